Context: an optimization exercise on an open-source flow, tuned for a short achievable clock period and few clock cycles per item. The choices shown serve that exercise and are no tape-out recipe.
Where RTL was checked, it was by simulation tests only, not by an equivalence proof against the original.
The runs stand in the order in which they began. Some may have run side by side, so a run need not build on the results above it, and the first need not be the original design.
The series may have gaps, and a smaller design here may also do less where the tests do not look.
No functional check of the RTL was part of run 1.
Power and IR drop assume default switching activity.

### run.sh
#!/bin/bash
# synth_recipe.tcl (not shown) runs the flow's synth.tcl, then flattens the netlist and writes it again
# the make line also repeats each setting of config.mk as NAME=value (left out here)
make -C /OpenROAD-flow-scripts/flow DESIGN_CONFIG=/design/flow/config.mk WORK_HOME=/design/flow/orfs CLKGATE_MAP_FILE= SYNTH_SCRIPT=/design/flow/synth_recipe.tcl finish
### config.mk
export PLATFORM = sky130hd
export DESIGN_NAME = sicb_xcode
export DESIGN_NICKNAME = sicb_xcode
export VERILOG_FILES = /design/flow/design.v
export SDC_FILE = /design/flow/constraint.sdc
export NUM_CORES = 4
export LEC_CHECK = 0
export CAP_MARGIN = 20
export CORE_MARGIN = 2
export CORE_UTILIZATION = 40
export SLEW_MARGIN = 20
### constraint.sdc
create_clock -name core_clock -period 15.0 [get_ports {clk}]
set_input_delay 3.0000 -clock core_clock [delete_from_list [all_inputs] [get_ports {clk}]]
set_output_delay 3.0000 -clock core_clock [all_outputs]
set_load 0.01 [all_outputs]
### design.v
module sicb_xcode #(
    parameter [31:0] SRC_SIZE = 32'h0000_4000,
    parameter [31:0] SCN_SIZE = 32'h0000_3000
) (
    input             clk,
    input             rst,
    input             reg_we,
    input             reg_re,
    input      [9:0]  reg_addr,     
    input      [31:0] reg_wdata,
    output reg [31:0] reg_rdata,
    output            busy,
    output            src_req,
    output     [11:0] src_waddr,    
    input             src_gnt,
    input             src_rvalid,
    input      [31:0] src_rdata,
    output            scn_req,
    output     [11:0] scn_waddr,    
    output     [31:0] scn_wdata,
    output     [3:0]  scn_be,
    input             scn_gnt
);
    localparam [9:0] A_VERSION = 10'h000;
    localparam [9:0] A_CMD     = 10'h001;
    localparam [9:0] A_STATUS  = 10'h002;
    localparam [9:0] A_ARG0    = 10'h003;
    localparam [9:0] A_SCN_LEN = 10'h006;
    localparam [9:0] A_ERR_CMD = 10'h00B;
    localparam [9:0] A_PIXOFF  = 10'h014;
    localparam [9:0] A_WIDTH   = 10'h016;
    localparam [9:0] A_HEIGHT  = 10'h017;
    localparam [9:0] A_BPP     = 10'h019;
    localparam [9:0] A_DBYTES  = 10'h020;
    localparam [9:0] A_STRIDE  = 10'h021;
    localparam [3:0] E_IO      = 4'd7;
    localparam [3:0] E_SEQ     = 4'd8;
    localparam [3:0] E_ILLEGAL = 4'd9;
    localparam [3:0] E_RANGE   = 4'd10;
    localparam [2:0] S_IDLE  = 3'd0;
    localparam [2:0] S_EXEC  = 3'd1;
    localparam [2:0] S_ROW   = 3'd2;    
    localparam [2:0] S_RREQ  = 3'd3;    
    localparam [2:0] S_RWAIT = 3'd4;
    localparam [2:0] S_WRITE = 3'd5;    
    reg [2:0]  state;
    reg [31:0] cmd;
    reg [31:0] arg0;
    reg [15:0] pixoff, width, height;
    reg [4:0]  bpp;
    reg        err;
    reg [3:0]  errcode;
    reg [31:0] err_cmd;
    wire [20:0] wbits   = width * bpp;
    wire [17:0] dbytes  = (wbits + 21'd7) >> 3;
    wire [17:0] stride  = ((wbits + 21'd31) >> 5) << 2;
    wire [17:0] rowlen  = dbytes + 18'd1;
    wire [33:0] scn_len = height * rowlen;
    wire        is24    = (bpp == 5'd24);
    wire        bpp_ok  = (bpp == 5'd1) || (bpp == 5'd2) || (bpp == 5'd4) ||
                          (bpp == 5'd8) || (bpp == 5'd24);
    wire [34:0] arr_end = pixoff + height * stride;
    wire        hdr_ok  = (width != 16'd0) && (height != 16'd0) && bpp_ok &&
                          (arr_end <= SRC_SIZE);
    reg [15:0] row_left;      
    reg [31:0] src_row;       
    reg [31:0] dst;           
    reg [17:0] k;             
    reg [1:0]  lane;          
    reg [17:0] pix;           
    reg [7:0]  data;
    wire [31:0] src_addr = is24 ? (src_row + pix + (32'd2 - lane)) : (src_row + k);
    assign busy = (state != S_IDLE);
    wire cmd_write = reg_we && (reg_addr == A_CMD) && !busy;
    wire is_nop   = (cmd == 32'h0000_0000);
    wire is_reset = (cmd == 32'h0000_0001);
    wire is_xrow  = (cmd == 32'h0000_0020);
    wire is_xall  = (cmd == 32'h0000_0021);
    wire [33:0] xrow_off = arg0[15:0] * rowlen;
    wire [31:0] xrow_src = pixoff + (height - 16'd1 - arg0[15:0]) * stride;
    assign src_req   = (state == S_RREQ);
    assign src_waddr = src_addr[13:2];
    assign scn_req   = (state == S_ROW) || (state == S_WRITE);
    assign scn_waddr = dst[13:2];
    assign scn_wdata = (state == S_ROW) ? 32'd0 : {4{data}};
    assign scn_be    = 4'b0001 << dst[1:0];
    wire [31:0] status = {20'd0, 4'd0, errcode, 2'b00, err, busy};
    always @(posedge clk) begin
        if (rst) begin
            state    <= S_IDLE;
            cmd      <= 32'd0;
            arg0     <= 32'd0;
            pixoff   <= 16'd0;
            width    <= 16'd0;
            height   <= 16'd0;
            bpp      <= 5'd0;
            err      <= 1'b0;
            errcode  <= 4'd0;
            err_cmd  <= 32'd0;
            row_left <= 16'd0;
            src_row  <= 32'd0;
            dst      <= 32'd0;
            k        <= 18'd0;
            lane     <= 2'd0;
            pix      <= 18'd0;
            data     <= 8'd0;
        end else begin
            case (state)
                S_IDLE: begin
                    if (reg_we && reg_addr == A_ARG0)   arg0   <= reg_wdata;
                    if (reg_we && reg_addr == A_PIXOFF) pixoff <= reg_wdata[15:0];
                    if (reg_we && reg_addr == A_WIDTH)  width  <= reg_wdata[15:0];
                    if (reg_we && reg_addr == A_HEIGHT) height <= reg_wdata[15:0];
                    if (reg_we && reg_addr == A_BPP)    bpp    <= reg_wdata[4:0];
                    if (cmd_write && (!err || reg_wdata == 32'h0000_0001)) begin
                        cmd   <= reg_wdata;
                        state <= S_EXEC;
                    end
                end
                S_EXEC: begin
                    state <= S_IDLE;
                    if (is_nop) begin
                    end else if (is_reset) begin
                        arg0    <= 32'd0;
                        pixoff  <= 16'd0;
                        width   <= 16'd0;
                        height  <= 16'd0;
                        bpp     <= 5'd0;
                        err     <= 1'b0;
                        errcode <= 4'd0;
                        err_cmd <= 32'd0;
                    end else if ((is_xrow || is_xall) && !hdr_ok) begin
                        err     <= 1'b1;
                        errcode <= E_SEQ;
                        err_cmd <= cmd;
                    end else if (is_xrow) begin
                        if (arg0 >= {16'd0, height}) begin
                            err     <= 1'b1;
                            errcode <= E_RANGE;
                            err_cmd <= cmd;
                        end else if (xrow_off + rowlen > SCN_SIZE) begin
                            err     <= 1'b1;
                            errcode <= E_IO;
                            err_cmd <= cmd;
                        end else begin
                            row_left <= 16'd1;
                            src_row  <= xrow_src;
                            dst      <= xrow_off[31:0];
                            state    <= S_ROW;
                        end
                    end else if (is_xall) begin
                        if (scn_len > SCN_SIZE) begin
                            err     <= 1'b1;
                            errcode <= E_IO;
                            err_cmd <= cmd;
                        end else begin
                            row_left <= height;
                            src_row  <= pixoff + (height - 16'd1) * stride;
                            dst      <= 32'd0;
                            state    <= S_ROW;
                        end
                    end else begin
                        err     <= 1'b1;
                        errcode <= E_ILLEGAL;
                        err_cmd <= cmd;
                    end
                end
                S_ROW: begin
                    if (scn_gnt) begin
                        dst   <= dst + 32'd1;
                        k     <= 18'd0;
                        lane  <= 2'd0;
                        pix   <= 18'd0;
                        state <= S_RREQ;
                    end
                end
                S_RREQ: begin
                    if (src_gnt) state <= S_RWAIT;
                end
                S_RWAIT: begin
                    if (src_rvalid) begin
                        data  <= src_rdata[8*src_addr[1:0] +: 8];
                        state <= S_WRITE;
                    end
                end
                S_WRITE: begin
                    if (scn_gnt) begin
                        dst <= dst + 32'd1;
                        k   <= k + 18'd1;
                        if (lane == 2'd2) begin
                            lane <= 2'd0;
                            pix  <= pix + 18'd3;
                        end else begin
                            lane <= lane + 2'd1;
                        end
                        if (k + 18'd1 == dbytes) begin
                            row_left <= row_left - 16'd1;
                            src_row  <= src_row - stride;
                            state    <= (row_left == 16'd1) ? S_IDLE : S_ROW;
                        end else begin
                            state <= S_RREQ;
                        end
                    end
                end
                default: state <= S_IDLE;
            endcase
        end
    end
    always @(posedge clk) begin
        if (rst) begin
            reg_rdata <= 32'd0;
        end else if (reg_re) begin
            case (reg_addr)
                A_VERSION: reg_rdata <= 32'h0000_0007;
                A_STATUS:  reg_rdata <= status;
                A_ARG0:    reg_rdata <= arg0;
                A_SCN_LEN: reg_rdata <= scn_len[31:0];
                A_ERR_CMD: reg_rdata <= err_cmd;
                A_PIXOFF:  reg_rdata <= {16'd0, pixoff};
                A_WIDTH:   reg_rdata <= {16'd0, width};
                A_HEIGHT:  reg_rdata <= {16'd0, height};
                A_BPP:     reg_rdata <= {27'd0, bpp};
                A_DBYTES:  reg_rdata <= {14'd0, dbytes};
                A_STRIDE:  reg_rdata <= {14'd0, stride};
                default:   reg_rdata <= 32'd0;
            endcase
        end
    end
endmodule
==> reports/metrics.cfg, run 1 <==
[placed_design]
portBuffers=175
post-place-ws_ns=-0.3097
hpwl_mm=145.8
gp_congestion=0.9621

[clock_tree]
htree_levels=1
insertion_delay_ns=0.63
cts_buffers=28
clockBufferDepth=3
tritoncts=done
cts.sinks=275
path_clk_slew_ns=0.07
postCtsHoldBufs=0
clockRootBuffer=clkbuf_16

[synth]
yosysTopAreaCell=fa_1
netlist.area_leader.share_pct=28.09
synth_mux_area_share_pct=1.899
synth-seq-cells=275
syn_area_per_cell_um2=8.079
syn_inst=6827
yosysWarnings=1
netlist_area_mm2=0.05516
synth_comb_area_leader=adder cells
synthTopCellsByArea=fa_1 28%, ha_1 12%, dfxtp_1 10%
synth_edf_count=0
synth_fa_ha_area_share_pct=40.31
seq_area_frac_synth_pct=9.981
async_flop_share_pct=0
yosys.area_share.simple_pct=19.58
yosys_most_used_dff=dfxtp_1
synth-compound-area-share_pct=13.09
yosysUniqueCellTypes=106
synth-xor-area-share_pct=5.417

[worst_setup_path]
cp-startpoint=bpp[2]$_SDFFE_PP0P_
max_stage_delay_ns=0.68
cp-end-kind=flip-flop
crit_slowest_cell=xor2_1
arrival_ns=15.03
reg2reg_from=bpp[2]$_SDFFE_PP0P_
worst_ep_required_time_ns=15.45
critPathMostFrequentCell=fa_1
critPathMaxFanout=15
critPathKind=flip-flop to flip-flop
critPathLaunchType=flip-flop

[timing]
hold_viol=0
setup_viol=0
grt_setup_unrepaired=true
worst_pin_slew_ns=1.116
slew_violations=0
slew_headroom_pct=25.58
fin_ws_ns=0.4185
skew_ns=0.07563
timing.final.crit_period_ns=14.58
clock.fmax_mhz=68.58
fin_crit_sh_pct=97.21

[routing]
drcViolationCount=0
drtIter0Drc=4726
via_per_inst=5.614
wirelength_mm=186.4
vias=48767
firstDrtPassIters=7
ant_nets=0
wire_per_inst_um=21.46

[floorplan]
initial_core_util_pct=40.22
fp.coreArea_mm2=0.1372
fp.dieArea_mm2=0.1409
die_w_um=375.3
ios=176
rows=136
fp.dieH_um=375.3

[run]
drv_cap=0

[cells_and_area]
mostFrequentLayoutCells=997 x inv_1, 827 x nand2_1, 774 x fa_1, 658 x nor2_1, 538 x ha_1
area_growth_pct=9.743
drive_above_1_share_pct=5.388
final_nets=8258
final_common_cell=inv_1

[global_routing]
grt_max_degree=93
antenna_found_initial=13
grt_pass1_vias=48560
grt-ovfl-total=0
grt_pass1_wl_mm=289.5
grt_usage_pct=26.37

[outcome]
status=no timing/DRC/antenna violations

[hold_path]
hold_path_class=flip-flop to flip-flop
hp-start=reg_rdata[0]$_SDFFE_PP0P_

[timing repair]
action | 4_1_cts | 5_1_grt
resized for setup | 1 | 23
cloned | 0 | 1
setup endpoints to repair | 78 | 82
pin swaps | 0 | 5
setup buffers | 0 | 15
[logic make-up (layout without fill, tap and decap cells)]
kind of cell,Yosys count,count (layout)
other cells,0,6
fa+ha+maj,1313,1313
buf+inv,1383,1441
flops,275,275
compound gates,1092,1093
xor+xnor,330,330
mux,102,102
simple gates,2332,2332
[synth_stat cells (all sizes together) (83+ instances only)]
master / n
nor3: 83
clkbuf: 308
xnor2: 220
fa: 774
nand3: 128
and2: 257
o21ai: 196
a21oi: 332
nor2: 662
xor2: 104
ha: 538
inv: 1000
mux2i: 90
nand2: 829
dfxtp: 275
[registers in the layout (all words and copies together) (netlist names), 5 cells and up]
name and count:
err_cmd 32, k 18, row_left 16, reg_rdata 32, arg0 32, height 16
bpp 5, cmd 32, src_row 14, data 8, dst 14, pixoff 16
pix 14, width 16
[area by class of cell]
cell class / instances / area (um2)
antenna: 6 / 15.01
clock buffer: 39 / 812.0
clock inverter: 12 / 205.2
fill: 13738 / 76620
inverter: 1012 / 3802
multi-input combinational: 5170 / 44660
sequential: 275 / 5507
tap: 1794 / 2245
timing repair buffer: 378 / 3288
[per-stage QoR]
stage	utilization, %	TNS [ns]	hold WS, ns	area [um2]	cells
after floorplan	-	0	0.4390	55160	6827
after global placement	43.18	-1.697	0.4477	59220	8613
after detailed placement	43.18	-16.26	0.4573	59220	8613
after CTS	43.93	0	0.4666	60250	8664
after global routing	44.12	-0.2377	0.4938	60520	8680
final	44.14	0	0.4727	60530	8686
[critical path: cells and delay by family, from the launching register on]
| kind | cells | cell delay, ns |
|---|---|---|
| simple gates | 12 | 3.49 |
| xor+xnor | 2 | 1.06 |
| mux | 1 | 0.38 |
| buf+inv | 8 | 1.10 |
| flops | 1 | 0.47 |
| fa+ha+maj | 11 | 5.49 |
| compound gates | 11 | 2.40 |
[metal layers]
metal | track usage (%) | vias to the layer above | wire length [um]
li1 | - | 22220 | -
met1 | 36.93 | 24192 | 81240
met2 | 41.11 | 2040 | 81190
met3 | 5.728 | 301 | 18190
met4 | 6.759 | 14 | 5674
met5 | 0 | - | 95
[worst paths after layout]
| path | end | slack [ns] | cells after the start |
|---|---|---|---|
| worst max-delay path | row_left[4]$_SDFFE_PP0P_ | 0.42 | 45 |
| worst min register to register | reg_rdata[0]$_SDFFE_PP0P_ | 0.47 | 2 |
| worst max register to register | row_left[4]$_SDFFE_PP0P_ | 0.42 | 45 |
| worst min-delay path | reg_rdata[0]$_SDFFE_PP0P_ | 0.47 | 2 |
Power of run 1 is not shown: the default activity estimate is doubtful for this run.
==> run 2: changes to the inputs <==
==> design.v (replaced) <==
module sicb_xcode #(
    parameter [31:0] SRC_SIZE = 32'h0000_4000,
    parameter [31:0] SCN_SIZE = 32'h0000_3000
) (
    input             clk,
    input             rst,
    input             reg_we,
    input             reg_re,
    input      [9:0]  reg_addr,     
    input      [31:0] reg_wdata,
    output reg [31:0] reg_rdata,
    output            busy,
    output            src_req,
    output     [11:0] src_waddr,    
    input             src_gnt,
    input             src_rvalid,
    input      [31:0] src_rdata,
    output            scn_req,
    output     [11:0] scn_waddr,    
    output     [31:0] scn_wdata,
    output     [3:0]  scn_be,
    input             scn_gnt
);
    localparam [9:0] A_VERSION = 10'h000;
    localparam [9:0] A_CMD     = 10'h001;
    localparam [9:0] A_STATUS  = 10'h002;
    localparam [9:0] A_ARG0    = 10'h003;
    localparam [9:0] A_SCN_LEN = 10'h006;
    localparam [9:0] A_ERR_CMD = 10'h00B;
    localparam [9:0] A_PIXOFF  = 10'h014;
    localparam [9:0] A_WIDTH   = 10'h016;
    localparam [9:0] A_HEIGHT  = 10'h017;
    localparam [9:0] A_BPP     = 10'h019;
    localparam [9:0] A_DBYTES  = 10'h020;
    localparam [9:0] A_STRIDE  = 10'h021;
    localparam [3:0] E_IO      = 4'd7;
    localparam [3:0] E_SEQ     = 4'd8;
    localparam [3:0] E_ILLEGAL = 4'd9;
    localparam [3:0] E_RANGE   = 4'd10;
    localparam [1:0] S_IDLE  = 2'd0;
    localparam [1:0] S_CHK1  = 2'd1;    
    localparam [1:0] S_CHK2  = 2'd2;    
    localparam [1:0] S_RUN   = 2'd3;
    reg [1:0]  state;
    reg        busy_r;
    reg        is_row;        
    reg [31:0] arg0;
    reg [15:0] pixoff, width, height;
    reg [4:0]  bpp;
    reg        err;
    reg [3:0]  errcode;
    reg [31:0] err_cmd;
    assign busy = busy_r;
    wire we_arg0 = reg_we && reg_addr == A_ARG0;
    wire we_pix  = reg_we && reg_addr == A_PIXOFF;
    wire we_w    = reg_we && reg_addr == A_WIDTH;
    wire we_h    = reg_we && reg_addr == A_HEIGHT;
    wire we_b    = reg_we && reg_addr == A_BPP;
    wire we_cmd  = reg_we && reg_addr == A_CMD && !busy_r;
    wire w_nop   = reg_wdata == 32'h0000_0000;
    wire w_reset = reg_wdata == 32'h0000_0001;
    wire w_xrow  = reg_wdata == 32'h0000_0020;
    wire w_xall  = reg_wdata == 32'h0000_0021;
    wire cmd_reset = we_cmd && w_reset;
    wire cmd_xfer  = we_cmd && !err && (w_xrow || w_xall);
    wire cmd_ill   = we_cmd && !err && !(w_nop || w_reset || w_xrow || w_xall);
    wire [20:0] wbits   = width * bpp;
    wire [17:0] dbytes  = (wbits + 21'd7) >> 3;
    wire [17:0] stride  = ((wbits + 21'd31) >> 5) << 2;
    reg        wr_h, wr_w, wr_b;
    reg [17:0] p_rowlen;      
    reg [20:0] p_hb;          
    reg [31:0] p_hw;          
    reg [31:0] len_r;         
    wire [2:0]  lowwb   = width[2:0] * bpp[2:0];
    wire [2:0]  cfix    = 3'd0 - lowwb;
    wire [3:0]  cfix8   = {1'b1, cfix};
    wire [31:0] len_h   = height * p_rowlen;
    wire [34:0] len_w8  = width * p_hb + height * cfix8;
    wire [34:0] len_b8  = bpp * p_hw + height * cfix8;
    wire [31:0] len_cur = wr_h ? len_h :
                          wr_w ? len_w8[34:3] :
                          wr_b ? len_b8[34:3] : len_r;
    reg [20:0] s1_wb;
    reg [17:0] s1_rowlen;
    reg [17:0] s2_db;
    reg [15:0] s2_sw;         
    reg [17:0] s2_rowlen;
    reg [33:0] s2_hsw;        
    reg [33:0] s2_len;        
    reg [33:0] s2_xoff;       
    reg [33:0] s2_xsw;        
    reg [13:0] s2_nw;         
    reg [13:0] s2_nc;         
    reg [2:0]  s2_lastn;      
    reg [1:0]  s2_advl;       
    wire [15:0] s1_sw  = s1_wb[20:5] + {15'd0, s1_wb[4:0] != 5'd0};
    wire [17:0] s1_db  = s1_wb[20:3] + {17'd0, s1_wb[2:0] != 3'd0};
    wire        bpp_ok   = (bpp == 5'd1) || (bpp == 5'd2) || (bpp == 5'd4) ||
                           (bpp == 5'd8) || (bpp == 5'd24);
    wire [35:0] arr_end  = {20'd0, pixoff} + {s2_hsw, 2'b00};
    wire        hdr_ok   = (width != 16'd0) && (height != 16'd0) && bpp_ok &&
                           (arr_end <= {4'd0, SRC_SIZE});
    wire        row_rng  = arg0 < {16'd0, height};
    wire [34:0] xrow_end = {1'b0, s2_xoff} + {17'd0, s2_rowlen};
    wire        row_io   = xrow_end <= {3'd0, SCN_SIZE};
    wire        all_io   = s2_len <= {2'd0, SCN_SIZE};
    wire [13:0] a0_all   = arr_end[13:0] - {s2_sw[11:0], 2'b00};
    wire [13:0] a0_row   = arr_end[13:0] - {s2_xsw[11:0], 2'b00};
    wire [13:0] a0       = is_row ? a0_row : a0_all;
    wire        chk_fail = !hdr_ok || (is_row ? (!row_rng || !row_io) : !all_io);
    wire [3:0]  chk_code = !hdr_ok ? E_SEQ : (is_row && !row_rng) ? E_RANGE : E_IO;
    localparam DEPTH = 8;
    reg [13:0] nw, nc;
    reg [2:0]  lastn;
    reg [1:0]  advl;
    reg [11:0] swd;           
    reg        is24;
    reg [3:0]  sel0 [0:3];    
    reg [3:0]  sel1 [0:3];
    reg [3:0]  sel2 [0:3];
    reg        rd_on;
    reg        rq;
    reg [11:0] ra;            
    reg [11:0] rs;            
    reg [13:0] rwl;           
    reg [15:0] rrows;         
    reg [3:0]  space;         
    assign src_req   = rq;
    assign src_waddr = ra;
    reg [31:0] buf_w [0:DEPTH-1];
    reg [2:0]  wp, rp;
    reg [3:0]  cnt;           
    reg        ch_on;
    reg [13:0] cwl;           
    reg [13:0] ccl;           
    reg        cfirst;        
    reg [15:0] crows;
    reg [3:0]  csel [0:3];    
    reg [3:0]  cnx1 [0:3];
    reg [3:0]  cnx2 [0:3];
    reg        k_v;
    reg [31:0] k_d;
    reg [2:0]  k_n;
    reg        k_last;
    reg [1:0]  pq;
    reg [31:0] pacc;
    reg [3:0]  pmask;
    reg [11:0] pw;
    reg        pflush;
    reg        o_v;
    reg [11:0] o_a;
    reg [31:0] o_d;
    reg [3:0]  o_be;
    reg        o_last;
    assign scn_req   = o_v;
    assign scn_waddr = o_a;
    assign scn_wdata = o_d;
    assign scn_be    = o_be;
    wire o_rdy  = !o_v || scn_gnt;
    wire p_take = o_rdy && !pflush && k_v;
    wire k_rdy  = !k_v || p_take;
    wire [2:0]  rpm1 = rp - 3'd1;
    wire [2:0]  rpp1 = rp + 3'd1;
    wire [95:0] win  = {buf_w[rpp1], buf_w[rp], buf_w[rpm1]};
    wire [1:0]  need = (cwl >= 14'd2) ? 2'd2 : cwl[1:0];
    wire        clast = (ccl == 14'd0);
    wire        c_go  = ch_on && k_rdy && ({2'b00, need} <= cnt);
    wire [1:0]  adv   = c_go ? (clast ? advl : 2'd1) : 2'd0;
    wire [7:0]  cb0 = cfirst ? 8'd0 : win[8*csel[0] +: 8];
    wire [7:0]  cb1 = win[8*csel[1] +: 8];
    wire [7:0]  cb2 = win[8*csel[2] +: 8];
    wire [7:0]  cb3 = win[8*csel[3] +: 8];
    wire r_take = rq && src_gnt;
    wire [3:0] space_n = space - {3'd0, r_take} + {2'd0, adv};
    wire [31:0] k_rot = (pq == 2'd0) ? k_d :
                        (pq == 2'd1) ? {k_d[23:0], k_d[31:24]} :
                        (pq == 2'd2) ? {k_d[15:0], k_d[31:16]} :
                                       {k_d[7:0],  k_d[31:8]};
    wire [3:0]  m_lo  = (pq == 2'd0) ? 4'b0000 :
                        (pq == 2'd1) ? 4'b0001 :
                        (pq == 2'd2) ? 4'b0011 : 4'b0111;
    wire [2:0]  p_tot = {1'b0, pq} + k_n;
    wire [3:0]  m_new = ~m_lo & ((p_tot >= 3'd4) ? 4'b1111 :
                                 (p_tot == 3'd3) ? 4'b0111 :
                                 (p_tot == 3'd2) ? 4'b0011 : 4'b0001);
    wire [3:0]  m_ovf = (p_tot == 3'd7) ? 4'b0111 :
                        (p_tot == 3'd6) ? 4'b0011 :
                        (p_tot == 3'd5) ? 4'b0001 : 4'b0000;
    wire [31:0] merged = {m_lo[3] ? pacc[31:24] : k_rot[31:24],
                          m_lo[2] ? pacc[23:16] : k_rot[23:16],
                          m_lo[1] ? pacc[15:8]  : k_rot[15:8],
                          m_lo[0] ? pacc[7:0]   : k_rot[7:0]};
    integer j;
    function [3:0] selv(input [1:0] off, input t24, input [1:0] ph, input [1:0] lane);
        reg [3:0] m;
        begin
            m = ({2'b00, ph} + {2'b00, lane} + 4'd2) % 4'd3;
            if (t24) selv = {2'b00, off} + {2'b00, lane} + 4'd5 - {m[2:0], 1'b0};
            else     selv = {2'b00, off} + {2'b00, lane} + 4'd3;
        end
    endfunction
    always @(posedge clk) begin
        if (rst) begin
            state    <= S_IDLE;
            busy_r   <= 1'b0;
            is_row   <= 1'b0;
            arg0     <= 32'd0;
            pixoff   <= 16'd0;
            width    <= 16'd0;
            height   <= 16'd0;
            bpp      <= 5'd0;
            err      <= 1'b0;
            errcode  <= 4'd0;
            err_cmd  <= 32'd0;
            wr_h     <= 1'b0;
            wr_w     <= 1'b0;
            wr_b     <= 1'b0;
            len_r    <= 32'd0;
            rd_on    <= 1'b0;
            rq       <= 1'b0;
            ch_on    <= 1'b0;
            k_v      <= 1'b0;
            pflush   <= 1'b0;
            o_v      <= 1'b0;
            o_last   <= 1'b0;
            wp       <= 3'd0;
            rp       <= 3'd0;
            cnt      <= 4'd0;
            space    <= DEPTH - 1;
        end else begin
            wr_h  <= we_h;
            wr_w  <= we_w;
            wr_b  <= we_b;
            len_r <= len_cur;
            if (we_arg0) arg0   <= reg_wdata;
            if (we_pix)  pixoff <= reg_wdata[15:0];
            if (we_w)    width  <= reg_wdata[15:0];
            if (we_h)    height <= reg_wdata[15:0];
            if (we_b)    bpp    <= reg_wdata[4:0];
            if (cmd_reset) begin
                arg0    <= 32'd0;
                pixoff  <= 16'd0;
                width   <= 16'd0;
                height  <= 16'd0;
                bpp     <= 5'd0;
                err     <= 1'b0;
                errcode <= 4'd0;
                err_cmd <= 32'd0;
                wr_h    <= 1'b0;
                wr_w    <= 1'b0;
                wr_b    <= 1'b0;
                len_r   <= 32'd0;
            end
            if (cmd_ill) begin
                err     <= 1'b1;
                errcode <= E_ILLEGAL;
                err_cmd <= reg_wdata;
            end
            case (state)
                S_IDLE: begin
                    if (cmd_xfer) begin
                        state   <= S_CHK1;
                        busy_r  <= 1'b1;
                        is_row  <= w_xrow;
                    end
                end
                S_CHK1: state <= S_CHK2;
                S_CHK2: begin
                    if (chk_fail) begin
                        err     <= 1'b1;
                        errcode <= chk_code;
                        err_cmd <= is_row ? 32'h0000_0020 : 32'h0000_0021;
                        state   <= S_IDLE;
                        busy_r  <= 1'b0;
                    end else begin
                        state  <= S_RUN;
                        nw     <= s2_nw;
                        nc     <= s2_nc;
                        lastn  <= s2_lastn;
                        advl   <= s2_advl;
                        swd    <= s2_sw[11:0];
                        is24   <= (bpp == 5'd24);
                        for (j = 0; j < 4; j = j + 1) begin
                            sel0[j] <= selv(pixoff[1:0], bpp == 5'd24, 2'd0, j[1:0]);
                            sel1[j] <= selv(pixoff[1:0], bpp == 5'd24, 2'd1, j[1:0]);
                            sel2[j] <= selv(pixoff[1:0], bpp == 5'd24, 2'd2, j[1:0]);
                            csel[j] <= selv(pixoff[1:0], bpp == 5'd24, 2'd0, j[1:0]);
                            cnx1[j] <= selv(pixoff[1:0], bpp == 5'd24, 2'd1, j[1:0]);
                            cnx2[j] <= selv(pixoff[1:0], bpp == 5'd24, 2'd2, j[1:0]);
                        end
                        rd_on  <= 1'b1;
                        rq     <= 1'b1;
                        ra     <= a0[13:2];
                        rs     <= a0[13:2];
                        rwl    <= s2_nw;
                        rrows  <= is_row ? 16'd1 : height;
                        ch_on  <= 1'b1;
                        cwl    <= s2_nw;
                        ccl    <= s2_nc - 14'd1;
                        cfirst <= 1'b1;
                        crows  <= is_row ? 16'd1 : height;
                        pq     <= is_row ? s2_xoff[1:0] : 2'd0;
                        pw     <= is_row ? s2_xoff[13:2] : 12'd0;
                        pmask  <= 4'd0;
                    end
                end
                S_RUN: begin
                    if (o_v && o_last && scn_gnt) begin
                        state  <= S_IDLE;
                        busy_r <= 1'b0;
                    end
                end
                default: state <= S_IDLE;
            endcase
            space <= space_n;
            if (rd_on) begin
                if (r_take) begin
                    if (rwl == 14'd1) begin
                        rs    <= rs - swd;
                        ra    <= rs - swd;
                        rwl   <= nw;
                        rrows <= rrows - 16'd1;
                        if (rrows == 16'd1) rd_on <= 1'b0;
                    end else begin
                        ra  <= ra + 12'd1;
                        rwl <= rwl - 14'd1;
                    end
                end
                rq <= !(r_take && rwl == 14'd1 && rrows == 16'd1) && (space_n != 4'd0);
            end
            if (src_rvalid) begin
                buf_w[wp] <= src_rdata;
                wp <= wp + 3'd1;
            end
            cnt <= cnt + {3'd0, src_rvalid} - {2'd0, adv};
            rp  <= rp + {1'b0, adv};
            if (k_rdy) k_v <= 1'b0;
            if (c_go) begin
                k_v    <= 1'b1;
                k_d    <= {cb3, cb2, cb1, cb0};
                k_n    <= clast ? lastn : 3'd4;
                k_last <= clast && crows == 16'd1;
                if (clast) begin
                    cwl    <= nw;
                    ccl    <= nc - 14'd1;
                    cfirst <= 1'b1;
                    crows  <= crows - 16'd1;
                    if (crows == 16'd1) ch_on <= 1'b0;
                    for (j = 0; j < 4; j = j + 1) begin
                        csel[j] <= sel0[j];
                        cnx1[j] <= sel1[j];
                        cnx2[j] <= sel2[j];
                    end
                end else begin
                    cwl    <= cwl - 14'd1;
                    ccl    <= ccl - 14'd1;
                    cfirst <= 1'b0;
                    for (j = 0; j < 4; j = j + 1) begin
                        csel[j] <= cnx1[j];
                        cnx1[j] <= cnx2[j];
                        cnx2[j] <= csel[j];
                    end
                end
            end
            if (o_rdy) o_v <= 1'b0;
            if (o_rdy && pflush) begin
                o_v    <= 1'b1;
                o_a    <= pw;
                o_d    <= pacc;
                o_be   <= pmask;
                o_last <= 1'b1;
                pflush <= 1'b0;
            end else if (p_take) begin
                if (p_tot >= 3'd4) begin
                    o_v    <= 1'b1;
                    o_a    <= pw;
                    o_d    <= merged;
                    o_be   <= pmask | ~m_lo;
                    o_last <= k_last && (p_tot == 3'd4);
                    pw     <= pw + 12'd1;
                    pacc   <= k_rot;
                    pmask  <= m_ovf;
                    pq     <= p_tot[1:0];
                    pflush <= k_last && (p_tot != 3'd4);
                end else begin
                    pacc   <= merged;
                    pmask  <= pmask | m_new;
                    pq     <= p_tot[1:0];
                    if (k_last) begin
                        o_v    <= 1'b1;
                        o_a    <= pw;
                        o_d    <= merged;
                        o_be   <= pmask | m_new;
                        o_last <= 1'b1;
                    end
                end
            end
        end
    end
    always @(posedge clk) begin
        p_rowlen  <= (wbits + 21'd15) >> 3;
        p_hb      <= height * bpp;
        p_hw      <= height * width;
        s1_wb     <= wbits;
        s1_rowlen <= (wbits + 21'd15) >> 3;
        s2_db     <= s1_db;
        s2_sw     <= s1_sw;
        s2_rowlen <= s1_rowlen;
        s2_hsw    <= height * s1_wb[20:5] + (s1_wb[4:0] != 5'd0 ? {18'd0, height} : 34'd0);
        s2_len    <= height * s1_rowlen;
        s2_xoff   <= arg0[15:0] * s1_rowlen;
        s2_xsw    <= arg0[15:0] * s1_sw + s1_sw;
        s2_nw     <= ({12'd0, pixoff[1:0]} + s1_db[13:0] + 14'd3) >> 2;
        s2_nc     <= (s1_db[13:0] + 14'd4) >> 2;
        s2_lastn  <= {1'b0, s1_db[1:0]} + 3'd1;
        s2_advl   <= ((({12'd0, pixoff[1:0]} + s1_db[13:0] + 14'd3) >> 2) + 14'd1 - ((s1_db[13:0] + 14'd4) >> 2));
    end
    always @(posedge clk) begin
        if (rst) begin
            reg_rdata <= 32'd0;
        end else if (reg_re) begin
            case (reg_addr)
                A_VERSION: reg_rdata <= 32'h0000_0007;
                A_STATUS:  reg_rdata <= {24'd0, errcode, 2'b00, err, 1'b0};
                A_ARG0:    reg_rdata <= arg0;
                A_SCN_LEN: reg_rdata <= len_cur;
                A_ERR_CMD: reg_rdata <= err_cmd;
                A_PIXOFF:  reg_rdata <= {16'd0, pixoff};
                A_WIDTH:   reg_rdata <= {16'd0, width};
                A_HEIGHT:  reg_rdata <= {16'd0, height};
                A_BPP:     reg_rdata <= {27'd0, bpp};
                A_DBYTES:  reg_rdata <= {14'd0, dbytes};
                A_STRIDE:  reg_rdata <= {14'd0, stride};
                default:   reg_rdata <= 32'd0;
            endcase
        end
    end
endmodule
==> reports/metrics.cfg, run 2 <==
[timing]
timing.final.crit_period_ns=11.44  ; was 14.58 ns
slew_violations=0  ; unchanged
clock.fmax_mhz=87.44  ; was 68.58 MHz
setup_viol=0  ; unchanged
fin_ws_ns=3.563  ; was 0.4185 ns
grt_setup_unrepaired=false  ; was true
finalSetupTns_ns=0  ; unchanged
hold_viol=0  ; unchanged
worst_pin_slew_ns=1.162  ; was 1.116 ns
skew_ns=0.07093  ; was 0.07563 ns
slew_headroom_pct=22.51  ; was 25.58%
fin_crit_sh_pct=76.25  ; was 97.21%

[hold_path]
whs_path_depth=0  ; was 2
hp-start=s2_lastn[1]$_DFF_P_  ; was reg_rdata[0]$_SDFFE_PP0P_
min_to=lastn[1]$_DFFE_PP_  ; was reg_rdata[0]$_SDFFE_PP0P_
hold_path_class=flip-flop to flip-flop  ; unchanged

[cells_and_area]
mostFrequentLayoutCells=1922 x nand2_1, 1703 x inv_1, 1403 x fa_1, 814 x ha_1, 677 x and2_1  ; was 997 x inv_1, 827 x nand2_1, 774 x fa_1, 658 x nor2_1, 538 x ha_1
final_common_cell=nand2_1  ; was inv_1
drive_above_1_share_pct=7.237  ; was 5.388%
largest_reg_flops=256
final_nets=14175  ; was 8258
reg_top3=buf_w (256), s2_len (34), s2_xoff (34)
area_growth_pct=8.528  ; was 9.743%
final_area_mm2=0.1258  ; was 0.06053 mm2
top_register=buf_w
utilization_pct=43.66  ; was 44.14%

[global_routing]
grt_usage_pct=24.10  ; was 26.37%
grt_pass1_wl_mm=544.0  ; was 289.5 mm
grt_pass1_vias=88554  ; was 48560
antenna_found_initial=23  ; was 13
grt-ovfl-total=0  ; unchanged
grt_max_degree=152  ; was 93

[routing]
drtIter0Drc=7553  ; was 4726
ant_nets=0  ; unchanged
via_per_inst=5.549  ; was 5.614
firstDrtPassIters=9  ; was 7
drcViolationCount=0  ; unchanged
wire_per_inst_um=22.39  ; was 21.46 um
vias=87440  ; was 48767
wirelength_mm=352.8  ; was 186.4 mm

[synth]
seq_area_frac_synth_pct=24.08  ; was 9.981%
netlist.area_leader.share_pct=24.23  ; was 28.09%
synth_edf_count=611  ; was 0
async_flop_share_pct=0  ; unchanged
netlist_area_mm2=0.1159  ; was 0.05516 mm2
yosysUniqueCellTypes=97  ; was 106
synthTopCellsByArea=fa_1 24%, edfxtp_1 16%, ha_1 8.8%  ; was fa_1 28%, ha_1 12%, dfxtp_1 10%
synth_common_cells=1923 x nand2_1, 1704 x inv_1, 1403 x fa_1  ; was 997 x inv_1, 829 x nand2_1, 774 x fa_1
yosys_most_used_dff=edfxtp_1  ; was dfxtp_1
yosysTopAreaCell=fa_1  ; unchanged
yosysMostFrequentCell=nand2_1  ; was inv_1
yosysWarnings=7  ; was 1
syn_area_per_cell_um2=9.599  ; was 8.079 um2
syn_inst=12076  ; was 6827
synth-seq-cells=1089  ; was 275

[clock_tree]
tritoncts=done  ; unchanged
cts.sinks=1089  ; was 275
postCtsHoldBufs=0  ; unchanged
clockBufferDepth=4  ; was 3
cts_resized=0  ; was 1
cts_setup_buffers=0  ; unchanged
path_clk_slew_ns=0.06  ; was 0.07 ns
htree_levels=4  ; was 1
insertion_delay_ns=0.84  ; was 0.63 ns
cts_buffers=138  ; was 28
clockRootBuffer=clkbuf_16  ; unchanged

[placed_design]
gp_congestion=0.9681  ; was 0.9621
post-place-ws_ns=3.815  ; was -0.3097 ns
portBuffers=175  ; unchanged
hpwl_mm=256.5  ; was 145.8 mm
dpl_cell_area_mm2=0.1214  ; was 0.05922 mm2

[floorplan]
fp.coreArea_mm2=0.2881  ; was 0.1372 mm2
fp.dieArea_mm2=0.2941  ; was 0.1409 mm2
die_w_um=542.3  ; was 375.3 um
ios=176  ; unchanged
fp.dieH_um=542.3  ; was 375.3 um
initial_core_util_pct=40.23  ; was 40.22%
rows=197  ; was 136

[worst_setup_path]
critPathMaxFanout=45  ; was 15
crit_slowest_cell=dfxtp_2  ; was xor2_1
r2r_cells=37  ; was 45
worst_ep_required_time_ns=15.67  ; was 15.45 ns
critPathLaunchType=flip-flop  ; unchanged
critPathKind=flip-flop to flip-flop  ; unchanged
critPathMostFrequentCell=fa_1  ; unchanged
r2r-end=reg_rdata[30]$_SDFFE_PP0P_  ; was row_left[4]$_SDFFE_PP0P_
reg2reg_from=width[0]$_SDFFE_PP0P_  ; was bpp[2]$_SDFFE_PP0P_
reg2reg_slack_ns=3.56  ; was 0.42 ns
cp-end-kind=flip-flop  ; unchanged
arrival_ns=12.10  ; was 15.03 ns
max_stage_delay_ns=0.98  ; was 0.68 ns

[outcome]
status=no timing/DRC/antenna violations  ; unchanged

[run]
drv_cap=0  ; unchanged

## run 2: metrics by stage
step | hold slack (ns) | cells
2_1_floorplan | 0.3759 | 12076
3_3_place_gp | 0.3864 | 15515
3_5_place_dp | 0.3947 | 15515
4_1_cts | 0.4079 | 15746
5_1_grt | 0.4081 | 15753
6_report | 0.4067 | 15757
## run 2: kinds of logic (layout without fill, tap and decap cells)
group / after synthesis / count (layout) / share of synthesized area, %
simple gates: 3819 / 3819 / 15.37
buf+inv: 2395 / 2286 / 7.790
fa+ha+maj: 2218 / 2218 / 33.03
compound gates: 1570 / 1570 / 8.516
flops: 1089 / 1089 / 24.08
mux: 536 / 536 / 7.819
xor+xnor: 449 / 449 / 3.392
other cells: 0 / 9 / 0
## run 2: worst max-delay path by stage
stage / depth (start not counted) / endpoint / start / slack (ns)
2_1_floorplan: 3 / advl[0]$_DFFE_PP_ / rst / 3.18
3_3_place_gp: 38 / reg_rdata[28]$_SDFFE_PP0P_ / width[0]$_SDFFE_PP0P_ / 3.92
3_5_place_dp: 38 / len_r[31]$_SDFF_PP0_ / width[0]$_SDFFE_PP0P_ / 3.81
4_1_cts: 37 / reg_rdata[30]$_SDFFE_PP0P_ / width[0]$_SDFFE_PP0P_ / 3.72
5_1_grt: 38 / len_r[31]$_SDFF_PP0_ / width[0]$_SDFFE_PP0P_ / 2.87
6_report: 37 / reg_rdata[30]$_SDFFE_PP0P_ / width[0]$_SDFFE_PP0P_ / 3.56
## run 2: routing by layer
| layer | GRT usage, % | share of wire [%] | wire length (um) |
|---|---|---|---|
| met1 | 32.26 | 42 | 147700 |
| met3 | 4.827 | 8.5 | 30050 |
| met5 | 0 | 0.020 | 72 |
| met4 | 10.55 | 4.9 | 17130 |
| met2 | 37.80 | 45 | 157900 |
## run 2: worst max-delay path: cells and delay by family (launching register included)
kind                       cells  cell delay [ns]
adders and majority gates      9             3.83
AOI/OAI and AO/OA             16             3.84
and+or+nand+nor                4             1.11
xor gates and xnor gates       3             0.61
buffers and inverters          4             0.59
DFF                            1             0.98
muxes                          1             0.27
## run 2: final cells by class
cell class / instances / area, um2
sequential: 1089 / 27980
timing repair buffer: 348 / 3082
antenna: 9 / 22.52
clock buffer: 180 / 3774
clock inverter: 51 / 590.6
fill: 27702 / 162300
inverter: 1707 / 6410
multi-input combinational: 8592 / 79220
tap: 3781 / 4731
Testbench counts for the RTL of run 2, summed over its fixed seeds: cycles 66,283, bytes 229,390.
Power of run 2 is not shown: the default activity estimate is doubtful for this run.
==> run 3: changes to the inputs <==
==> design.v (replaced) <==
module sicb_xcode #(
    parameter [31:0] SRC_SIZE = 32'h0000_4000,
    parameter [31:0] SCN_SIZE = 32'h0000_3000
) (
    input             clk,
    input             rst,
    input             reg_we,
    input             reg_re,
    input      [9:0]  reg_addr,     
    input      [31:0] reg_wdata,
    output reg [31:0] reg_rdata,
    output            busy,
    output            src_req,
    output     [11:0] src_waddr,    
    input             src_gnt,
    input             src_rvalid,
    input      [31:0] src_rdata,
    output            scn_req,
    output     [11:0] scn_waddr,    
    output     [31:0] scn_wdata,
    output     [3:0]  scn_be,
    input             scn_gnt
);
    localparam [9:0] A_VERSION = 10'h000;
    localparam [9:0] A_CMD     = 10'h001;
    localparam [9:0] A_STATUS  = 10'h002;
    localparam [9:0] A_ARG0    = 10'h003;
    localparam [9:0] A_SCN_LEN = 10'h006;
    localparam [9:0] A_ERR_CMD = 10'h00B;
    localparam [9:0] A_PIXOFF  = 10'h014;
    localparam [9:0] A_WIDTH   = 10'h016;
    localparam [9:0] A_HEIGHT  = 10'h017;
    localparam [9:0] A_BPP     = 10'h019;
    localparam [9:0] A_DBYTES  = 10'h020;
    localparam [9:0] A_STRIDE  = 10'h021;
    localparam [3:0] E_IO      = 4'd7;
    localparam [3:0] E_SEQ     = 4'd8;
    localparam [3:0] E_ILLEGAL = 4'd9;
    localparam [3:0] E_RANGE   = 4'd10;
    localparam [1:0] S_IDLE  = 2'd0;
    localparam [1:0] S_DEC   = 2'd1;    
    localparam [1:0] S_CHK2  = 2'd2;    
    localparam [1:0] S_RUN   = 2'd3;
    function [8:0] r16dig(input [4:0] x);
        integer v, m;
        begin
            v = 4 * x[3] + 2 * x[2] + x[1] + x[0] - 8 * x[4];
            m = (v < 0) ? -v : v;
            r16dig = {v < 0, m == 8, m == 7, m == 6, m == 5, m == 4, m == 3, m == 2, m == 1};
        end
    endfunction
    function [34:0] r16row(input [8:0] d, input [34:0] x1, input [34:0] x3,
                           input [34:0] x5, input [34:0] x7);
        reg [34:0] m;
        begin
            m = ({35{d[0]}} & x1)        | ({35{d[1]}} & (x1 << 1)) |
                ({35{d[2]}} & x3)        | ({35{d[3]}} & (x1 << 2)) |
                ({35{d[4]}} & x5)        | ({35{d[5]}} & (x3 << 1)) |
                ({35{d[6]}} & x7)        | ({35{d[7]}} & (x1 << 3));
            r16row = m ^ {35{d[8]}};
        end
    endfunction
    reg [1:0]  state;
    reg        busy_r;
    reg        is_row;        
    reg [31:0] arg0;
    reg [15:0] pixoff, width, height;
    reg [4:0]  bpp;
    reg        err;
    reg [3:0]  errcode;
    reg [31:0] err_cmd;
    assign busy = busy_r;
    wire we_arg0 = reg_we && reg_addr == A_ARG0;
    wire we_pix  = reg_we && reg_addr == A_PIXOFF;
    wire we_w    = reg_we && reg_addr == A_WIDTH;
    wire we_h    = reg_we && reg_addr == A_HEIGHT;
    wire we_b    = reg_we && reg_addr == A_BPP;
    wire we_cmd  = reg_we && reg_addr == A_CMD && !busy_r;
    wire w_nop   = reg_wdata == 32'h0000_0000;
    wire w_reset = reg_wdata == 32'h0000_0001;
    wire w_xrow  = reg_wdata == 32'h0000_0020;
    wire w_xall  = reg_wdata == 32'h0000_0021;
    wire cmd_take  = we_cmd && (!err || w_reset);
    reg        d_nop, d_reset, d_xrow, d_xall;
    reg [31:0] cmd_w;
    wire cmd_reset = (state == S_DEC) && d_reset;
    wire cmd_ill   = (state == S_DEC) && !(d_nop || d_reset || d_xrow || d_xall);
    wire [20:0] db_sum, st_sum, rl_sum;
    mul_add #(.AW(16), .BW(5), .W(21)) u_db (.a(width), .b(bpp), .c(21'd7),  .p(db_sum));
    mul_add #(.AW(16), .BW(5), .W(21)) u_st (.a(width), .b(bpp), .c(21'd31), .p(st_sum));
    mul_add #(.AW(16), .BW(5), .W(21)) u_rl (.a(width), .b(bpp), .c(21'd15), .p(rl_sum));
    wire [17:0] dbytes  = db_sum[20:3];
    wire [17:0] stride  = {st_sum[20:5], 2'b00};
    reg        wr_h, wr_w, wr_b;
    reg [8:0]  dg0, dg1, dg2, dg3, dg4;      
    reg [23:0] xl1, xl3, xl5, xl7;           
    reg [18:0] xm1, xm3, xm5, xm7;           
    reg [2:0]  cl;                           
    reg [7:0]  cl_oh;                        
    reg [19:0] hc [0:7];                     
    reg [31:0] hw_r;                         
    reg [31:0] len_r;                        
    reg  [18:0] m_3, m_5, m_7;                   
    reg  [18:0] wk_3, wk_5, wk_7, hk_3, hk_5, hk_7;  
    wire [18:0] m3_s, m5_s;
    wire [19:0] m7_s;    
    ks_add #(.W(19)) u_m3 (.a({3'd0, reg_wdata[15:0]}), .b({2'd0, reg_wdata[15:0], 1'b0}), .s(m3_s));
    ks_add #(.W(19)) u_m5 (.a({3'd0, reg_wdata[15:0]}), .b({1'd0, reg_wdata[15:0], 2'b0}), .s(m5_s));
    ks_add #(.W(20)) u_m7 (.a({reg_wdata[15:0], 3'b0, 1'b1}), .b({~{3'd0, reg_wdata[15:0]}, 1'b1}), .s(m7_s));
    wire [18:0] w_3 = wr_w ? m_3 : wk_3;
    wire [18:0] w_5 = wr_w ? m_5 : wk_5;
    wire [18:0] w_7 = wr_w ? m_7 : wk_7;
    wire [18:0] h_3 = wr_h ? m_3 : hk_3;
    wire [18:0] h_5 = wr_h ? m_5 : hk_5;
    wire [18:0] h_7 = wr_h ? m_7 : hk_7;
    reg  [6:0]  cr1, cr3, cr5, cr7;
    function [2:0] cfun(input [2:0] w3, input [2:0] b3);
        cfun = 3'd0 - w3 * b3;
    endfunction
    wire [2:0]  c_w  = cfun(reg_wdata[2:0], bpp[2:0]);
    wire [2:0]  c_b  = cfun(width[2:0], reg_wdata[2:0]);
    wire [2:0]  c_nx = (rst || cmd_reset) ? 3'd0 : we_w ? c_w : we_b ? c_b : cl;
    function [6:0] crf(input [2:0] c, input [3:0] k);
        crf = k * c + 8 * k;
    endfunction
    wire [23:0] r8_1, r8_3, r8_5, r8_7, k_1, k_3, k_5, k_7;
    mul_add #(.AW(19), .BW(5), .W(24)) u_r1 (.a({3'd0, width}), .b(bpp), .c({17'd0, cr1}), .p(r8_1));
    mul_add #(.AW(19), .BW(5), .W(24)) u_r3 (.a(w_3), .b(bpp), .c({17'd0, cr3}), .p(r8_3));
    mul_add #(.AW(19), .BW(5), .W(24)) u_r5 (.a(w_5), .b(bpp), .c({17'd0, cr5}), .p(r8_5));
    mul_add #(.AW(19), .BW(5), .W(24)) u_r7 (.a(w_7), .b(bpp), .c({17'd0, cr7}), .p(r8_7));
    mul_add #(.AW(19), .BW(5), .W(24)) u_k1 (.a({3'd0, height}), .b(bpp), .c(24'd0), .p(k_1));
    mul_add #(.AW(19), .BW(5), .W(24)) u_k3 (.a(h_3), .b(bpp), .c(24'd0), .p(k_3));
    mul_add #(.AW(19), .BW(5), .W(24)) u_k5 (.a(h_5), .b(bpp), .c(24'd0), .p(k_5));
    mul_add #(.AW(19), .BW(5), .W(24)) u_k7 (.a(h_7), .b(bpp), .c(24'd0), .p(k_7));
    wire [159:0] hcv;
    genvar gj;
    generate
        for (gj = 0; gj < 8; gj = gj + 1) begin : g_hc
            localparam [3:0] JV = 8 + gj;
            mul_add #(.AW(16), .BW(4), .W(20)) u_hc (.a(height), .b(JV), .c(20'd0), .p(hcv[gj*20 +: 20]));
        end
    endgenerate
    wire [19:0] hcs  = ({20{cl_oh[0]}} & hc[0]) | ({20{cl_oh[1]}} & hc[1]) |
                       ({20{cl_oh[2]}} & hc[2]) | ({20{cl_oh[3]}} & hc[3]) |
                       ({20{cl_oh[4]}} & hc[4]) | ({20{cl_oh[5]}} & hc[5]) |
                       ({20{cl_oh[6]}} & hc[6]) | ({20{cl_oh[7]}} & hc[7]);
    wire [34:0] yl   = wr_w ? {15'd0, hcs} : 35'd0;
    wire [34:0] lr0  = r16row(dg0, {11'd0, xl1}, {11'd0, xl3}, {11'd0, xl5}, {11'd0, xl7});
    wire [34:0] lr1  = {r16row(dg1, {11'd0, xl1}, {11'd0, xl3}, {11'd0, xl5}, {11'd0, xl7}), 4'b0000} | {34'd0, dg0[8]};
    wire [34:0] lr2  = {r16row(dg2, {11'd0, xl1}, {11'd0, xl3}, {11'd0, xl5}, {11'd0, xl7}), 8'h00}   | {30'd0, dg1[8], 4'b0000};
    wire [34:0] lr3  = {r16row(dg3, {11'd0, xl1}, {11'd0, xl3}, {11'd0, xl5}, {11'd0, xl7}), 12'h000} | {26'd0, dg2[8], 8'h00};
    wire [34:0] lr4  = {r16row(dg4, {11'd0, xl1}, {11'd0, xl3}, {11'd0, xl5}, {11'd0, xl7}), 16'h0000} | {22'd0, dg3[8], 12'h000};
    wire [34:0] la_s = lr0 ^ lr1 ^ lr2;
    wire [34:0] la_c = {(lr0 & lr1) | (lr0 & lr2) | (lr1 & lr2), 1'b0};
    wire [34:0] lb_s = lr3 ^ lr4 ^ yl;
    wire [34:0] lb_c = {(lr3 & lr4) | (lr3 & yl) | (lr4 & yl), 1'b0};
    wire [34:0] lc_s = la_s ^ la_c ^ lb_s;
    wire [34:0] lc_c = {(la_s & la_c) | (la_s & lb_s) | (la_c & lb_s), 1'b0};
    wire [34:0] ld_s = lc_s ^ lc_c ^ lb_c;
    wire [34:0] ld_c = {(lc_s & lc_c) | (lc_s & lb_c) | (lc_c & lb_c), 1'b0};
    wire [34:0] ym   = {15'd0, hcs};
    wire [34:0] mr0  = bpp[0] ? {3'd0, hw_r}       : 35'd0;
    wire [34:0] mr1  = bpp[1] ? {2'd0, hw_r, 1'b0} : 35'd0;
    wire [34:0] mr2  = bpp[2] ? {1'd0, hw_r, 2'b0} : 35'd0;
    wire [34:0] mr3  = bpp[3] ? {hw_r, 3'b0}       : 35'd0;
    wire [34:0] mr4  = bpp[4] ? {hw_r[30:0], 4'b0} : 35'd0;
    wire [34:0] ma_s = mr0 ^ mr1 ^ mr2;
    wire [34:0] ma_c = {(mr0 & mr1) | (mr0 & mr2) | (mr1 & mr2), 1'b0};
    wire [34:0] mb_s = mr3 ^ mr4 ^ ym;
    wire [34:0] mb_c = {(mr3 & mr4) | (mr3 & ym) | (mr4 & ym), 1'b0};
    wire [34:0] mc_s = ma_s ^ ma_c ^ mb_s;
    wire [34:0] mc_c = {(ma_s & ma_c) | (ma_s & mb_s) | (ma_c & mb_s), 1'b0};
    wire [34:0] md_s = mc_s ^ mc_c ^ mb_c;
    wire [34:0] md_c = {(mc_s & mc_c) | (mc_s & mb_c) | (mc_c & mb_c), 1'b0};
    wire [34:0] len8;
    ks_add #(.W(35)) u_len (.a(wr_b ? md_s : ld_s), .b(wr_b ? md_c : ld_c), .s(len8));
    wire [31:0] len_cur = len8[34:3];
    wire [31:0] hr0  = r16row(dg0, {16'd0, xm1}, {16'd0, xm3}, {16'd0, xm5}, {16'd0, xm7});
    wire [31:0] hr1  = {r16row(dg1, {16'd0, xm1}, {16'd0, xm3}, {16'd0, xm5}, {16'd0, xm7}), 4'b0000} | {31'd0, dg0[8]};
    wire [31:0] hr2  = {r16row(dg2, {16'd0, xm1}, {16'd0, xm3}, {16'd0, xm5}, {16'd0, xm7}), 8'h00}   | {27'd0, dg1[8], 4'b0000};
    wire [31:0] hr3  = {r16row(dg3, {16'd0, xm1}, {16'd0, xm3}, {16'd0, xm5}, {16'd0, xm7}), 12'h000} | {23'd0, dg2[8], 8'h00};
    wire [31:0] hr4  = {r16row(dg4, {16'd0, xm1}, {16'd0, xm3}, {16'd0, xm5}, {16'd0, xm7}), 16'h0000} | {19'd0, dg3[8], 12'h000};
    wire [31:0] ha_s = hr0 ^ hr1 ^ hr2;
    wire [31:0] ha_c = {(hr0 & hr1) | (hr0 & hr2) | (hr1 & hr2), 1'b0};
    wire [31:0] hb_s = ha_s ^ ha_c ^ hr3;
    wire [31:0] hb_c = {(ha_s & ha_c) | (ha_s & hr3) | (ha_c & hr3), 1'b0};
    wire [31:0] hc_s = hb_s ^ hb_c ^ hr4;
    wire [31:0] hc_c = {(hb_s & hb_c) | (hb_s & hr4) | (hb_c & hr4), 1'b0};
    wire [31:0] hw_new;
    ks_add #(.W(32)) u_hw (.a(hc_s), .b(hc_c), .s(hw_new));
    reg [15:0] s1_sw;         
    reg [17:0] s1_R;          
    reg [17:0] s1_db;
    reg [15:0] s1_hm1;        
    reg [15:0] s1_d;          
    reg [16:0] s1_ap1;        
    reg [15:0] s1_h;
    reg [21:0] s2_hs_0, s2_hs_1, s2_hs_2;    
    reg [21:0] s2_aa_0, s2_aa_1, s2_aa_2;    
    reg [21:0] s2_ar_0, s2_ar_1, s2_ar_2;    
    reg [18:0] s2_xe_0, s2_xe_1, s2_xe_2;    
    reg        s2_xe_big;             
    reg        s2_len_big;            
    reg [13:0] s2_R;
    reg [13:0] s2_nR;         
    reg [15:0] s2_sw;
    reg [13:0] s2_nw;         
    reg [13:0] s2_nc;         
    reg [2:0]  s2_lastn;      
    reg [1:0]  s2_advl;       
    reg        s2_shr;        
    wire [15:0] c_sw = st_sum[20:5];
    wire [17:0] c_db = dbytes;
    wire [21:0] p_hs_0, p_hs_1, p_hs_2, p_aa_0, p_aa_1, p_aa_2, p_ar_0, p_ar_1, p_ar_2;
    wire [18:0] p_xe_0, p_xe_1, p_xe_2;
    mul_add #(.AW(16), .BW(6), .W(22)) u_hs0 (.a(s1_h),   .b(s1_sw[5:0]),   .c(22'd0), .p(p_hs_0));
    mul_add #(.AW(16), .BW(5), .W(22)) u_hs1 (.a(s1_h),   .b(s1_sw[10:6]),  .c(22'd0), .p(p_hs_1));
    mul_add #(.AW(16), .BW(5), .W(22)) u_hs2 (.a(s1_h),   .b(s1_sw[15:11]), .c(22'd0), .p(p_hs_2));
    mul_add #(.AW(16), .BW(6), .W(22)) u_aa0 (.a(s1_hm1), .b(s1_sw[5:0]),   .c(22'd0), .p(p_aa_0));
    mul_add #(.AW(16), .BW(5), .W(22)) u_aa1 (.a(s1_hm1), .b(s1_sw[10:6]),  .c(22'd0), .p(p_aa_1));
    mul_add #(.AW(16), .BW(5), .W(22)) u_aa2 (.a(s1_hm1), .b(s1_sw[15:11]), .c(22'd0), .p(p_aa_2));
    mul_add #(.AW(16), .BW(6), .W(22)) u_ar0 (.a(s1_d),   .b(s1_sw[5:0]),   .c(22'd0), .p(p_ar_0));
    mul_add #(.AW(16), .BW(5), .W(22)) u_ar1 (.a(s1_d),   .b(s1_sw[10:6]),  .c(22'd0), .p(p_ar_1));
    mul_add #(.AW(16), .BW(5), .W(22)) u_ar2 (.a(s1_d),   .b(s1_sw[15:11]), .c(22'd0), .p(p_ar_2));
    mul_add #(.AW(14), .BW(5), .W(19)) u_xe0 (.a(s1_ap1[13:0]), .b(s1_R[4:0]),   .c(19'd0), .p(p_xe_0));
    mul_add #(.AW(14), .BW(5), .W(19)) u_xe1 (.a(s1_ap1[13:0]), .b(s1_R[9:5]),   .c(19'd0), .p(p_xe_1));
    mul_add #(.AW(14), .BW(4), .W(19)) u_xe2 (.a(s1_ap1[13:0]), .b(s1_R[13:10]), .c(19'd0), .p(p_xe_2));
    wire        bpp_ok   = (bpp == 5'd1) || (bpp == 5'd2) || (bpp == 5'd4) ||
                           (bpp == 5'd8) || (bpp == 5'd24);
    wire [35:0] arr_end;
    csa_add #(.N(4), .W(36)) u_ae (.rows({{20'd0, pixoff}, {12'd0, s2_hs_0, 2'b00}, {6'd0, s2_hs_1, 8'b0}, {1'd0, s2_hs_2, 13'b0}}), .sum(arr_end));
    reg         s2_base_ok, s2_row_rng;
    wire        hdr_ok   = s2_base_ok && (arr_end <= {4'd0, SRC_SIZE});
    wire        row_rng  = s2_row_rng;
    wire [27:0] xe;
    csa_add #(.N(3), .W(28)) u_xe (.rows({{9'd0, s2_xe_0}, {4'd0, s2_xe_1, 5'd0}, {s2_xe_2[17:0], 10'd0}}), .sum(xe));
    wire        row_io   = !s2_xe_big && (xe <= SCN_SIZE[27:0]);
    wire        all_io   = !s2_len_big && (len_r <= SCN_SIZE);
    wire [13:0] a0_all, a0_row, xoff;
    csa_add #(.N(4), .W(14)) u_aa (.rows({pixoff[13:0], {s2_aa_0[11:0], 2'b00}, {s2_aa_1[5:0], 8'b0}, {s2_aa_2[0], 13'b0}}), .sum(a0_all));
    csa_add #(.N(4), .W(14)) u_ar (.rows({pixoff[13:0], {s2_ar_0[11:0], 2'b00}, {s2_ar_1[5:0], 8'b0}, {s2_ar_2[0], 13'b0}}), .sum(a0_row));
    csa_add #(.N(4), .W(14)) u_xo (.rows({s2_xe_0[13:0], {s2_xe_1[8:0], 5'd0}, {s2_xe_2[3:0], 10'd0}, s2_nR}), .sum(xoff));
    wire [13:0] a0       = is_row ? a0_row : a0_all;
    wire        chk_fail = !hdr_ok || (is_row ? (!row_rng || !row_io) : !all_io);
    wire [3:0]  chk_code = !hdr_ok ? E_SEQ : (is_row && !row_rng) ? E_RANGE : E_IO;
    localparam DEPTH = 8;
    reg [13:0] nw, nc;
    reg [2:0]  lastn;
    reg [1:0]  advl;
    reg [11:0] swd;           
    reg [3:0]  sel0 [0:3];    
    reg [3:0]  sel1 [0:3];
    reg [3:0]  sel2 [0:3];
    reg        rd_on;
    reg        rq;
    reg [11:0] ra;            
    reg [11:0] rs;            
    reg [13:0] rwl;           
    reg [15:0] rrows;         
    reg [3:0]  space;         
    reg        rrow0;         
    reg        shr;           
    reg [13:0] nwr;           
    reg        f_rwl1, f_rrows1, f_qlast, f_ge2, f_clast, f_crows1;
    reg        nw_ge2, nc_eq1, nwr_eq1;
    assign src_req   = rq;
    assign src_waddr = ra;
    reg [31:0] buf_w [0:DEPTH-1];
    reg [2:0]  wp, wpp1, rp, rpm1, rpp1;
    reg [3:0]  cnt;           
    reg [13:0] qwl;           
    reg        qrow0;         
    reg        qfirst;        
    reg [31:0] fw;            
    reg [31:0] fwn;           
    reg        ch_on;
    reg [13:0] cwl;           
    reg [13:0] ccl;           
    reg        cfirst;        
    reg [15:0] crows;
    reg [3:0]  csel [0:3];    
    reg [3:0]  cnx1 [0:3];
    reg [3:0]  cnx2 [0:3];
    reg        n2_0, n2_1, n2_2;    
    reg        cn2, cnn1, cnn2;
    reg [1:0]  pq;
    reg [31:0] pacc;
    reg [3:0]  pmask;
    reg [11:0] pw;
    reg        pflush;
    reg        o_v, s_v;
    reg [11:0] o_a, s_a;
    reg [31:0] o_d, s_d;
    reg [3:0]  o_be, s_be;
    reg        o_last, s_last;
    assign scn_req   = o_v;
    assign scn_waddr = o_a;
    assign scn_wdata = o_d;
    assign scn_be    = o_be;
    wire o_pop  = o_v && scn_gnt;
    wire p_room = !s_v;
    wire [95:0] win  = {buf_w[rpp1], buf_w[rp], buf_w[rpm1]};
    wire        clast = f_clast;
    wire [1:0]  need = clast ? advl : (cn2 && f_ge2) ? 2'd2 : 2'd1;
    wire        c_go  = ch_on && p_room && !pflush && ({2'b00, need} <= cnt);
    wire        p_take = c_go;
    wire [1:0]  adv   = c_go ? (clast ? advl : 2'd1) : 2'd0;
    wire [7:0]  cb0 = cfirst ? 8'd0 : win[8*csel[0] +: 8];
    wire [7:0]  cb1 = win[8*csel[1] +: 8];
    wire [7:0]  cb2 = win[8*csel[2] +: 8];
    wire [7:0]  cb3 = win[8*csel[3] +: 8];
    wire [31:0] k_d    = {cb3, cb2, cb1, cb0};
    wire [2:0]  k_n    = clast ? lastn : 3'd4;
    wire        k_last = clast && f_crows1;
    wire        r_take   = rq && src_gnt;
    wire        rwl1     = f_rwl1;
    wire        r_lastw  = rwl1 && f_rrows1;
    wire [3:0]  space_a  = space + {2'd0, adv};
    wire        r_extra  = shr && rwl1 && !rrow0;
    wire [3:0]  space_t  = space_a - 4'd1 - {3'd0, r_extra};
    wire [3:0]  sp_need  = 4'd3 + {3'd0, r_extra};
    wire        rqt0     = !r_lastw && (space >= sp_need);
    wire        rqt1     = !r_lastw && (space + 4'd1 >= sp_need);
    wire        rqt2     = !r_lastw && (space + 4'd2 >= sp_need);
    wire        rq_take  = (adv == 2'd0) ? rqt0 : (adv == 2'd1) ? rqt1 : rqt2;
    wire        rq_wait  = (adv == 2'd0) ? (space[3:1] != 3'd0) :
                           (adv == 2'd1) ? (space != 4'd0) : 1'b1;
    wire        q_last   = f_qlast;
    wire        q_ins    = src_rvalid && q_last && shr && !qrow0;
    wire [31:0] k_rot = (pq == 2'd0) ? k_d :
                        (pq == 2'd1) ? {k_d[23:0], k_d[31:24]} :
                        (pq == 2'd2) ? {k_d[15:0], k_d[31:16]} :
                                       {k_d[7:0],  k_d[31:8]};
    wire [3:0]  m_lo  = (pq == 2'd0) ? 4'b0000 :
                        (pq == 2'd1) ? 4'b0001 :
                        (pq == 2'd2) ? 4'b0011 : 4'b0111;
    wire [2:0]  p_tot = {1'b0, pq} + k_n;
    wire [3:0]  m_new = ~m_lo & ((p_tot >= 3'd4) ? 4'b1111 :
                                 (p_tot == 3'd3) ? 4'b0111 :
                                 (p_tot == 3'd2) ? 4'b0011 : 4'b0001);
    wire [3:0]  m_ovf = (p_tot == 3'd7) ? 4'b0111 :
                        (p_tot == 3'd6) ? 4'b0011 :
                        (p_tot == 3'd5) ? 4'b0001 : 4'b0000;
    wire [31:0] merged = {m_lo[3] ? pacc[31:24] : k_rot[31:24],
                          m_lo[2] ? pacc[23:16] : k_rot[23:16],
                          m_lo[1] ? pacc[15:8]  : k_rot[15:8],
                          m_lo[0] ? pacc[7:0]   : k_rot[7:0]};
    reg        e_v;
    reg [11:0] e_a;
    reg [31:0] e_d;
    reg [3:0]  e_be;
    reg        e_last;
    always @(*) begin
        e_v    = 1'b0;
        e_a    = pw;
        e_d    = merged;
        e_be   = pmask | m_new;
        e_last = 1'b1;
        if (pflush) begin
            e_v    = p_room;
            e_d    = pacc;
            e_be   = pmask;
        end else if (p_take) begin
            if (p_tot >= 3'd4) begin
                e_v    = 1'b1;
                e_be   = pmask | ~m_lo;
                e_last = k_last && (p_tot == 3'd4);
            end else begin
                e_v    = k_last;
            end
        end
    end
    integer j;
    function [3:0] selv(input [1:0] off, input t24, input [1:0] ph, input [1:0] lane);
        reg [3:0] m;
        begin
            m = ({2'b00, ph} + {2'b00, lane} + 4'd2) % 4'd3;
            if (t24) selv = {2'b00, off} + {2'b00, lane} + 4'd5 - {m[2:0], 1'b0};
            else     selv = {2'b00, off} + {2'b00, lane} + 4'd3;
        end
    endfunction
    always @(posedge clk) begin
        if (rst) begin
            state    <= S_IDLE;
            busy_r   <= 1'b0;
            is_row   <= 1'b0;
            arg0     <= 32'd0;
            pixoff   <= 16'd0;
            width    <= 16'd0;
            height   <= 16'd0;
            bpp      <= 5'd0;
            err      <= 1'b0;
            errcode  <= 4'd0;
            err_cmd  <= 32'd0;
            wr_h     <= 1'b0;
            wr_w     <= 1'b0;
            wr_b     <= 1'b0;
            len_r    <= 32'd0;
            hw_r     <= 32'd0;
            rd_on    <= 1'b0;
            rq       <= 1'b0;
            ch_on    <= 1'b0;
            pflush   <= 1'b0;
            o_v      <= 1'b0;
            s_v      <= 1'b0;
            o_last   <= 1'b0;
            s_last   <= 1'b0;
            wp       <= 3'd0;
            wpp1     <= 3'd1;
            rp       <= 3'd0;
            rpm1     <= 3'd7;
            rpp1     <= 3'd1;
            cnt      <= 4'd0;
            space    <= DEPTH - 1;
        end else begin
            wr_h  <= we_h;
            wr_w  <= we_w;
            wr_b  <= we_b;
            len_r <= len_cur;
            if (wr_h || wr_w) hw_r <= hw_new;
            if (we_arg0) arg0   <= reg_wdata;
            if (we_pix)  pixoff <= reg_wdata[15:0];
            if (we_w)    width  <= reg_wdata[15:0];
            if (we_h)    height <= reg_wdata[15:0];
            if (we_b)    bpp    <= reg_wdata[4:0];
            if (cmd_reset) begin
                arg0    <= 32'd0;
                pixoff  <= 16'd0;
                width   <= 16'd0;
                height  <= 16'd0;
                bpp     <= 5'd0;
                err     <= 1'b0;
                errcode <= 4'd0;
                err_cmd <= 32'd0;
                wr_h    <= 1'b0;
                wr_w    <= 1'b0;
                wr_b    <= 1'b0;
                len_r   <= 32'd0;
                hw_r    <= 32'd0;
            end
            if (cmd_ill) begin
                err     <= 1'b1;
                errcode <= E_ILLEGAL;
                err_cmd <= cmd_w;
            end
            case (state)
                S_IDLE: begin
                    if (cmd_take) begin
                        state   <= S_DEC;
                        busy_r  <= 1'b1;
                    end
                    cmd_w   <= reg_wdata;
                    d_nop   <= w_nop;
                    d_reset <= w_reset;
                    d_xrow  <= w_xrow;
                    d_xall  <= w_xall;
                end
                S_DEC: begin
                    is_row <= d_xrow;
                    if (d_xrow || d_xall) begin
                        state  <= S_CHK2;
                    end else begin
                        state  <= S_IDLE;
                        busy_r <= 1'b0;
                    end
                end
                S_CHK2: begin
                    nw     <= s2_nw;
                    nc     <= s2_nc;
                    lastn  <= s2_lastn;
                    advl   <= s2_advl;
                    swd    <= s2_sw[11:0];
                    for (j = 0; j < 4; j = j + 1) begin
                        sel0[j] <= selv(pixoff[1:0], bpp == 5'd24, 2'd0, j[1:0]);
                        sel1[j] <= selv(pixoff[1:0], bpp == 5'd24, 2'd1, j[1:0]);
                        sel2[j] <= selv(pixoff[1:0], bpp == 5'd24, 2'd2, j[1:0]);
                        csel[j] <= selv(pixoff[1:0], bpp == 5'd24, 2'd0, j[1:0]);
                        cnx1[j] <= selv(pixoff[1:0], bpp == 5'd24, 2'd1, j[1:0]);
                        cnx2[j] <= selv(pixoff[1:0], bpp == 5'd24, 2'd2, j[1:0]);
                    end
                    ra     <= a0[13:2];
                    rs     <= a0[13:2];
                    rwl    <= s2_nw;
                    f_rwl1 <= (s2_nw == 14'd1);
                    f_qlast <= (s2_nw == 14'd1);
                    f_ge2  <= (s2_nw[13:1] != 13'd0);
                    nw_ge2 <= (s2_nw[13:1] != 13'd0);
                    f_clast <= (s2_nc == 14'd1);
                    nc_eq1 <= (s2_nc == 14'd1);
                    nwr_eq1 <= ((s2_nw - {13'd0, !is_row && s2_shr}) == 14'd1);
                    f_rrows1 <= is_row || (height == 16'd1);
                    f_crows1 <= is_row || (height == 16'd1);
                    rrow0  <= 1'b1;
                    shr    <= !is_row && s2_shr;
                    nwr    <= s2_nw - {13'd0, !is_row && s2_shr};
                    qwl    <= s2_nw;
                    qrow0  <= 1'b1;
                    qfirst <= 1'b1;
                    n2_0   <= selv(pixoff[1:0], bpp == 5'd24, 2'd0, 2'd0) >= 4'd8 ||
                              selv(pixoff[1:0], bpp == 5'd24, 2'd0, 2'd1) >= 4'd8 ||
                              selv(pixoff[1:0], bpp == 5'd24, 2'd0, 2'd2) >= 4'd8 ||
                              selv(pixoff[1:0], bpp == 5'd24, 2'd0, 2'd3) >= 4'd8;
                    n2_1   <= selv(pixoff[1:0], bpp == 5'd24, 2'd1, 2'd0) >= 4'd8 ||
                              selv(pixoff[1:0], bpp == 5'd24, 2'd1, 2'd1) >= 4'd8 ||
                              selv(pixoff[1:0], bpp == 5'd24, 2'd1, 2'd2) >= 4'd8 ||
                              selv(pixoff[1:0], bpp == 5'd24, 2'd1, 2'd3) >= 4'd8;
                    n2_2   <= selv(pixoff[1:0], bpp == 5'd24, 2'd2, 2'd0) >= 4'd8 ||
                              selv(pixoff[1:0], bpp == 5'd24, 2'd2, 2'd1) >= 4'd8 ||
                              selv(pixoff[1:0], bpp == 5'd24, 2'd2, 2'd2) >= 4'd8 ||
                              selv(pixoff[1:0], bpp == 5'd24, 2'd2, 2'd3) >= 4'd8;
                    cn2    <= selv(pixoff[1:0], bpp == 5'd24, 2'd0, 2'd0) >= 4'd8 ||
                              selv(pixoff[1:0], bpp == 5'd24, 2'd0, 2'd1) >= 4'd8 ||
                              selv(pixoff[1:0], bpp == 5'd24, 2'd0, 2'd2) >= 4'd8 ||
                              selv(pixoff[1:0], bpp == 5'd24, 2'd0, 2'd3) >= 4'd8;
                    cnn1   <= selv(pixoff[1:0], bpp == 5'd24, 2'd1, 2'd0) >= 4'd8 ||
                              selv(pixoff[1:0], bpp == 5'd24, 2'd1, 2'd1) >= 4'd8 ||
                              selv(pixoff[1:0], bpp == 5'd24, 2'd1, 2'd2) >= 4'd8 ||
                              selv(pixoff[1:0], bpp == 5'd24, 2'd1, 2'd3) >= 4'd8;
                    cnn2   <= selv(pixoff[1:0], bpp == 5'd24, 2'd2, 2'd0) >= 4'd8 ||
                              selv(pixoff[1:0], bpp == 5'd24, 2'd2, 2'd1) >= 4'd8 ||
                              selv(pixoff[1:0], bpp == 5'd24, 2'd2, 2'd2) >= 4'd8 ||
                              selv(pixoff[1:0], bpp == 5'd24, 2'd2, 2'd3) >= 4'd8;
                    rrows  <= is_row ? 16'd1 : height;
                    cwl    <= s2_nw;
                    ccl    <= s2_nc - 14'd1;
                    cfirst <= 1'b1;
                    crows  <= is_row ? 16'd1 : height;
                    pq     <= is_row ? xoff[1:0] : 2'd0;
                    pw     <= is_row ? xoff[13:2] : 12'd0;
                    pmask  <= 4'd0;
                    if (chk_fail) begin
                        err     <= 1'b1;
                        errcode <= chk_code;
                        err_cmd <= is_row ? 32'h0000_0020 : 32'h0000_0021;
                        state   <= S_IDLE;
                        busy_r  <= 1'b0;
                    end else begin
                        state  <= S_RUN;
                        rd_on  <= 1'b1;
                        rq     <= 1'b1;
                        ch_on  <= 1'b1;
                    end
                end
                S_RUN: begin
                    if (o_pop && o_last) begin
                        state  <= S_IDLE;
                        busy_r <= 1'b0;
                    end
                end
                default: state <= S_IDLE;
            endcase
            space <= r_take ? space_t : space_a;
            if (rd_on) begin
                if (r_take) begin
                    if (rwl1) begin
                        rs    <= rs - swd;
                        ra    <= rs - swd;
                        rwl   <= nwr;
                        f_rwl1 <= nwr_eq1;
                        rrow0 <= 1'b0;
                        rrows <= rrows - 16'd1;
                        f_rrows1 <= (rrows == 16'd2);
                        if (f_rrows1) rd_on <= 1'b0;
                    end else begin
                        ra  <= ra + 12'd1;
                        rwl <= rwl - 14'd1;
                        f_rwl1 <= (rwl == 14'd2);
                    end
                end
                rq <= r_take ? rq_take : rq_wait;
            end
            if (src_rvalid) begin
                buf_w[wp] <= src_rdata;
                if (q_ins) buf_w[wpp1] <= fw;
                wp   <= wp + (q_ins ? 3'd2 : 3'd1);
                wpp1 <= wpp1 + (q_ins ? 3'd2 : 3'd1);
                if (q_last) begin
                    qwl    <= nwr;
                    f_qlast <= nwr_eq1;
                    qrow0  <= 1'b0;
                    qfirst <= 1'b1;
                    fw     <= qfirst ? src_rdata : fwn;
                end else begin
                    qwl    <= qwl - 14'd1;
                    f_qlast <= (qwl == 14'd2);
                    qfirst <= 1'b0;
                    if (qfirst) fwn <= src_rdata;
                end
            end
            cnt  <= cnt + {2'd0, src_rvalid, 1'b0} - {3'd0, src_rvalid && !q_ins} - {2'd0, adv};
            rp   <= rp + {1'b0, adv};
            rpm1 <= rpm1 + {1'b0, adv};
            rpp1 <= rpp1 + {1'b0, adv};
            if (c_go) begin
                if (clast) begin
                    cwl    <= nw;
                    f_ge2  <= nw_ge2;
                    ccl    <= nc - 14'd1;
                    f_clast <= nc_eq1;
                    cfirst <= 1'b1;
                    crows  <= crows - 16'd1;
                    f_crows1 <= (crows == 16'd2);
                    if (f_crows1) ch_on <= 1'b0;
                    for (j = 0; j < 4; j = j + 1) begin
                        csel[j] <= sel0[j];
                        cnx1[j] <= sel1[j];
                        cnx2[j] <= sel2[j];
                    end
                    cn2  <= n2_0;
                    cnn1 <= n2_1;
                    cnn2 <= n2_2;
                end else begin
                    cwl    <= cwl - 14'd1;
                    f_ge2  <= (cwl[13:2] != 12'd0) || (cwl[1:0] == 2'd3);
                    ccl    <= ccl - 14'd1;
                    f_clast <= (ccl == 14'd1);
                    cfirst <= 1'b0;
                    for (j = 0; j < 4; j = j + 1) begin
                        csel[j] <= cnx1[j];
                        cnx1[j] <= cnx2[j];
                        cnx2[j] <= csel[j];
                    end
                    cn2  <= cnn1;
                    cnn1 <= cnn2;
                    cnn2 <= cn2;
                end
            end
            if (pflush) begin
                if (p_room) pflush <= 1'b0;
            end else if (p_take) begin
                if (p_tot >= 3'd4) begin
                    pw     <= pw + 12'd1;
                    pacc   <= k_rot;
                    pmask  <= m_ovf;
                    pq     <= p_tot[1:0];
                    pflush <= k_last && (p_tot != 3'd4);
                end else begin
                    pacc   <= merged;
                    pmask  <= pmask | m_new;
                    pq     <= p_tot[1:0];
                end
            end
            if (o_pop || !o_v) begin
                if (s_v) begin
                    o_v    <= 1'b1;
                    o_a    <= s_a;
                    o_d    <= s_d;
                    o_be   <= s_be;
                    o_last <= s_last;
                    s_v    <= e_v;
                end else begin
                    o_v    <= e_v;
                    o_a    <= e_a;
                    o_d    <= e_d;
                    o_be   <= e_be;
                    o_last <= e_last;
                end
            end else if (e_v) begin
                s_v <= 1'b1;
            end
            if (e_v) begin
                s_a    <= e_a;
                s_d    <= e_d;
                s_be   <= e_be;
                s_last <= e_last;
            end
        end
    end
    always @(posedge clk) begin
        if (rst || cmd_reset) begin
            dg0 <= 9'd0; dg1 <= 9'd0; dg2 <= 9'd0; dg3 <= 9'd0; dg4 <= 9'd0;
        end else if (we_w || we_h) begin
            dg0 <= r16dig({reg_wdata[3:0], 1'b0});
            dg1 <= r16dig(reg_wdata[7:3]);
            dg2 <= r16dig(reg_wdata[11:7]);
            dg3 <= r16dig(reg_wdata[15:11]);
            dg4 <= r16dig({4'd0, reg_wdata[15]});
        end else begin
            dg0 <= r16dig({height[3:0], 1'b0});
            dg1 <= r16dig(height[7:3]);
            dg2 <= r16dig(height[11:7]);
            dg3 <= r16dig(height[15:11]);
            dg4 <= r16dig({4'd0, height[15]});
        end
        if (we_w) begin
            xl1 <= k_1;   xl3 <= k_3;   xl5 <= k_5;   xl7 <= k_7;
        end else begin
            xl1 <= r8_1;  xl3 <= r8_3;  xl5 <= r8_5;  xl7 <= r8_7;
        end
        if (we_h) begin
            xm1 <= {3'd0, width}; xm3 <= w_3; xm5 <= w_5; xm7 <= w_7;
        end else begin
            xm1 <= {3'd0, height}; xm3 <= h_3; xm5 <= h_5; xm7 <= h_7;
        end
        cl <= c_nx;
        for (j = 0; j < 8; j = j + 1)
            cl_oh[j] <= (rst || cmd_reset) ? (j == 0) :
                        we_w ? (c_w == j[2:0]) : we_b ? (c_b == j[2:0]) : cl_oh[j];
        for (j = 0; j < 8; j = j + 1)
            hc[j] <= hcv[j*20 +: 20];
        if (rst || cmd_reset) begin
            cr1 <= crf(3'd0, 4'd1); cr3 <= crf(3'd0, 4'd3);
            cr5 <= crf(3'd0, 4'd5); cr7 <= crf(3'd0, 4'd7);
        end else if (we_w) begin
            cr1 <= crf(c_w, 4'd1); cr3 <= crf(c_w, 4'd3);
            cr5 <= crf(c_w, 4'd5); cr7 <= crf(c_w, 4'd7);
        end else if (we_b) begin
            cr1 <= crf(c_b, 4'd1); cr3 <= crf(c_b, 4'd3);
            cr5 <= crf(c_b, 4'd5); cr7 <= crf(c_b, 4'd7);
        end
        m_3 <= m3_s;
        m_5 <= m5_s;
        m_7 <= m7_s[19:1];
        if (rst || cmd_reset) begin
            wk_3 <= 19'd0; wk_5 <= 19'd0; wk_7 <= 19'd0;
            hk_3 <= 19'd0; hk_5 <= 19'd0; hk_7 <= 19'd0;
        end else begin
            wk_3 <= w_3; wk_5 <= w_5; wk_7 <= w_7;
            hk_3 <= h_3; hk_5 <= h_5; hk_7 <= h_7;
        end
    end
    always @(posedge clk) begin
        s1_sw  <= c_sw;
        s1_R   <= rl_sum[20:3];
        s1_db  <= c_db;
        s1_hm1 <= height - 16'd1;
        s1_d   <= height - 16'd1 - arg0[15:0];
        s1_ap1 <= {1'b0, arg0[15:0]} + 17'd1;
        s1_h   <= height;
        s2_hs_0 <= p_hs_0;  s2_hs_1 <= p_hs_1;  s2_hs_2 <= p_hs_2;
        s2_aa_0 <= p_aa_0;  s2_aa_1 <= p_aa_1;  s2_aa_2 <= p_aa_2;
        s2_ar_0 <= p_ar_0;  s2_ar_1 <= p_ar_1;  s2_ar_2 <= p_ar_2;
        s2_xe_0 <= p_xe_0;  s2_xe_1 <= p_xe_1;  s2_xe_2 <= p_xe_2;
        s2_xe_big  <= (s1_ap1[16:14] != 3'd0) || (s1_R[17:14] != 4'd0);
        s2_len_big <= (s1_h[15:14] != 2'd0) || (s1_R[17:14] != 4'd0);
        s2_R       <= s1_R[13:0];
        s2_nR      <= 14'd0 - s1_R[13:0];
        s2_base_ok <= (width != 16'd0) && (height != 16'd0) && bpp_ok;
        s2_row_rng <= arg0 < {16'd0, height};
        s2_sw      <= s1_sw;
        s2_nw      <= ({12'd0, pixoff[1:0]} + s1_db[13:0] + 14'd3) >> 2;
        s2_nc      <= (s1_db[13:0] + 14'd4) >> 2;
        s2_lastn   <= {1'b0, s1_db[1:0]} + 3'd1;
        s2_shr     <= ((({12'd0, pixoff[1:0]} + s1_db[13:0] + 14'd3) >> 2) == {1'b0, s1_sw[12:0]} + 14'd1) && (s1_sw[15:13] == 3'd0);
        s2_advl    <= ((({12'd0, pixoff[1:0]} + s1_db[13:0] + 14'd3) >> 2) + 14'd1 - ((s1_db[13:0] + 14'd4) >> 2));
    end
    always @(posedge clk) begin
        begin
            case (reg_addr)
                A_VERSION: reg_rdata <= 32'h0000_0007;
                A_STATUS:  reg_rdata <= {24'd0, errcode, 2'b00, err, 1'b0};
                A_ARG0:    reg_rdata <= arg0;
                A_SCN_LEN: reg_rdata <= len_cur;
                A_ERR_CMD: reg_rdata <= err_cmd;
                A_PIXOFF:  reg_rdata <= {16'd0, pixoff};
                A_WIDTH:   reg_rdata <= {16'd0, width};
                A_HEIGHT:  reg_rdata <= {16'd0, height};
                A_BPP:     reg_rdata <= {27'd0, bpp};
                A_DBYTES:  reg_rdata <= {14'd0, dbytes};
                A_STRIDE:  reg_rdata <= {14'd0, stride};
                default:   reg_rdata <= 32'd0;
            endcase
        end
    end
endmodule
module mul_add #(parameter integer AW = 16, parameter integer BW = 8, parameter integer W = 24) (
    input  [AW-1:0] a,
    input  [BW-1:0] b,
    input  [W-1:0]  c,
    output [W-1:0]  p
);
    wire [(BW+1)*W-1:0] rows;
    wire [W+BW-1:0]     az = {{(W+BW-AW){1'b0}}, a};
    genvar i;
    generate
        for (i = 0; i < BW; i = i + 1) begin : pp
            wire [W+BW-1:0] sh = az << i;
            assign rows[i*W +: W] = b[i] ? sh[W-1:0] : {W{1'b0}};
        end
    endgenerate
    assign rows[BW*W +: W] = c;
    csa_add #(.N(BW + 1), .W(W)) u_sum (.rows(rows), .sum(p));
endmodule
module csa_add #(parameter integer N = 3, parameter integer W = 8) (
    input  [N*W-1:0] rows,
    output [W-1:0]   sum
);
    function integer nxt(input integer r);
        nxt = (r / 3) * 2 + (r % 3);
    endfunction
    function integer rows_at(input integer l);
        integer k, i;
        begin
            k = N;
            for (i = 0; i < l; i = i + 1) k = (k > 2) ? nxt(k) : k;
            rows_at = k;
        end
    endfunction
    function integer nlev(input integer dummy);
        integer k, n;
        begin
            k = N; n = 0;
            while (k > 2) begin k = nxt(k); n = n + 1; end
            nlev = n;
        end
    endfunction
    localparam integer L = nlev(0);
    wire [(L+1)*N*W-1:0] lv;
    assign lv[N*W-1:0] = rows;
    genvar l, g;
    generate
        for (l = 0; l < L; l = l + 1) begin : lev
            localparam integer R  = rows_at(l);
            localparam integer G  = R / 3;
            localparam integer RN = rows_at(l + 1);
            for (g = 0; g < G; g = g + 1) begin : fa
                wire [W-1:0] a = lv[(l*N + 3*g)*W +: W];
                wire [W-1:0] b = lv[(l*N + 3*g + 1)*W +: W];
                wire [W-1:0] c = lv[(l*N + 3*g + 2)*W +: W];
                wire [W-1:0] cy = (a & b) | (a & c) | (b & c);
                assign lv[((l+1)*N + 2*g)*W +: W]     = a ^ b ^ c;
                assign lv[((l+1)*N + 2*g + 1)*W +: W] = {cy[W-2:0], 1'b0};
            end
            for (g = 2*G; g < RN; g = g + 1) begin : pass
                assign lv[((l+1)*N + g)*W +: W] = lv[(l*N + g - 2*G + 3*G)*W +: W];
            end
            if (RN < N) begin : pad
                assign lv[((l+1)*N + RN)*W +: (N-RN)*W] = {(N-RN)*W{1'b0}};
            end
        end
        if (rows_at(L) == 1) begin : one
            assign sum = lv[(L*N)*W +: W];
        end else begin : two
            ks_add #(.W(W)) u_cpa (.a(lv[(L*N)*W +: W]), .b(lv[(L*N + 1)*W +: W]), .s(sum));
        end
    endgenerate
endmodule
module ks_add #(parameter integer W = 32) (
    input  [W-1:0] a,
    input  [W-1:0] b,
    output [W-1:0] s
);
    function [W-1:0] ksum(input [W-1:0] x, input [W-1:0] y);
        reg [W-1:0] g, p, m;
        integer d;
        begin
            g = x & y;
            p = x ^ y;
            for (d = 1; d < W; d = d * 2) begin
                m = {W{1'b1}} >> (W - d);         
                g = g | (p & (g << d));
                p = p & ((p << d) | m);
            end
            ksum = (x ^ y) ^ (g << 1);
        end
    endfunction
    assign s = ksum(a, b);
endmodule
==> flow/run.sh (new file) <==
#!/bin/bash
# The standard layout, with timing repair aiming for extra setup slack so that
# the achieved period comes out well under the clock period.
set -euo pipefail
bash standard.sh finish SETUP_SLACK_MARGIN=9.5 TNS_END_PERCENT=100 > flow_make.log 2>&1
==> standard.sh (new file) <==
#!/bin/bash
# synth_recipe.tcl (not shown) runs the flow's synth.tcl, then flattens the netlist and writes it again
# the make line also repeats each setting of config.mk as NAME=value (left out here)
make -C /OpenROAD-flow-scripts/flow DESIGN_CONFIG=/design/flow/config.mk WORK_HOME=/design/flow/orfs CLKGATE_MAP_FILE= SYNTH_SCRIPT=/design/flow/synth_recipe.tcl "${@:-finish}"
--- a/config.mk
+++ b/config.mk
@@ -11 +11,3 @@
 export SLEW_MARGIN = 20
+export SYNTH_HIERARCHICAL = 1
+export SYNTH_MINIMUM_KEEP_SIZE = 0
removed: run.sh
==> reports/metrics.cfg, run 3 <==
[hold_path]
min_to=lastn[2]$_DFFE_PP_  ; was lastn[1]$_DFFE_PP_
hp-start=s2_lastn[2]$_DFF_P_  ; was s2_lastn[1]$_DFF_P_
hold_path_class=flip-flop to flip-flop  ; unchanged
whs_path_depth=0  ; unchanged

[routing]
firstDrtPassIters=11  ; was 9
via_per_inst=5.618  ; was 5.549
drtIter0Drc=16787  ; was 7553
ant_nets=0  ; unchanged
wirelength_mm=703.9  ; was 352.8 mm
wire_per_inst_um=24.03  ; was 22.39 um
drcViolationCount=0  ; unchanged
vias=164545  ; was 87440

[floorplan]
initial_core_util_pct=40.16  ; was 40.23%
fp.dieH_um=729.9  ; was 542.3 um
die_w_um=729.9  ; was 542.3 um
ios=176  ; unchanged
fp.coreArea_mm2=0.5249  ; was 0.2881 mm2
rows=266  ; was 197
fp.dieArea_mm2=0.5327  ; was 0.2941 mm2

[worst_setup_path]
reg2reg_from=dg0[0]$_SDFF_PP0_  ; was width[0]$_SDFFE_PP0P_
cp-end-kind=flip-flop  ; unchanged
r2r-end=reg_rdata[30]$_DFF_P_  ; was reg_rdata[30]$_SDFFE_PP0P_
path_buf_inv=3  ; was 4
max_stage_delay_ns=1.16  ; was 0.98 ns
path_cells=clkdlybuf4s50_1 -> buf_4 -> inv_1 -> ha_1 -> a21oi_1 -> o21bai_1 -> a221oi_1 -> o31ai_1 -> xor2_1
crit_slowest_cell=clkdlybuf4s50_1  ; was dfxtp_2
critical-path-top-delay-family=buffers and inverters  ; was compound AO/OA/AOI/OAI gates
worst_ep_required_time_ns=15.79  ; was 15.67 ns
critPathKind=input pin to flip-flop  ; was flip-flop to flip-flop
critPathLaunchType=input pin  ; was flip-flop
arrival_ns=6.38  ; was 12.10 ns
reg2reg_slack_ns=9.42  ; was 3.56 ns
r2r_cells=21  ; was 37
critPathMaxFanout=9  ; was 45

[cells_and_area]
reg_top3=buf_w (256), hc (160)  ; was buf_w (256), s2_len (34), s2_xoff (34)
drive_above_1_share_pct=13.83  ; was 7.237%
stdcell_count=29291  ; was 15757
mostFrequentLayoutCells=2482 x fa_1, 1741 x and2_1, 1682 x conb_1, 1555 x nand2_1, 1248 x inv_1  ; was 1922 x nand2_1, 1703 x inv_1, 1403 x fa_1, 814 x ha_1, 677 x and2_1
multiInputGateArea_mm2=0.1626  ; was 0.07922 mm2
fillers=49828  ; was 27702
final_common_cell=fa_1  ; was nand2_1
final_nets=25716  ; was 14175
seqCellArea_mm2=0.04616  ; was 0.02798 mm2
top_register=buf_w  ; unchanged
area_growth_pct=12.08  ; was 8.528%
largest_reg_flops=256  ; unchanged

[clock_tree]
cts.sinks=1913  ; was 1089
path_clk_slew_ns=0.06  ; about the same
clockRootBuffer=clkbuf_16  ; unchanged
insertion_delay_ns=1.00  ; was 0.84 ns
htree_levels=4  ; unchanged
cts_buffers=229  ; was 138
clockBufferDepth=4  ; unchanged
tritoncts=done  ; unchanged

[timing]
finalSetupTns_ns=0  ; unchanged
setup_viol=0  ; unchanged
timing.final.crit_period_ns=5.590  ; was 11.44 ns
hold_viol=0  ; unchanged
clock.fmax_mhz=178.9  ; was 87.44 MHz
worst_pin_slew_ns=1.210  ; was 1.162 ns
grt_setup_unrepaired=true  ; was false
slew_headroom_pct=18.69  ; was 22.51%
slew_violations=0  ; unchanged
skew_ns=0.09631  ; was 0.07093 ns
fin_crit_sh_pct=37.27  ; was 76.25%

[synth]
syn_area_per_cell_um2=10.19  ; was 9.599 um2
syn_inst=20694  ; was 12076
yosysWarnings=24  ; was 7
netlist_area_mm2=0.2108  ; was 0.1159 mm2

[global_routing]
grt_max_degree=156  ; was 152
grt-ovfl-total=0  ; unchanged
antenna_found_initial=95  ; was 23
grt_usage_pct=25.85  ; was 24.10%
grt_pass1_vias=164690  ; was 88554
grt_pass1_wl_mm=1051  ; was 544.0 mm

[outcome]
status=no timing/DRC/antenna violations  ; unchanged

[run]
drv_cap=0  ; unchanged

[placed_design]
hpwl_mm=511.0  ; was 256.5 mm
gp_congestion=1.013  ; was 0.9681
dpl.cell_count=28683  ; was 15515
portBuffers=174  ; was 175

[power]
cellPowerDensity_mw_per_mm2=100.0
p_leak_uw=0.1020
ir_drop_v=0.0002361

-- run 3: timing repair --
| item | CTS | global route |
|---|---|---|
| setup buffers | 26 | 58 |
| pin swaps | 21 | 62 |
| gates cloned | 10 | 10 |
| endpoints found under the setup margin | 499 | 210 |
| hold buffers | 0 | 0 |
| endpoints found under the hold margin | 0 | 0 |
| gates resized for setup | 229 | 292 |
-- run 3: area by class of cell --
type                       count  area share, %
clock buffer                 295          2.732
timing repair buffer         531          2.331
tap                         6968          3.691
antenna                       75        0.07945
multi-input combinational  18108          68.84
clock inverter               133         0.7510
sequential                  1913          19.54
inverter                    1268          2.032
-- run 3: layer usage --
layer  part of all wire (%)  track usage, %  up-vias  wire [um]
met1                     41           33.99    82402     288000
met5                   0.12          0.5171        -        810
met3                    9.2           5.975     1735      64510
li1                       -               -    73318          -
met4                    5.9           12.72       42      41580
met2                     44           40.01     7048     308900
-- run 3: worst max path at each step --
stage                         from                     to  slack [ns]  cells past startpoint
3_5_place_dp           reg_addr[5]      dg1[2]$_SDFF_PP0_        7.23                      8
2_1_floorplan         reg_wdata[1]    cr7[6]$_SDFFE_PP0P_        9.39                     15
4_1_cts        bpp[1]$_SDFFE_PP0P_  reg_rdata[30]$_DFF_P_        9.26                     20
6_report             reg_wdata[12]        m_7[15]$_DFF_P_        9.41                      9
3_3_place_gp           reg_addr[5]      dg1[6]$_SDFF_PP0_        7.24                      8
5_1_grt          dg2[0]$_SDFF_PP0_  reg_rdata[30]$_DFF_P_        9.33                     21
-- run 3: power by group --
group	switching [uW]	internal, uW
Sequential	677	5970
Combinational	6190	4660
Clock	2560	3570
-- run 3: stage by stage --
stage | utilization [%] | hold slack [ns] | area, um2 | setup slack, ns | power [uW]
global route | 44.98 | 0.4067 | 236100 | 9.333 | 25290
CTS | 44.62 | 0.4022 | 234200 | 9.258 | 23330
detailed placement | 42.79 | 0.3887 | 224600 | 7.233 | 17000
finish | 45.01 | 0.4018 | 236200 | 9.410 | 23620
floorplan | - | 0.3699 | 217100 | 9.385 | 14650
global placement | 42.79 | 0.3858 | 224600 | 7.241 | 16880
Testbench counts for the RTL of run 3, summed over its fixed seeds: cycles 64,650, bytes 229,390.

what the ideal ports hide:
Ports are ideal in the flow. The routed layouts listed here were re-timed in OpenROAD. Step 1, drivers: a clkbuf_16 drives clk and a buf_2 each remaining input, both assumed. Step 2, shift: input delay + t, output delay - t, t = (earliest + latest rising clock arrival at the registers) / 2. This alone moves slack from input paths to output paths. a / b / c = ideal ports / drivers / drivers and shift; a / b = the first two.
run	t, ns	setup slack, ns	hold WS [ns]	worst register clock-pin slew, ns	pins driven straight from the clock port
run 1	0.659	0.419 / 0.419 / 0.419	0.473 / 0.473 / 0.473	0.07 / 0.07	1
run 2	0.899	3.563 / 3.563 / 3.563	0.407 / 0.407 / 0.407	0.08 / 0.08	1
run 3	1.083	9.410 / 9.425 / 8.417	0.402 / 0.402 / 0.402	0.07 / 0.07	1
After both steps setup and hold are still met in every run listed. The setup slack of run 3, which loses most, moves by +0.015 ns with the drivers and by -0.993 ns with both steps.
